Background: an optimization exercise with open tools, aiming at a short achievable clock period and few clock cycles per item. Do not read the settings as production practice.
Function was checked by simulation only, so behaviour that the tests miss may differ from the original.
Runs are listed by start time; runs that overlapped did not see each other's results, and the first one shown may already differ from the original design.
Not every run is shown, and edits may drop behaviour that the tests do not exercise.
Power is estimated from default activity; no workload was simulated.

**flow/config.mk**
```make
export PLATFORM = sky130hd
export DESIGN_NAME = rpk_dec
export DESIGN_NICKNAME = rpk_dec
export VERILOG_FILES = /design/flow/design.v
export SDC_FILE = /design/flow/constraint.sdc
export NUM_CORES = 8
export LEC_CHECK = 0
export CAP_MARGIN = 20
export CORE_MARGIN = 2
export CORE_UTILIZATION = 30
export PLACE_DENSITY = 0.4
export SLEW_MARGIN = 20
```
**flow/constraint.sdc**
```tcl
create_clock -name core_clock -period 10.0 [get_ports {clk}]
set_input_delay 2.0000 -clock core_clock [delete_from_list [all_inputs] [get_ports {clk}]]
set_output_delay 2.0000 -clock core_clock [all_outputs]
set_load 0.01 [all_outputs]
```
**flow/design.v**
```verilog
module rpk_dec (
    input  wire        clk,
    input  wire        rst,           
    input  wire        begin_i,       
    input  wire [7:0]  begin_ch,
    input  wire [63:0] begin_npix,
    input  wire        abort_i,       
    input  wire [2:0]  abort_kind,
    input  wire        in_valid,
    input  wire [7:0]  in_data,
    output wire        in_ready,
    output wire        pix_valid,
    output wire [31:0] pix_data,
    input  wire        pix_ready,
    output wire [1:0]  phase,
    output wire [2:0]  err
);
    localparam [1:0] PH_IDLE   = 2'd0,
                     PH_ACTIVE = 2'd1,
                     PH_DONE   = 2'd2,
                     PH_POISON = 2'd3;
    localparam [2:0] S_OP  = 3'd0,    
                     S_X1  = 3'd1,    
                     S_X2A = 3'd2,    
                     S_X2B = 3'd3,    
                     S_PIX = 3'd4,    
                     S_ARG = 3'd5,    
                     S_OUT = 3'd6;    
    reg [1:0]  ph;
    reg [2:0]  err_r;
    reg [2:0]  state;
    reg        ch4;           
    reg [63:0] remain;        
    reg [31:0] cur;           
    reg [1:0]  rtype;         
    reg [19:0] run;           
    reg [2:0]  hi;            
    reg [7:0]  len_b1;        
    reg [23:0] arg;           
    reg [1:0]  argcnt;        
    wire active  = (ph == PH_ACTIVE);
    wire in_fire = in_valid && in_ready;
    wire px_fire = pix_valid && pix_ready;
    assign in_ready  = active && (state == S_OP || state == S_X1 || state == S_X2A ||
                                  state == S_X2B || state == S_ARG);
    assign pix_valid = active && (state == S_OUT);
    assign pix_data  = cur;
    assign phase     = ph;
    assign err       = err_r;
    function [6:0] hash7;
        input [31:0] p;
        reg [6:0] t;
        begin
            t = 7'h58 ^ p[30:24];
            t = (t * 7'd13) ^ p[22:16];
            t = (t * 7'd13) ^ p[14:8];
            t = (t * 7'd13) ^ p[6:0];
            hash7 = t;
        end
    endfunction
    wire [31:0] cache_q [0:127];
    reg         cache_we;
    reg  [6:0]  cache_wa;
    reg  [31:0] cache_wd;
    genvar gi;
    generate
        for (gi = 0; gi < 128; gi = gi + 1) begin : g_slot
            reg [31:0] slot;
            always @(posedge clk) begin
                if (begin_i)
                    slot <= 32'h0000_0000;           
                else if (cache_we && cache_wa == gi)
                    slot <= cache_wd;
            end
            assign cache_q[gi] = slot;
        end
    endgenerate
    wire [1:0]  argneed = (rtype == 2'd1) ? 2'd0 :
                          (rtype == 2'd2) ? 2'd1 :
                          (ch4 ? 2'd3 : 2'd2);     
    wire [31:0] argall  = {arg, in_data};           
    reg [31:0] rec_pix;
    always @(*) begin
        case (rtype)
            2'd1: rec_pix = cur ^ {6'd0, in_data[7:6], 6'd0, in_data[5:4],
                                   6'd0, in_data[3:2],
                                   6'd0, (ch4 ? in_data[1:0] : 2'd0)};
            2'd2: rec_pix = cur ^ {3'd0, argall[15:11], 2'd0, argall[10:5],
                                   3'd0, argall[4:0], 8'd0};
            default: rec_pix = ch4 ? argall : {argall[23:0], cur[7:0]};
        endcase
    end
    always @(*) begin
        cache_we = active && state == S_ARG && in_fire && argcnt == argneed;
        cache_wa = hash7(rec_pix);
        cache_wd = rec_pix;
    end
    wire ch_ok = (begin_ch == 8'd3) || (begin_ch == 8'd4);
    always @(posedge clk) begin
        if (rst) begin
            ph    <= PH_IDLE;
            err_r <= 3'd0;
        end else if (begin_i) begin
            if (!ch_ok) begin
                ph    <= PH_POISON;
                err_r <= 3'd3;                       
            end else begin
                ph    <= (begin_npix == 64'd0) ? PH_DONE : PH_ACTIVE;
                err_r <= 3'd0;
            end
        end else if (active && abort_i) begin
            ph    <= PH_POISON;
            err_r <= abort_kind;
        end else if (px_fire && remain == 64'd1) begin
            ph    <= PH_DONE;
        end
    end
    always @(posedge clk) begin
        if (begin_i) begin
            state  <= S_OP;
            ch4    <= (begin_ch == 8'd4);
            remain <= begin_npix;
            cur    <= 32'h0000_00FF;                 
            rtype  <= 2'd0;
            run    <= 20'd0;
            argcnt <= 2'd0;
        end else if (active) begin
            case (state)
                S_OP: if (in_fire) begin
                    if (!in_data[7]) begin           
                        cur   <= cache_q[in_data[6:0]];
                        state <= S_OUT;
                    end else begin
                        rtype <= in_data[6:5];
                        hi    <= in_data[2:0];
                        if (in_data[6:5] != 2'd0) begin
                            run   <= {15'd0, in_data[4:0]} + 20'd1;
                            state <= S_PIX;
                        end else if (!in_data[4]) begin
                            run   <= {16'd0, in_data[3:0]} + 20'd1;
                            state <= S_PIX;
                        end else if (!in_data[3]) begin
                            state <= S_X1;
                        end else begin
                            state <= S_X2A;
                        end
                    end
                end
                S_X1: if (in_fire) begin
                    run   <= {9'd0, hi, in_data} + 20'd17;
                    state <= S_PIX;
                end
                S_X2A: if (in_fire) begin
                    len_b1 <= in_data;
                    state  <= S_X2B;
                end
                S_X2B: if (in_fire) begin
                    run   <= {1'b0, hi, len_b1, in_data} + 20'd2065;
                    state <= S_PIX;
                end
                S_PIX: begin
                    run    <= run - 20'd1;
                    argcnt <= 2'd0;
                    state  <= (rtype == 2'd0) ? S_OUT : S_ARG;
                end
                S_ARG: if (in_fire) begin
                    if (argcnt == argneed) begin
                        cur   <= rec_pix;
                        state <= S_OUT;
                    end else begin
                        arg    <= {arg[15:0], in_data};
                        argcnt <= argcnt + 2'd1;
                    end
                end
                S_OUT: if (px_fire) begin
                    remain <= remain - 64'd1;
                    state  <= (run == 20'd0) ? S_OP : S_PIX;
                end
                default: state <= S_OP;
            endcase
        end
    end
endmodule
```
**flow/run.sh**
```bash
#!/bin/bash
# synth_recipe.tcl (not shown) runs the flow's synth.tcl, then flattens the netlist and writes it again
# the make line also repeats each setting of config.mk as NAME=value (left out here)
make -C /OpenROAD-flow-scripts/flow DESIGN_CONFIG=/design/flow/config.mk WORK_HOME=/design/flow/orfs CLKGATE_MAP_FILE= SYNTH_SCRIPT=/design/flow/synth_recipe.tcl finish
```
==> metrics.md, run 1 <==
| Metric | Value |
|---|---|
| Sequential area share after synthesis | approximately 43% |
| Syn Area/Cell | 10.4 um2 |
| Final hold vios | 0 |
| Slew margin rel. | around 8.1% |
| CTS resizes | 0 |
| Tcrit/Tclk final | between 90% and 100% |
| Antenna violations before repair | 240 |
| Count of different cell masters after synthesis | ~110 |
| Yosys reg bits | 4260 |
| Post-Place Setup Slack | -0.303 ns |
| Initial cell density of the core | 30.1% |
| Worst EP required | around 11 ns |
| Pin count of the biggest net entering global routing | 295 |
| Reg-to-reg endpoint | g_slot[123].slot[9] |
| Simple-Gate Fraction of Synth Area | 19.5% |
| Worst Hold Margin | around 0.46 ns |
| Die Y | ~800 um |
| Fin util | about 36% |
| Vias in the first global route | 158000 |
| Arr. time, crit path | about 10 ns |
| RSZ-0062 raised after global routing | false |
| Fraction of the mapped netlist area in adder cells | less than 1% |
| Detailed Route WL | about 1400000 um |
| Final ANT Viol Nets | 0 |
| Post-CTS Setup Bufs | 0 |
| P per Cell Area | 221 mW/mm2 |
| CTS Hold Bufs | 0 |
| Yosys top cell area share | 41.8% |
| Most used DFF post-synth | dfxtp_1 |
| DRT iter0 DRCs | 29400 |
| Hold crit path type | flop to flop |
| First-pass iteration count of the detailed router | 9 |
| PortBufs | 127 |
| Final worst slack | a little under 0.7 ns |
| Min-Delay Endpoint | err_r[1] |
| Most frequent cell after synthesis | dfxtp_1 |
| CTS Buffer Depth | 4 |
| Leak | between 100 and 150 nW |
| Layout cell share with drive strength beyond 1 | between 10% and 20% |
| Most common library cells after synthesis | 4160 x dfxtp_1, 4157 x mux2i_1, 4148 x nand2b_1 |
| Critical path type | primary input to flop |
| Worst-path fanout max | 14 |
| Fin Clk Skew | roughly 0.067 ns |
| Status | finished clean |
| Setup_tns | 0 ns |
| Tot GR Track Use | between 30% and 40% |
| Clock slew at reported path FFs | about 0.06 ns |
| Area Overhead vs Synth | 21.1% |
| Worst r2r src | rtype[1] |
| Worst setup SP type | primary input |
| Vias per inst | roughly 6 |
| Dpl hpwl | approximately 930000 um |
| Post-Syn Area | roughly 0.20 mm2 |
| Pwr Total | approximately 53 mW |
| Largest family of logic cells by synthesized area | multiplexers |
| DRC | 0 |
| R2r setup slk | 1.02 ns |
| Pins Over Slew Limit | 0 |
| H-tree depth | 6 |
| Largest cells by area after synthesis | dfxtp_1 42%, mux2i_1 21%, nand2b_1 13% |
| I/O Pins | 128 |
| Compound-gate portion of the synthesized area | a little under 9% |
| Die area | 0.670 mm2 |
| CTS sink cnt | approximately 4300 |
| Worst reg-to-reg path cell count | 29 |
| Synth area leader | dfxtp_1 |
| CTS root buf | clkbuf_16 |
| Multiplexer share of the synthesized area | between 20 and 25% |
| XOR/XNOR share of the synthesized area | less than 1% |
| CTS tree | built |
| Syn nets | 19300 |
| CTS buffer count | 520 |
| Peak supply drop | 1.46 mV |
| MaxCap Viol Count | 0 |
| Ys Warns | 1 |
| Total grt overflow | 0 |
| Clock Latency Late Sink | approximately 1.2 ns |
| Detailed-route via count | about 180k |
| Routed len/inst | approximately 47 um |
| Die Span X | roughly 800 um |
| Number of synthesized flops with an enable pin | 100 |
| First-pass GRT wire length | about 1700000 um |
| FP Rows | between 200 and 300 |
| Worst hold start | err_r[1] |
| FFs w/ async S/R, synth | 0% |
| Cells after synthesis | 19100 |
| Final Net Count | roughly 20000 |
| CORE AREA | ~0.66 mm2 |
| Crit end category | flop |
| # setup viols final | 0 |
| Final min period | between 9 and 10 ns |
| Hold Path Stages | 2 |
| Gpl congestion | 0.953 |
| Max Fclk | around 0.11 GHz |
| Worst Tran Pin Value | 1.38 ns |
registers in the layout, indices dropped and copies added, names as in the netlist:
name         count
remain          64
rtype            2
argcnt           2
run             20
arg             24
err_r            3
ch4              1
state            3
cur             32
ph               2
g_slot.slot   4096
len_b1           8
hi               3
worst max path at each step:
| stage | from | to | slack, ns | cells past startpoint |
|---|---|---|---|---|
| 2_1_floorplan | in_data[6] | g_slot[33].slot[10] | 0.93 | 24 |
| 3_3_place_gp | in_data[7] | g_slot[12].slot[17] | -0.53 | 29 |
| 3_5_place_dp | in_data[7] | g_slot[12].slot[12] | -0.30 | 29 |
| 4_1_cts | in_data[7] | g_slot[123].slot[9] | 0.86 | 28 |
| 5_1_grt | in_data[7] | g_slot[123].slot[19] | 0.41 | 28 |
| 6_report | in_data[7] | g_slot[123].slot[9] | 0.67 | 28 |
routing by layer:
layer	track usage (%)	vias up	part of all wire, %
met2	56.0	12800	41
met5	0.128	-	0.029
li1	-	68700	-
met4	26.3	42	7.9
met3	9.05	3201	10
met1	51.3	90300	41
placed cells by master, fill, tap and decap left out, types with 156 or more instances in the layout:
cell type  count
clkbuf_16    530
buf_4        943
nand2_1      369
nand4_1      296
buf_12       651
diode_2      177
and3_1       319
dfxtp_1     4160
mux2i_1     4153
nand2b_1    4124
a22oi_1     1612
nor4_1       156
nand3_1      156
cell families after synthesis:
family / after synthesis
flops: 4260
xor+xnor: 124
mux: 4311
compound gates: 2322
simple gates: 6134
fa+ha+maj: 44
buf+inv: 1944
report_power, final:
group	internal (mW)	switching [mW]	leakage, nW
clock network	11.2	8.55	8.41
logic	7.06	9.39	69.1
registers	17.1	0.0242	34.4
total	35.3	18.0	112
final cells by class:
cell class	count	area, um2
Multi-Input combinational cell	12900	104000
Tap cell	8729	10900
Timing Repair Buffer	1726	21500
Inverter	39	146
Antenna cell	177	443
Clock inverter	138	1710
Fill cell	65700	421000
Clock buffer	778	15400
Sequential cell	4260	86300
critical path, stage by stage:
cell and delay (ns):
clkdlybuf4s50_1 0.51, nand2b_1 0.19, a31o_1 0.26, a21oi_2 0.22, ha_1 0.29, inv_1 0.11
fa_1 0.43, inv_1 0.11, fa_1 0.43, xor2_1 0.21, fa_1 0.61, fa_1 0.48
nor2b_1 0.16, mux2_1 0.30, a211oi_2 0.14, buf_4 0.15, fa_1 0.41, ha_1 0.28
a21o_1 0.17, a21oi_1 0.18, xor2_1 0.21, xnor2_1 0.09, xnor3_4 0.66, buf_4 0.28
buf_4 0.30, mux2i_4 0.44, buf_12 0.29, mux2i_1 0.26
stage by stage:
step	instance area, um2	std cells
global route	240000	28600
finish	241000	28800
CTS	240000	28600
global placement	223000	27700
detailed placement	223000	27700
floorplan	199000	19100
Testbench counts, summed over its fixed seeds: cycles 187,566, pixels 69,704.
==> inputs of run 2 (changes only) <==
==> flow/design.v (replaced) <==
module rpk_dec (
    input  wire        clk,
    input  wire        rst,           
    input  wire        begin_i,       
    input  wire [7:0]  begin_ch,
    input  wire [63:0] begin_npix,
    input  wire        abort_i,       
    input  wire [2:0]  abort_kind,
    input  wire        in_valid,
    input  wire [7:0]  in_data,
    output wire        in_ready,
    output wire        pix_valid,
    output wire [31:0] pix_data,
    input  wire        pix_ready,
    output wire [1:0]  phase,
    output wire [2:0]  err
);
    localparam [1:0] PH_IDLE   = 2'd0,
                     PH_ACTIVE = 2'd1,
                     PH_DONE   = 2'd2,
                     PH_POISON = 2'd3;
    reg [1:0]  ph;
    reg [2:0]  err_r;
    reg        pv;            
    reg        ir;            
    reg        b_op;          
    reg        b_l1;          
    reg        b_l2;          
    reg        b_arg;         
    reg        ch4;           
    reg [63:0] remain;        
    reg [31:0] cur;           
    reg [1:0]  rtype;         
    reg [19:0] run;           
    reg [2:0]  hi;            
    reg        len2;          
    reg [7:0]  len_b1;        
    reg [3:0]  kpre;          
    reg [23:0] arg;           
    reg [1:0]  argleft;       
    reg        m_idx;         
    reg [6:0]  idx;           
    reg [127:0] idx_oh;       
    reg        peek_v;        
    reg        newpix;        
    reg        wen;           
    reg [6:0]  wa;
    reg [31:0] wd;
    wire in_fire = in_valid && ir && pix_ready;
    wire px_fire = pv && pix_ready;
    assign in_ready  = ir && pix_ready;
    assign pix_valid = pv;
    assign pix_data  = cur;
    assign phase     = ph;
    assign err       = err_r;
    function [6:0] mul13;
        input [6:0] x;
        begin
            case (x)
            7'd0: mul13 = 7'd0;
            7'd1: mul13 = 7'd13;
            7'd2: mul13 = 7'd26;
            7'd3: mul13 = 7'd39;
            7'd4: mul13 = 7'd52;
            7'd5: mul13 = 7'd65;
            7'd6: mul13 = 7'd78;
            7'd7: mul13 = 7'd91;
            7'd8: mul13 = 7'd104;
            7'd9: mul13 = 7'd117;
            7'd10: mul13 = 7'd2;
            7'd11: mul13 = 7'd15;
            7'd12: mul13 = 7'd28;
            7'd13: mul13 = 7'd41;
            7'd14: mul13 = 7'd54;
            7'd15: mul13 = 7'd67;
            7'd16: mul13 = 7'd80;
            7'd17: mul13 = 7'd93;
            7'd18: mul13 = 7'd106;
            7'd19: mul13 = 7'd119;
            7'd20: mul13 = 7'd4;
            7'd21: mul13 = 7'd17;
            7'd22: mul13 = 7'd30;
            7'd23: mul13 = 7'd43;
            7'd24: mul13 = 7'd56;
            7'd25: mul13 = 7'd69;
            7'd26: mul13 = 7'd82;
            7'd27: mul13 = 7'd95;
            7'd28: mul13 = 7'd108;
            7'd29: mul13 = 7'd121;
            7'd30: mul13 = 7'd6;
            7'd31: mul13 = 7'd19;
            7'd32: mul13 = 7'd32;
            7'd33: mul13 = 7'd45;
            7'd34: mul13 = 7'd58;
            7'd35: mul13 = 7'd71;
            7'd36: mul13 = 7'd84;
            7'd37: mul13 = 7'd97;
            7'd38: mul13 = 7'd110;
            7'd39: mul13 = 7'd123;
            7'd40: mul13 = 7'd8;
            7'd41: mul13 = 7'd21;
            7'd42: mul13 = 7'd34;
            7'd43: mul13 = 7'd47;
            7'd44: mul13 = 7'd60;
            7'd45: mul13 = 7'd73;
            7'd46: mul13 = 7'd86;
            7'd47: mul13 = 7'd99;
            7'd48: mul13 = 7'd112;
            7'd49: mul13 = 7'd125;
            7'd50: mul13 = 7'd10;
            7'd51: mul13 = 7'd23;
            7'd52: mul13 = 7'd36;
            7'd53: mul13 = 7'd49;
            7'd54: mul13 = 7'd62;
            7'd55: mul13 = 7'd75;
            7'd56: mul13 = 7'd88;
            7'd57: mul13 = 7'd101;
            7'd58: mul13 = 7'd114;
            7'd59: mul13 = 7'd127;
            7'd60: mul13 = 7'd12;
            7'd61: mul13 = 7'd25;
            7'd62: mul13 = 7'd38;
            7'd63: mul13 = 7'd51;
            7'd64: mul13 = 7'd64;
            7'd65: mul13 = 7'd77;
            7'd66: mul13 = 7'd90;
            7'd67: mul13 = 7'd103;
            7'd68: mul13 = 7'd116;
            7'd69: mul13 = 7'd1;
            7'd70: mul13 = 7'd14;
            7'd71: mul13 = 7'd27;
            7'd72: mul13 = 7'd40;
            7'd73: mul13 = 7'd53;
            7'd74: mul13 = 7'd66;
            7'd75: mul13 = 7'd79;
            7'd76: mul13 = 7'd92;
            7'd77: mul13 = 7'd105;
            7'd78: mul13 = 7'd118;
            7'd79: mul13 = 7'd3;
            7'd80: mul13 = 7'd16;
            7'd81: mul13 = 7'd29;
            7'd82: mul13 = 7'd42;
            7'd83: mul13 = 7'd55;
            7'd84: mul13 = 7'd68;
            7'd85: mul13 = 7'd81;
            7'd86: mul13 = 7'd94;
            7'd87: mul13 = 7'd107;
            7'd88: mul13 = 7'd120;
            7'd89: mul13 = 7'd5;
            7'd90: mul13 = 7'd18;
            7'd91: mul13 = 7'd31;
            7'd92: mul13 = 7'd44;
            7'd93: mul13 = 7'd57;
            7'd94: mul13 = 7'd70;
            7'd95: mul13 = 7'd83;
            7'd96: mul13 = 7'd96;
            7'd97: mul13 = 7'd109;
            7'd98: mul13 = 7'd122;
            7'd99: mul13 = 7'd7;
            7'd100: mul13 = 7'd20;
            7'd101: mul13 = 7'd33;
            7'd102: mul13 = 7'd46;
            7'd103: mul13 = 7'd59;
            7'd104: mul13 = 7'd72;
            7'd105: mul13 = 7'd85;
            7'd106: mul13 = 7'd98;
            7'd107: mul13 = 7'd111;
            7'd108: mul13 = 7'd124;
            7'd109: mul13 = 7'd9;
            7'd110: mul13 = 7'd22;
            7'd111: mul13 = 7'd35;
            7'd112: mul13 = 7'd48;
            7'd113: mul13 = 7'd61;
            7'd114: mul13 = 7'd74;
            7'd115: mul13 = 7'd87;
            7'd116: mul13 = 7'd100;
            7'd117: mul13 = 7'd113;
            7'd118: mul13 = 7'd126;
            7'd119: mul13 = 7'd11;
            7'd120: mul13 = 7'd24;
            7'd121: mul13 = 7'd37;
            7'd122: mul13 = 7'd50;
            7'd123: mul13 = 7'd63;
            7'd124: mul13 = 7'd76;
            7'd125: mul13 = 7'd89;
            7'd126: mul13 = 7'd102;
            7'd127: mul13 = 7'd115;
            endcase
        end
    endfunction
    function [6:0] hash7;
        input [31:0] p;
        begin
            hash7 = mul13(mul13(mul13(7'h58 ^ p[30:24]) ^ p[22:16]) ^ p[14:8]) ^ p[6:0];
        end
    endfunction
    wire [31:0]  cache_q [0:127];
    reg  [127:0] cache_v;
    reg          begin_q;
    wire [127:0] wsel      = wen ? (128'd1 << wa) : 128'd0;
    wire [127:0] cache_v_n = begin_q ? 128'd0 : (cache_v | wsel);
    always @(posedge clk) begin
        begin_q <= begin_i;
        cache_v <= cache_v_n;
    end
    genvar gi;
    generate
        for (gi = 0; gi < 128; gi = gi + 1) begin : g_slot
            reg [31:0] slot;
            always @(posedge clk) begin
                if (wsel[gi])
                    slot <= wd;
            end
            assign cache_q[gi] = slot;
        end
    endgenerate
    reg [31:0] cache_rd;
    integer k;
    always @(*) begin
        cache_rd = 32'h0000_0000;
        for (k = 0; k < 128; k = k + 1)
            cache_rd = cache_rd | ({32{idx_oh[k]}} & cache_q[k]);
    end
    wire [31:0] lookup = (wen && wa == idx) ? wd : cache_rd;
    always @(posedge clk) begin
        peek_v <= in_valid && !in_fire && !begin_i && !rst;
        if (in_valid) begin
            idx    <= in_data[6:0];
            idx_oh <= (128'd1 << in_data[6:0]) & cache_v_n;
        end
    end
    always @(posedge clk) begin
        wen <= newpix && !begin_i;
        wa  <= hash7(cur);
        wd  <= cur;
    end
    reg [31:0] rec_pix;
    always @(*) begin
        case (rtype)
            2'd1: rec_pix = cur ^ {6'd0, in_data[7:6], 6'd0, in_data[5:4],
                                   6'd0, in_data[3:2],
                                   6'd0, (ch4 ? in_data[1:0] : 2'd0)};
            2'd2: rec_pix = cur ^ {3'd0, arg[7:3], 2'd0, arg[2:0], in_data[7:5],
                                   3'd0, in_data[4:0], 8'd0};
            default: rec_pix = ch4 ? {arg, in_data} : {arg[15:0], in_data, cur[7:0]};
        endcase
    end
    wire [1:0] need = (rtype == 2'd1) ? 2'd0 :
                      (rtype == 2'd2) ? 2'd1 :
                      (ch4 ? 2'd3 : 2'd2);
    wire ch_ok   = (begin_ch == 8'd3) || (begin_ch == 8'd4);
    wire npix_nz = (begin_npix != 64'd0);
    wire active  = (ph == PH_ACTIVE);
    wire last    = (remain == 64'd1);
    wire last2   = (remain == 64'd2);
    always @(posedge clk) begin
        if (rst) begin
            ph    <= PH_IDLE;
            err_r <= 3'd0;
        end else if (begin_i) begin
            if (!ch_ok) begin
                ph    <= PH_POISON;
                err_r <= 3'd3;                       
            end else begin
                ph    <= npix_nz ? PH_ACTIVE : PH_DONE;
                err_r <= 3'd0;
            end
        end else if (active && abort_i) begin
            ph    <= PH_POISON;
            err_r <= abort_kind;
        end else if (px_fire && last) begin
            ph    <= PH_DONE;
        end
    end
    wire stop = rst || (active && abort_i) || (px_fire && last);
    wire lenpend = b_l1 || b_l2;
    wire nxt    = px_fire && (run != 20'd0) && !lenpend;
    wire run0   = nxt ? (run == 20'd1) : (run == 20'd0);
    wire lastn  = pv ? last2 : last;
    wire [4:0]  kd   = {1'b0, kpre} + {4'd0, pv};
    wire [19:0] ofs1 = 20'd16   - {15'd0, kd};
    wire [19:0] ofs2 = 20'd2064 - {15'd0, kd};
    always @(posedge clk) begin
        newpix <= 1'b0;
        if (begin_i) begin
            {b_op, b_l1, b_l2, b_arg} <= 4'b1000;
            m_idx   <= 1'b0;
            pv      <= 1'b0;
            ir      <= ch_ok && npix_nz;
            ch4     <= (begin_ch == 8'd4);
            remain  <= begin_npix;
            cur     <= 32'h0000_00FF;                
            rtype   <= 2'd0;
            run     <= 20'd0;
        end else if (stop) begin
            pv      <= 1'b0;
            ir      <= 1'b0;
            m_idx   <= 1'b0;
        end else if (m_idx) begin
            cur     <= lookup;
            m_idx   <= 1'b0;
            pv      <= 1'b1;
            ir      <= !last;
        end else if (pix_ready) begin
            if (px_fire)
                remain <= remain - 64'd1;
            if (nxt) begin
                run <= run - 20'd1;
                if (rtype == 2'd0) begin
                    ir <= run0 && !lastn;
                end else begin
                    pv <= 1'b0;
                end
            end else if (px_fire && lenpend) begin
                kpre <= kpre + 4'd1;
                pv   <= (kpre < 4'd14) && !lastn;
            end else if (px_fire) begin
                pv <= 1'b0;
            end
            if (in_fire) begin
                if (b_op) begin
                    if (!in_data[7]) begin           
                        run <= 20'd0;
                        if (peek_v) begin
                            cur   <= lookup;
                            pv    <= 1'b1;
                            ir    <= !lastn;
                        end else begin
                            m_idx <= 1'b1;
                            ir    <= 1'b0;
                        end
                    end else begin
                        rtype   <= in_data[6:5];
                        hi      <= in_data[2:0];
                        len2    <= in_data[3];
                        argleft <= (in_data[6:5] == 2'd1) ? 2'd0 :
                                   (in_data[6:5] == 2'd2) ? 2'd1 :
                                   (ch4 ? 2'd3 : 2'd2);
                        b_op    <= 1'b0;
                        if (in_data[6:5] != 2'd0) begin
                            run   <= {15'd0, in_data[4:0]};
                            b_arg <= 1'b1;
                        end else if (!in_data[4]) begin
                            run   <= {16'd0, in_data[3:0]};
                            b_op  <= 1'b1;
                            pv    <= 1'b1;
                            ir    <= (in_data[3:0] == 4'd0) && !lastn;
                        end else begin
                            b_l1  <= 1'b1;
                            kpre  <= 4'd0;
                            pv    <= !lastn;
                        end
                    end
                end
                if (b_l1) begin
                    b_l1 <= 1'b0;
                    if (len2) begin
                        len_b1 <= in_data;
                        b_l2   <= 1'b1;
                    end else begin
                        run  <= {9'd0, hi, in_data} + ofs1;
                        b_op <= 1'b1;
                        pv   <= 1'b1;
                        ir   <= 1'b0;
                    end
                end
                if (b_l2) begin
                    run  <= {1'b0, hi, len_b1, in_data} + ofs2;
                    b_l2 <= 1'b0;
                    b_op <= 1'b1;
                    pv   <= 1'b1;
                    ir   <= 1'b0;
                end
                if (b_arg) begin
                    if (argleft == 2'd0) begin
                        cur     <= rec_pix;
                        newpix  <= 1'b1;
                        argleft <= need;
                        pv     <= 1'b1;
                        ir     <= !lastn;
                        b_op   <= run0;
                        b_arg  <= !run0;
                    end else begin
                        arg     <= {arg[15:0], in_data};
                        argleft <= argleft - 2'd1;
                    end
                end
            end
        end
    end
endmodule
==> flow/flow/run.sh (new file) <==
#!/bin/bash
set -euo pipefail
bash standard.sh SETUP_SLACK_MARGIN=5.8 finish > standard.log 2>&1
==> flow/standard.sh (new file) <==
#!/bin/bash
# synth_recipe.tcl (not shown) runs the flow's synth.tcl, then flattens the netlist and writes it again
# the make line also repeats each setting of config.mk as NAME=value (left out here)
make -C /OpenROAD-flow-scripts/flow DESIGN_CONFIG=/design/flow/config.mk WORK_HOME=/design/flow/orfs CLKGATE_MAP_FILE= SYNTH_SCRIPT=/design/flow/synth_recipe.tcl "${@:-finish}"
--- a/flow/config.mk
+++ b/flow/config.mk
@@ -6,7 +6,8 @@
 export NUM_CORES = 8
 export LEC_CHECK = 0
+export ABC_CLOCK_PERIOD_IN_PS = 4000
 export CAP_MARGIN = 20
 export CORE_MARGIN = 2
-export CORE_UTILIZATION = 30
-export PLACE_DENSITY = 0.4
+export CORE_UTILIZATION = 35
+export PLACE_DENSITY = 0.5
 export SLEW_MARGIN = 20
removed: flow/run.sh
==> run 2 against run 1 <==
  * Now fails the layout checks on antenna rules
  * Global-route usage shrank 0.19 points
  * Sequential share of layout area increased by 32 points
  * Wire length down 28%
  * Largest cell class is now sequential cells
  * Synthesized cell count shrank 50%
  * Count of clock-buffer cells in the layout decreased by 210
  * Cell area down 17%
  * Non-clock buffer count shrank 912
  * Highest routed layer unchanged
  * Flip-flop and latch count grew 315
  * Combinational power fell by 91%
==> metrics.md, run 2 <==
| Metric | Value |
|---|---|
| Status | finished with violations |
| SO Faults | antenna rules |
| Clock Latency Late Sink | 1.11 ns (-0.05 ns) |
| Area Overhead vs Synth | 18.5% |
| Post-Syn Area | 0.168 mm2 (-15%) |
| Layout cell share with drive strength beyond 1 | 16.0% (+1.1 points) |
| Detailed-route via count | 131000 (-25%) |
| Area of the multi-input gates | 0.0326 mm2 (-69%) |
| Crit end category | flop |
| Reg power frac | 51.9% (+20 points) |
| Pin count of the biggest net entering global routing | 130 (-56%) |
| Leak | 64.3 nW (-43%) |
| MaxCap Viol Count | 0 (unchanged) |
| Clock slew at reported path FFs | 0.06 ns (about the same) |
| Final ANT Viol Nets | 3 (+3) |
| Final hold vios | 0 (unchanged) |
| FF/Latch Area | 0.135 mm2 (+57%) |
| Hold crit path type | flop to flop |
| Most used DFF post-synth | edfxtp_1 |
| DRC | 0 (unchanged) |
| CTS Buffer Depth | 4 (unchanged) |
| H-tree depth | 5 (-1) |
| DRT iter0 DRCs | 34500 (+18%) |
| FILL cells | 42600 (-35%) |
| CTS sink cnt | 4575 (+7.4%) |
| Sequential area share after synthesis | 80.3% (+37 points) |
| Count of different cell masters after synthesis | 98 (-10%) |
| Largest cells by area after synthesis | edfxtp_1 77%, a22oi_1 3.9%, a221oi_1 3.2% |
| CTS buffer count | 462 (-11%) |
| First-pass iteration count of the detailed router | 9 (unchanged) |
| Largest Register | g_slot.slot |
| Tot GR Track Use | 38.6% (-0.19 points) |
| Final worst slack | 5.34 ns (+4.67 ns) |
| Final min period | 4.66 ns (-4.67 ns) |
| Worst EP required | 10.92 ns (-0.13 ns) |
| Die area | 0.486 mm2 (-27%) |
| Vias in the first global route | 109000 (-31%) |
| P per Cell Area | 201 mW/mm2 (-9.1%) |
| Antenna violations before repair | 175 (-27%) |
| Vias per inst | 7.51 (+23%) |
| Synth area leader | edfxtp_1 |
| RSZ-0062 raised after global routing | true |
| I/O Pins | 128 (unchanged) |
| Most common library cells after synthesis | 4339 x edfxtp_1, 877 x a22oi_1, 613 x a221oi_1 |
| Biggest regs | g_slot.slot: 4096 flops, cache_v: 128 flops, idx_oh: 128 flops |
| Post-Place Setup Slack | 4.28 ns (+4.59 ns) |
| Critical path type | flop to flop |
| # setup viols final | 0 (unchanged) |
| Pins Over Slew Limit | 0 (unchanged) |
| Most frequent cell after synthesis | edfxtp_1 |
| Gpl congestion | 0.953 (unchanged) |
| CTS root buf | clkbuf_16 |
| Switching pwr | 9.19 mW (-49%) |
| Yosys top cell area share | 77.5% (+36 points) |
| FP Rows | 254 (-15%) |
| CORE AREA | 0.479 mm2 (-28%) |
| FFs w/ async S/R, synth | 0% (unchanged) |
| Max Fclk | 0.215 GHz (+100%) |
| Clock power frac | 44.4% (+7.3 points) |
| Setup_tns | 0 ns (unchanged) |
| Cells after synthesis | 9556 (-50%) |
| Hold Path Stages | 0 (-2) |
| Commonest non-fill, non-tap cells in the layout | 4339 x edfxtp_1, 877 x a22oi_1, 612 x a221oi_1 |
| Syn Area/Cell | 17.6 um2 (+69%) |
| Max reg flops | 4096 (unchanged) |
| Detailed Route WL | 974000 um (-28%) |
| Total grt overflow | 0 (unchanged) |
| Dpl hpwl | 554000 um (-40%) |
| Yosys reg bits | 4575 (+7.4%) |
| Sw Ratio | 22.9% (-11 points) |
| Ys Warns | 1 (unchanged) |
| Number of synthesized flops with an enable pin | 4339 (+4200%) |
| Tcrit/Tclk final | 46.6% (-47 points) |
| Die Span X | 697 um (-15%) |
| PortBufs | 127 (unchanged) |
| Worst setup SP type | flop |
| Slew margin rel. | 6.26% (-1.9 points) |
| Worst-path fanout max | 14 (unchanged) |
| Initial cell density of the core | 35.1% (+5.1 points) |
| CTS tree | built |
| Routed len/inst | 55.8 um (+18%) |
| Final Net Count | 10500 (-47%) |
| CTS Hold Bufs | 0 (unchanged) |
| First-pass GRT wire length | 1210000 um (-30%) |
| Arr. time, crit path | 5.58 ns (-4.80 ns) |
| Most common cell after layout, fill and taps aside | edfxtp_1 |
| Fin Clk Skew | 0.0851 ns (+0.0184 ns) |
| Syn nets | 9700 (-50%) |
| Worst reg-to-reg path cell count | 9 (-69%) |
| P_int | 30.9 mW (-13%) |
| Peak supply drop | 0.186 mV (-87%) |
| Combinational cell fraction of total power | 3.7% (-27 points) |
| Worst Tran Pin Value | 1.41 ns (+0.0312 ns) |
| Die Y | 697 um (-15%) |
-- run 2: area by class of cell --
cell class,count,share of cell area [%]
sequential,4575,67.8
multi-input combinational,4422,16.4
clock buffer,568,6.12
tap,6400,4.02
timing repair buffer,814,3.73
clock inverter,294,1.44
antenna,319,0.401
inverter,44,0.0854
-- run 2: logic make-up (layout without fill, tap and decap cells) --
logic type | Yosys count | after routing | share of synthesized area (%)
and+or+nand+nor | 1633 | 1633 | 4.98
AOI/OAI and AO/OA | 2540 | 2541 | 11.9
muxes | 54 | 54 | 0.359
xor gates and xnor gates | 135 | 135 | 0.742
other | 0 | 319 | 0
DFF | 4575 | 4575 | 80.3
buffers and inverters | 560 | 1720 | 1.28
adders and majority gates | 59 | 59 | 0.438
-- run 2: critical path, stage by stage (launching register included) --
cell and delay [ns]:
edfxtp_1 0.51, buf_4 0.31, buf_4 0.37, a22oi_1 0.52
nand4_1 0.19, nor4_1 0.99, nand3_1 0.89, o211ai_1 0.36
a21oi_1 0.11, a211o_1 0.27
-- run 2: metrics by stage --
stage               utilization (%)  power (mW)  instances  cell area (um2)  hold WS, ns
finish                         41.6        40.1      17400           199000        0.402
detailed placement             38.1        22.5      16200           182000        0.401
global placement               38.0        22.5      16200           182000        0.398
floorplan                         -        21.6       9556           168000        0.390
global route                   41.5        40.4      17100           199000        0.421
CTS                            41.3        39.7      17100           198000        0.415
-- run 2: power groups by stage --
stage	clock (mW)	sequential [mW]	combinational, mW
after floorplan	0	21.2	0.426
after global placement	0	21.2	1.33
after detailed placement	0	21.2	1.33
after CTS	17.6	20.8	1.34
after global routing	18.3	20.8	1.39
final	17.8	20.8	1.49
-- run 2: final timing paths --
path / start / end / slack (ns)
max reg2reg: idx_oh[92] / cur[1] / 5.34
min: cur[15] / wd[15] / 0.40
max: idx_oh[92] / cur[1] / 5.34
min reg2reg: cur[15] / wd[15] / 0.40
-- run 2: layer usage --
layer  wire (um)  GRT usage, %  up-vias  part of all wire, %
met1      313000          46.9    65800                   32
met5         647         0.402        -                0.066
met2      388000          52.2    18300                   40
met4       90800          29.3       40                  9.3
li1            -             -    42000                    -
met3      182000          19.3     4770                   19
-- run 2: timing repair --
item                                    CTS  global route
gates cloned                              2             1
endpoints found under the setup margin   65            59
setup buffers                            11            29
pin swaps                                 7            23
gates resized for setup                  94            51
Testbench counts for the RTL of run 2, summed over its fixed seeds: cycles 95,673, pixels 69,704.
==> inputs of run 3 (changes only) <==
==> flow/flow/run.sh (replaced) <==
#!/bin/bash
set -euo pipefail
here=$(pwd)
bash standard.sh SETUP_SLACK_MARGIN=5.8 MAX_REPAIR_ANTENNAS_ITER_DRT=10 \
  PRE_DETAIL_ROUTE_TCL="$here/flow/pre_drt.tcl" finish > standard.log 2>&1
==> flow/flow/pre_drt.tcl (new file) <==
# Diodes for the nets whose global routes come close to an antenna limit.
repair_antennas -ratio_margin 30
check_antennas
--- a/flow/config.mk
+++ b/flow/config.mk
@@ -9,5 +9,5 @@
 export CAP_MARGIN = 20
 export CORE_MARGIN = 2
-export CORE_UTILIZATION = 35
-export PLACE_DENSITY = 0.5
+export CORE_UTILIZATION = 40
+export PLACE_DENSITY = 0.55
 export SLEW_MARGIN = 20
==> run 3 against run 2 <==
  * Area after synthesis did not move
  * Global-route usage rose by 4.6 points
  * The run now fails in detailed routing (5_2_route)
  * Synthesized cell count did not move
==> metrics.md, run 3 <==
| Metric | Value |
|---|---|
| Status | aborted with a tool error |
| Halt Stage | detailed routing (5_2_route) |
| Stop err | [ERROR GRT-0232] Routing congestion too high. Check the congestion heatmap in the GUI. |
| Tot GR Track Use | 43.2% (+4.6 points) |
| CTS Buffer Depth | 4 (unchanged) |
| Dpl hpwl | 532000 um (-4.1%) |
| H-tree depth | 5 (unchanged) |
| Yosys reg bits | 4575 (unchanged) |
| Yosys top cell area share | 77.5% (unchanged) |
| Die Span X | 652 um (-6.4%) |
| Syn nets | 9700 (unchanged) |
| First-pass GRT wire length | 1180000 um (-2.4%) |
| Antenna violations before repair | 187 (+6.9%) |
| Ys Warns | 1 (unchanged) |
| Syn Area/Cell | 17.6 um2 (unchanged) |
| Post-GRT worst EP | in_ready |
| Post-Syn Area | 0.168 mm2 (unchanged) |
| FFs w/ async S/R, synth | 0% (unchanged) |
| WEP type | primary output |
| Number of synthesized flops with an enable pin | 4339 (unchanged) |
| Gpl congestion | 0.972 (+2.0%) |
| Pin count of the biggest net entering global routing | 130 (unchanged) |
| Post-Place Setup Slack | 4.36 ns (+0.0741 ns) |
| CTS sink cnt | 4575 (unchanged) |
| FP Rows | 238 (-6.3%) |
| CTS buffer count | 456 (-1.3%) |
| Synth area leader | edfxtp_1 |
| Die Y | 652 um (-6.4%) |
| Initial cell density of the core | 40.1% (+4.9 points) |
| Cells after synthesis | 9556 (unchanged) |
| Post-placement cell count | 15300 (-5.6%) |
| I/O Pins | 128 (unchanged) |
| PortBufs | 127 (unchanged) |
| Most used DFF post-synth | edfxtp_1 |
| Area after DPL | 0.181 mm2 (-0.72%) |
| Vias in the first global route | 109000 (+0.36%) |
| Count of different cell masters after synthesis | 98 (unchanged) |
| Most frequent cell after synthesis | edfxtp_1 |
| Total grt overflow | 0 (unchanged) |
| Largest cells by area after synthesis | edfxtp_1 77%, a22oi_1 3.9%, a221oi_1 3.2% |
| Most common library cells after synthesis | 4339 x edfxtp_1, 877 x a22oi_1, 613 x a221oi_1 |
| Sequential area share after synthesis | 80.3% (unchanged) |
| CTS root buf | clkbuf_16 |
## run 3: cell counts after synthesis
No cell type changed its count.
## run 3: worst max path at each step
| stage | start | endpoint | slack [ns] |
|---|---|---|---|
| 2_1_floorplan | in_data[0] | run[14] | 5.40 |
| 3_3_place_gp | in_data[0] | run[14] | 4.25 |
| 3_5_place_dp | in_data[0] | run[14] | 4.36 |
| 4_1_cts | pix_ready | in_ready | 5.55 |
| 5_1_grt | pix_ready | in_ready | 5.63 |
## run 3: kinds of logic after synthesis
logic type               count (synthesis)  share of synthesized area [%]
XOR/XNOR                               135                          0.742
AO/OA/AOI/OAI                         2540                           11.9
AND/OR/NAND/NOR                       1633                           4.98
buffers and inverters                  560                           1.28
multiplexers                            54                          0.359
adder cells (fa/ha/maj)                 59                          0.438
flip-flops                            4575                           80.3
## run 3: power groups by stage
stage | clock (mW) | combinational (mW) | sequential (mW)
global route | 18.1 | 1.35 | 20.8
CTS | 17.4 | 1.30 | 20.8
detailed placement | 0 | 1.29 | 21.2
global placement | 0 | 1.28 | 21.2
floorplan | 0 | 0.426 | 21.2
## run 3: per-layer routing
layer,global-route usage (%)
met5,2.29
met1,51.4
met2,55.7
met3,25.6
met4,34.3
## run 3: repair_timing
action                                 4_1_cts  5_1_grt
setup endpoints to repair                  233      127
endpoints found under the hold margin        0        0
setup buffers                               23       40
cloned                                       2        2
resized for setup                          101       49
pin swaps                                   18       24
hold buffers                                 0        0
==> inputs of run 4 (changes only) <==
==> flow/flow/run.sh (replaced) <==
#!/bin/bash
set -euo pipefail
bash standard.sh SETUP_SLACK_MARGIN=5.8 MAX_REPAIR_ANTENNAS_ITER_DRT=10 finish > standard.log 2>&1
--- a/flow/config.mk
+++ b/flow/config.mk
@@ -7,7 +7,7 @@
 export LEC_CHECK = 0
 export ABC_CLOCK_PERIOD_IN_PS = 4000
-export CAP_MARGIN = 20
+export CAP_MARGIN = 60
 export CORE_MARGIN = 2
 export CORE_UTILIZATION = 40
 export PLACE_DENSITY = 0.55
-export SLEW_MARGIN = 20
+export SLEW_MARGIN = 40
removed: flow/flow/pre_drt.tcl
==> run 4 against run 3 <==
  * Now clean on timing, DRC and antenna
  * Area after synthesis did not move
  * Synthesized cell count did not move
  * Global-route usage rose by 0.36 points
==> metrics.md, run 4 <==
| Metric | Value |
|---|---|
| Status | finished clean |
| CTS sink cnt | 4575 (unchanged) |
| Combinational cell fraction of total power | roughly 4% |
| Commonest non-fill, non-tap cells in the layout | 4339 x edfxtp_1, 876 x a22oi_1, 609 x a221oi_1 |
| Peak supply drop | approximately 0.18 mV |
| Dpl hpwl | 601000 um (+13%) |
| Sequential area share after synthesis | 80.3% (unchanged) |
| Pwr Total | a little under 40 mW |
| CORE AREA | approximately 0.42 mm2 |
| Ys Warns | 1 (unchanged) |
| CTS buffer count | 456 (unchanged) |
| Worst setup SP type | flop |
| Most common library cells after synthesis | 4339 x edfxtp_1, 877 x a22oi_1, 613 x a221oi_1 |
| P per Cell Area | roughly 190 mW/mm2 |
| Antenna violations before repair | 165 (-12%) |
| Setup_tns | 0 ns |
| Initial cell density of the core | 40.1% (unchanged) |
| FP Rows | 238 (unchanged) |
| Final hold vios | 0 |
| PortBufs | 127 (unchanged) |
| Worst Tran Pin Value | between 1 and 1.5 ns |
| Syn nets | 9700 (unchanged) |
| DRC | 0 |
| Fin Clk Skew | around 0.069 ns |
| Clock power frac | 43.5% |
| Post-Syn Area | 0.168 mm2 (unchanged) |
| # setup viols final | 0 |
| Slowest cell delay on critical path | ~0.7 ns |
| Yosys top cell area share | 77.5% (unchanged) |
| Vias per inst | 7.94 |
| Biggest regs | g_slot.slot: 4096 flops, cache_v: 128 flops, idx_oh: 128 flops |
| Cells after synthesis | 9556 (unchanged) |
| Final ANT Viol Nets | 0 |
| Clock Latency Late Sink | between 1 and 1.5 ns |
| Detailed Route WL | between 900000 and 1000000 um |
| Sequence of cells on the critical path | buf_4, buf_4, buf_16, buf_4, a22oi_1, nand4_1, nor4_2, nand2_1, nor4_4, buf_4, a31oi_1, a21oi_1, nor2_1, a211o_1 |
| CP max stage cell | nand4_1 |
| FILL cells | between 30000 and 40000 |
| CTS root buf | clkbuf_16 |
| DRT iter0 DRCs | 35700 |
| FFs w/ async S/R, synth | 0% (unchanged) |
| Tot GR Track Use | 43.6% (+0.36 points) |
| MaxCap Viol Count | 0 |
| CTS Buffer Depth | 4 (unchanged) |
| Detailed-route via count | about 130k |
| Crit-path most repeated cell | buf_4 |
| Vias in the first global route | 111000 (+1.7%) |
| Layout cell share with drive strength beyond 1 | a little under a fifth |
| Gpl congestion | 0.972 (unchanged) |
| Switching pwr | roughly 9.0 mW |
| Largest cells by area after synthesis | edfxtp_1 77%, a22oi_1 3.9%, a221oi_1 3.2% |
| Tcrit/Tclk final | between 40% and 50% |
| Final Net Count | between 10000 and 15000 |
| CTS Hold Bufs | 0 (unchanged) |
| First-pass GRT wire length | 1190000 um (+0.94%) |
| Max Fclk | 0.219 GHz |
| Area Overhead vs Synth | 22.3% |
| Synth area leader | edfxtp_1 |
| Die Span X | 652 um (unchanged) |
| Syn Area/Cell | 17.6 um2 (unchanged) |
| Most frequent cell after synthesis | edfxtp_1 |
| Reg power frac | between 50% and 60% |
| Pin count of the biggest net entering global routing | 103 (-21%) |
| Arr. time, crit path | between 5 and 6 ns |
| I/O Pins | 128 (unchanged) |
| P_int | a little over 30 mW |
| Largest Register | g_slot.slot |
| Routed len/inst | 56.5 um |
| R2r setup slk | approximately 5.4 ns |
| Pins Over Slew Limit | 0 |
| Yosys reg bits | 4575 (unchanged) |
| Slew margin rel. | about 28% |
| Final min period | 4.56 ns |
| Crit end category | flop |
| Worst EP required | 10.96 ns |
| Total grt overflow | 0 (unchanged) |
| Sw Ratio | ~23% |
| Most common cell after layout, fill and taps aside | edfxtp_1 |
| Max reg flops | 4096 |
| Count of different cell masters after synthesis | 98 (unchanged) |
| Clock slew at reported path FFs | around 0.06 ns |
| Die area | around 0.43 mm2 |
| RSZ-0062 raised after global routing | true |
| First-pass iteration count of the detailed router | 13 |
| Most used DFF post-synth | edfxtp_1 |
| Number of synthesized flops with an enable pin | 4339 (unchanged) |
| Worst-path fanout max | 16 |
| CTS tree | built |
| Hold crit path type | flop to flop |
| Critical path type | flop to flop |
| H-tree depth | 5 (unchanged) |
| Die Y | 652 um (unchanged) |
| Leak | 67.5 nW |
-- run 4: layout make-up --
class	count	area (um2)	area share (%)
antenna	315	788	0.383
inverter	44	169	0.0821
multi-input combinational	4421	32500	15.8
timing repair buffer	1200	15600	7.60
clock buffer	591	12200	5.94
sequential	4575	135000	65.7
tap	5520	6910	3.36
clock inverter	255	2220	1.08
-- run 4: power groups by stage --
stage | combinational (mW) | clock, mW | sequential, mW
after floorplan | 0.426 | 0 | 21.2
after global placement | 1.28 | 0 | 21.2
after detailed placement | 1.35 | 0 | 21.2
after CTS | 1.36 | 16.9 | 20.8
after global routing | 1.43 | 17.6 | 20.8
final | 1.54 | 17.2 | 20.8
-- run 4: repair_timing --
action / 4_1_cts / 5_1_grt
pin swaps: 8 / 13
endpoints found under the setup margin: 41 / 20
setup buffers: 6 / 21
gates cloned: 2 / 0
resized for setup: 71 / 31
-- run 4: final timing paths --
kind,cells after the start,from,to
worst max register to register,14,idx_oh[41],cur[4]
worst min-delay path,0,cur[15],wd[15]
worst max-delay path,14,idx_oh[41],cur[4]
worst min register to register,0,cur[15],wd[15]
-- run 4: critical path, delay by kind of cell, from the launching register on --
family	cells	cell delay, ns
and+or+nand+nor	5	1.86
buffers and inverters	5	1.23
AOI/OAI and AO/OA	4	0.88
DFF	1	0.38
-- run 4: layer usage --
metal,vias to the layer above,track usage (%),part of all wire (%)
li1,42800,-,-
met1,66100,51.3,31
met2,19600,56.4,38
met3,5862,25.5,20
met4,58,35.9,11
met5,-,2.49,0.12
-- run 4: kinds of logic (layout without fill, tap and decap cells) --
logic type                 count (synthesis)  count (layout)  share of synthesized area [%]
AOI/OAI and AO/OA                       2540            2540                           11.9
xor gates and xnor gates                 135             135                          0.742
adders and majority gates                 59              59                          0.438
buffers and inverters                    560            2090                           1.28
DFF                                     4575            4575                           80.3
muxes                                     54              54                          0.359
other                                      0             315                              0
and+or+nand+nor                         1633            1633                           4.98
-- run 4: metrics by stage --
stage,hold WS [ns],setup slack [ns],cells,utilization (%),cell area (um2)
2_1_floorplan,0.390,5.40,9556,-,168000
3_3_place_gp,0.370,4.25,15300,43.1,181000
3_5_place_dp,0.375,4.36,15700,45.1,189000
4_1_cts,0.383,5.62,16600,48.6,204000
5_1_grt,0.381,5.63,16600,48.8,205000
6_report,0.374,5.44,16900,49.0,206000
==> inputs of run 5 (changes only) <==
--- a/flow/design.v
+++ b/flow/design.v
@@ -41,10 +41,6 @@
     reg        m_idx;         
     reg [6:0]  idx;           
-    reg [127:0] idx_oh;       
     reg        peek_v;        
     reg        newpix;        
-    reg        wen;           
-    reg [6:0]  wa;
-    reg [31:0] wd;
     wire in_fire = in_valid && ir && pix_ready;
     wire px_fire = pv && pix_ready;
@@ -195,12 +191,25 @@
         end
     endfunction
+    reg          wen1, wen2, wen3;    
+    reg  [6:0]   wa1, wa2, wa3;
+    reg  [31:0]  wd1, wd2, wd3;
+    reg  [127:0] wsel;                
     wire [31:0]  cache_q [0:127];
     reg  [127:0] cache_v;
     reg          begin_q;
-    wire [127:0] wsel      = wen ? (128'd1 << wa) : 128'd0;
     wire [127:0] cache_v_n = begin_q ? 128'd0 : (cache_v | wsel);
     always @(posedge clk) begin
         begin_q <= begin_i;
         cache_v <= cache_v_n;
+        wen1    <= newpix && !begin_i;
+        wa1     <= hash7(cur);
+        wd1     <= cur;
+        wen2    <= wen1 && !begin_i;
+        wa2     <= wa1;
+        wd2     <= wd1;
+        wsel    <= (wen1 && !begin_i) ? (128'd1 << wa1) : 128'd0;
+        wen3    <= wen2 && !begin_i;
+        wa3     <= wa2;
+        wd3     <= wd2;
     end
     genvar gi;
@@ -210,29 +219,33 @@
             always @(posedge clk) begin
                 if (wsel[gi])
-                    slot <= wd;
+                    slot <= wd2;
             end
             assign cache_q[gi] = slot;
         end
     endgenerate
-    reg [31:0] cache_rd;
-    integer k;
-    always @(*) begin
-        cache_rd = 32'h0000_0000;
-        for (k = 0; k < 128; k = k + 1)
-            cache_rd = cache_rd | ({32{idx_oh[k]}} & cache_q[k]);
-    end
-    wire [31:0] lookup = (wen && wa == idx) ? wd : cache_rd;
+    wire [127:0] isel = (128'd1 << in_data[6:0]) & cache_v_n;
+    reg  [31:0]  part [0:15];
+    integer g, k;
     always @(posedge clk) begin
         peek_v <= in_valid && !in_fire && !begin_i && !rst;
         if (in_valid) begin
-            idx    <= in_data[6:0];
-            idx_oh <= (128'd1 << in_data[6:0]) & cache_v_n;
+            idx <= in_data[6:0];
+            for (g = 0; g < 16; g = g + 1) begin
+                part[g] <= 32'h0000_0000;
+                for (k = 0; k < 8; k = k + 1)
+                    if (isel[g*8+k])
+                        part[g] <= cache_q[g*8+k];
+            end
         end
     end
-    always @(posedge clk) begin
-        wen <= newpix && !begin_i;
-        wa  <= hash7(cur);
-        wd  <= cur;
+    reg [31:0] part_or;
+    always @(*) begin
+        part_or = 32'h0000_0000;
+        for (g = 0; g < 16; g = g + 1)
+            part_or = part_or | part[g];
     end
+    wire [31:0] lookup = (wen1 && wa1 == idx) ? wd1 :
+                         (wen2 && wa2 == idx) ? wd2 :
+                         (wen3 && wa3 == idx) ? wd3 : part_or;
     reg [31:0] rec_pix;
     always @(*) begin
==> flow/flow/run.sh (replaced) <==
#!/bin/bash
set -euo pipefail
here=$(pwd)
bash standard.sh SETUP_SLACK_MARGIN=5.8 MAX_REPAIR_ANTENNAS_ITER_DRT=10 \
  POST_DETAIL_ROUTE_TCL="$here/flow/post_drt.tcl" finish > standard.log 2>&1
==> flow/flow/post_drt.tcl (new file) <==
# Sourced by ORFS's detail_route.tcl after its own antenna repair rounds:
# more rounds of diode insertion and rerouting while violations are left.
set post_drt_rounds 0
while { [check_antennas] && $post_drt_rounds < 6 } {
  repair_antennas
  detailed_route {*}$::all_args
  incr post_drt_rounds
}
==> run 5 against run 4 <==
  * Via count shrank 18%
  * Die area grew 10%
  * Maximum frequency grew 5.2%
  * Sequential share of layout area grew 2.7 points
  * Worst setup slack gained 0.23 ns
  * Largest cell class unchanged
  * Largest power group unchanged
==> metrics.md, run 5 <==
| Metric | Value |
|---|---|
| Status | finished clean |
| Total grt overflow | 0 (unchanged) |
| Post-placement cell count | 17400 (+11%) |
| Antenna violations before repair | 40 (-76%) |
| H-tree depth | 6 (+1) |
| Slowest cell delay on critical path | 0.13 ns (-0.58 ns) |
| Pins Over Slew Limit | 0 (unchanged) |
| I/O Pins | 128 (unchanged) |
| RSZ-0062 raised after global routing | true |
| Largest cells by area after synthesis | edfxtp_1 76%, dfxtp_1 4.8%, a22oi_1 4.3% |
| PortBufs | 127 (unchanged) |
| Count of different cell masters after synthesis | 74 (-24%) |
| Clock power frac | 44.2% (+0.7 points) |
| Sequential area share after synthesis | 81.1% (+0.85 points) |
| Gpl congestion | 0.873 (-10%) |
| CTS Hold Bufs | 0 (unchanged) |
| Clock slew at reported path FFs | 0.06 ns (about the same) |
| Post-Syn Area | 0.186 mm2 (+10%) |
| CP max stage cell | and2_4 |
| Synth area leader | edfxtp_1 |
| Detailed Route WL | 591000 um (-38%) |
| Worst r2r src | cur[24] |
| Final Net Count | 11900 (+10%) |
| Number of synthesized flops with an enable pin | 4723 (+8.8%) |
| Most common library cells after synthesis | 4723 x edfxtp_1, 1052 x a22oi_1, 674 x nor2_1 |
| Sequence of cells on the critical path | buf_8, and2_4, buf_6 |
| Crit end category | output pin |
| Vias in the first global route | 105000 (-5.2%) |
| Yosys reg bits | 5167 (+13%) |
| P per Cell Area | 197 mW/mm2 (+2.7%) |
| Die Span X | 686 um (+5.1%) |
| Die area | 0.470 mm2 (+10%) |
| DRT iter0 DRCs | 14900 (-58%) |
| P_int | 34.6 mW (+14%) |
| Final ANT Viol Nets | 0 (unchanged) |
| CORE AREA | 0.463 mm2 (+10%) |
| Sw Ratio | 20.6% (-2.2 points) |
| Leak | 68.4 nW (+1.4%) |
| DRC | 0 (unchanged) |
| Pin count of the biggest net entering global routing | 112 (+8.7%) |
| MaxCap Viol Count | 0 (unchanged) |
| Most used DFF post-synth | edfxtp_1 |
| Arr. time, crit path | 2.34 ns (-3.18 ns) |
| Layout Cells excl Fill | 18400 (+8.9%) |
| Max Fclk | 0.231 GHz (+5.2%) |
| Largest Register | g_slot.slot |
| First-pass iteration count of the detailed router | 9 (-4) |
| CTS sink cnt | 5167 (+13%) |
| Worst setup SP type | primary input |
| CTS root buf | clkbuf_16 |
| Reg power frac | 54.1% (+1.5 points) |
| # setup viols final | 0 (unchanged) |
| Switching pwr | 8.97 mW (-0.21%) |
| FP Rows | 250 (+5.0%) |
| FFs w/ async S/R, synth | 0% (unchanged) |
| Fin Clk Skew | 0.0462 ns (-0.0228 ns) |
| CTS buffer count | 531 (+16%) |
| Most frequent cell after synthesis | edfxtp_1 |
| Routed len/inst | 32.1 um (-43%) |
| Worst hold start | wd1[19] |
| Final hold vios | 0 (unchanged) |
| Area after DPL | 0.203 mm2 (+7.3%) |
| Clock Latency Late Sink | 1.07 ns (-0.02 ns) |
| Tcrit/Tclk final | 43.4% (-2.3 points) |
| Area of the multi-input gates | 0.0349 mm2 (+7.2%) |
| Initial cell density of the core | 40.1% (+0.045 points) |
| Area Overhead vs Synth | 19.0% |
| Most common cell after layout, fill and taps aside | edfxtp_1 |
| Worst-path fanout max | 2 (-14) |
| Final min period | 4.34 ns (-0.225 ns) |
| Hold crit path type | flop to flop |
| First-pass GRT wire length | 821000 um (-31%) |
| Detailed-route via count | 111000 (-18%) |
| Yosys top cell area share | 76.3% (-1.1 points) |
| Worst Tran Pin Value | 0.909 ns (-0.174 ns) |
| CTS Buffer Depth | 4 (unchanged) |
| Biggest regs | g_slot.slot: 4096 flops, part: 512 flops |
| FF/Latch Area | 0.151 mm2 (+12%) |
| Critical path type | primary input to output pin |
| Worst EP required | 8.00 ns (-2.96 ns) |
| Syn Area/Cell | 17.0 um2 (-3.7%) |
| CTS tree | built |
| Setup_tns | 0 ns (unchanged) |
| Peak supply drop | 0.190 mV (+6.0%) |
| Tot GR Track Use | 24.4% (-19 points) |
| Dpl hpwl | 368000 um (-39%) |
| Ys Warns | 2 (+1) |
| Die Y | 686 um (+5.1%) |
| Max reg flops | 4096 (unchanged) |
| Layout cell share with drive strength beyond 1 | 16.4% (-2.0 points) |
| Combinational cell fraction of total power | 1.6% (-2.3 points) |
| Commonest non-fill, non-tap cells in the layout | 4723 x edfxtp_1, 1052 x a22oi_1, 667 x nor2_1 |
| FILL cells | 38500 (+13%) |
| Syn nets | 11100 (+14%) |
| Cells after synthesis | 11000 (+15%) |
| Vias per inst | 6.00 (-24%) |
| Worst setup startpoint | pix_ready |
| Slew margin rel. | 39.4% (+12 points) |
| Design area | 0.221 mm2 (+7.5%) |
run 5: worst max-delay path: cells and delay by family:
kind | cells | cell delay, ns
simple gates | 1 | 0.13
buf+inv | 2 | 0.20
run 5: through the flow:
stage	power, mW	hold slack, ns	setup slack [ns]	utilization, %
final	43.6	0.343	5.66	47.7
after floorplan	24.2	0.326	5.71	-
after global placement	24.7	0.332	3.88	42.6
after detailed placement	24.7	0.330	4.21	43.9
after global routing	44.7	0.348	5.66	47.7
after CTS	43.8	0.343	5.60	47.6
run 5: path summary, 6_finish.rpt:
kind,end,cells past startpoint,slack [ns]
max,in_ready,3,5.66
max reg2reg,wa1[6],13,5.93
min,wd2[19],0,0.34
min reg2reg,wd2[19],0,0.34
run 5: power by group through the flow:
| stage | logic [mW] | clock network [mW] | registers, mW |
|---|---|---|---|
| 6_report | 0.714 | 19.3 | 23.6 |
| 5_1_grt | 0.738 | 20.3 | 23.6 |
| 4_1_cts | 0.679 | 19.5 | 23.6 |
| 3_5_place_dp | 0.669 | 0 | 24.0 |
| 3_3_place_gp | 0.597 | 0 | 24.1 |
| 2_1_floorplan | 0.225 | 0 | 23.9 |
run 5: repair_timing:
item / in CTS / in global routing
setup buffers: 6 / 23
setup endpoints to repair: 363 / 144
pin swaps: 4 / 10
cloned: 0 / 1
resized for setup: 104 / 70
run 5: kinds of logic after synthesis:
kind of cell | Yosys count | share of synthesized area (%)
multiplexers | 93 | 0.525
AND/OR/NAND/NOR | 2344 | 5.97
AO/OA/AOI/OAI | 2509 | 10.0
XOR/XNOR | 145 | 0.684
flip-flops | 5167 | 81.1
adder cells (fa/ha/maj) | 59 | 0.396
buffers and inverters | 641 | 1.30
run 5: layer usage:
layer	track usage, %	part of all wire (%)
met3	5.74	10
met4	9.74	4.6
met1	33.4	40
met2	37.8	45
met5	0	0.0054
run 5: layout make-up:
cell class	count	area share [%]
flip-flops and latches	5167	68.4
inverters	72	0.134
clock inverters	266	1.03
diodes	15	0.0170
well taps	6174	3.49
multi-input cells	5150	15.8
clock buffers	699	6.54
repair buffers	876	4.60
Testbench counts for the RTL of run 5, summed over its fixed seeds: cycles 95,673, pixels 69,704.
==> inputs of run 6 (changes only) <==
--- a/flow/design.v
+++ b/flow/design.v
@@ -191,7 +191,8 @@
         end
     endfunction
-    reg          wen1, wen2, wen3;    
-    reg  [6:0]   wa1, wa2, wa3;
-    reg  [31:0]  wd1, wd2, wd3;
+    reg          wen1, wen2;          
+    reg  [6:0]   wa1, wa2;
+    reg  [31:0]  wd3;                 
+    reg  [31:0]  wd1, wd2;
     reg  [127:0] wsel;                
     wire [31:0]  cache_q [0:127];
@@ -209,6 +210,4 @@
         wd2     <= wd1;
         wsel    <= (wen1 && !begin_i) ? (128'd1 << wa1) : 128'd0;
-        wen3    <= wen2 && !begin_i;
-        wa3     <= wa2;
         wd3     <= wd2;
     end
@@ -226,9 +225,12 @@
     wire [127:0] isel = (128'd1 << in_data[6:0]) & cache_v_n;
     reg  [31:0]  part [0:15];
+    reg          hit2, hit3;          
     integer g, k;
     always @(posedge clk) begin
         peek_v <= in_valid && !in_fire && !begin_i && !rst;
         if (in_valid) begin
-            idx <= in_data[6:0];
+            idx  <= in_data[6:0];
+            hit2 <= wen1 && !begin_i && (wa1 == in_data[6:0]);
+            hit3 <= wen2 && !begin_i && (wa2 == in_data[6:0]);
             for (g = 0; g < 16; g = g + 1) begin
                 part[g] <= 32'h0000_0000;
@@ -246,6 +248,5 @@
     end
     wire [31:0] lookup = (wen1 && wa1 == idx) ? wd1 :
-                         (wen2 && wa2 == idx) ? wd2 :
-                         (wen3 && wa3 == idx) ? wd3 : part_or;
+                         hit2 ? wd2 : hit3 ? wd3 : part_or;
     reg [31:0] rec_pix;
     always @(*) begin
==> run 6 against run 5 <==
  * Area after synthesis is 0.24% higher
  * Largest cell class unchanged
  * Largest power group unchanged
  * Still clean on timing, DRC and antenna
  * Worst setup slack worse by 0.0059 ns
  * Hold slack worse by 0.00067 ns
  * Critical path type unchanged
==> metrics.md, run 6 <==
| Metric | Value |
|---|---|
| Syn Area/Cell | 16.8 um2 (-0.80%) |
| Final min period | 4.34 ns (+0.00588 ns) |
| Setup_tns | 0 ns (unchanged) |
| Yosys top cell area share | 76.2% (-0.15 points) |
| CTS root buf | clkbuf_16 |
| Syn nets | 11200 (+1.0%) |
| Detailed-route via count | 111000 (+0.13%) |
| CTS buffer count | 537 (+1.1%) |
| Layout Cells excl Fill | 18500 (+0.69%) |
| Fin Clk Skew | 0.0605 ns (+0.0143 ns) |
| Count of different cell masters after synthesis | 76 (+2.7%) |
| P per Cell Area | 198 mW/mm2 (+0.50%) |
| Most used DFF post-synth | edfxtp_1 |
| Tot GR Track Use | 24.3% (-0.094 points) |
| Most common library cells after synthesis | 4725 x edfxtp_1, 1029 x a22oi_1, 765 x nor2_1 |
| Ys Warns | 2 (unchanged) |
| PortBufs | 127 (unchanged) |
| CTS sink cnt | 5161 (-0.12%) |
| FP Rows | 250 (unchanged) |
| Number of synthesized flops with an enable pin | 4725 (+0.042%) |
| Sequential area share after synthesis | 80.9% (-0.25 points) |
| Largest cells by area after synthesis | edfxtp_1 76%, dfxtp_1 4.7%, a22oi_1 4.1% |
| Yosys reg bits | 5161 (-0.12%) |
| Sequence of cells on the critical path | buf_12, and2_4, buf_6 |
| I/O Pins | 128 (unchanged) |
| Total grt overflow | 0 (unchanged) |
| Worst-path fanout max | 2 (unchanged) |
| Worst EP required | 8.00 ns (about the same) |
| Status | finished clean |
| Max reg flops | 4096 (unchanged) |
| Die Span X | 686 um (+0.12%) |
| CORE AREA | 0.464 mm2 (+0.14%) |
| Delay-heaviest family, CP | buffers and inverters |
| # setup viols final | 0 (unchanged) |
| Max Fclk | 0.230 GHz (-0.14%) |
| Most frequent cell after synthesis | edfxtp_1 |
| Final hold vios | 0 (unchanged) |
| First-pass GRT wire length | 817000 um (-0.50%) |
| Largest Register | g_slot.slot |
| DRT iter0 DRCs | 14300 (-4.4%) |
| CTS tree | built |
| Pin count of the biggest net entering global routing | 124 (+11%) |
| First-pass iteration count of the detailed router | 10 (+1) |
| FFs w/ async S/R, synth | 0% (unchanged) |
| Tcrit/Tclk final | 43.4% (+0.059 points) |
| Most common cell after layout, fill and taps aside | edfxtp_1 |
| Vias per inst | 5.97 (-0.57%) |
| Slowest cell delay on critical path | 0.13 ns (about the same) |
| Gpl congestion | 0.877 (+0.48%) |
| CP max stage cell | and2_4 |
| Cells after synthesis | 11100 (+1.0%) |
| Pins Over Slew Limit | 0 (unchanged) |
| Clock slew at reported path FFs | 0.06 ns (about the same) |
| Worst setup SP type | primary input |
| Leak | 72.3 nW (+5.7%) |
| Final Net Count | 12100 (+1.1%) |
| Vias in the first global route | 105000 (-0.12%) |
| Initial cell density of the core | 40.2% (+0.042 points) |
| Peak supply drop | 0.182 mV (-4.1%) |
| Worst Tran Pin Value | 0.858 ns (-0.0518 ns) |
| Hold crit path type | flop to flop |
| Buf/Inv on CP | 2 (unchanged) |
| Slew margin rel. | 42.8% (+3.5 points) |
| Post-placement cell count | 17500 (+0.74%) |
| Worst Hold Margin | 0.342 ns (-0.000672 ns) |
| Fin util | 47.7% (-0.068 points) |
| MaxCap Viol Count | 0 (unchanged) |
| Post-Syn Area | 0.186 mm2 (+0.24%) |
| Arr. time, crit path | 2.34 ns (about the same) |
| H-tree depth | 6 (unchanged) |
| Final ANT Viol Nets | 0 (unchanged) |
| Commonest non-fill, non-tap cells in the layout | 4725 x edfxtp_1, 1029 x a22oi_1, 762 x nor2_1 |
| Critical path type | primary input to output pin |
| Die Y | 686 um (+0.12%) |
| Routed len/inst | 31.8 um (-0.95%) |
| DRC | 0 (unchanged) |
| Dpl hpwl | 374000 um (+1.5%) |
| Clock Latency Late Sink | 1.08 ns (about the same) |
| Antenna violations before repair | 29 (-28%) |
| RSZ-0062 raised after global routing | true |
| Crit end category | output pin |
| Die area | 0.471 mm2 (+0.24%) |
| Biggest regs | g_slot.slot: 4096 flops, part: 512 flops |
| Detailed Route WL | 590000 um (-0.26%) |
| Synth area leader | edfxtp_1 |
| Layout cell share with drive strength beyond 1 | 15.9% (-0.49 points) |
| Area Overhead vs Synth | 18.7% |
| CTS Hold Bufs | 0 (unchanged) |
| CTS Buffer Depth | 4 (unchanged) |
run 6: final timing paths:
check             startpoint  endpoint  slack (ns)  cells past startpoint
setup / recovery   pix_ready  in_ready        5.66                      3
hold / removal        wd1[1]    wd2[1]        0.34                      0
setup reg to reg     cur[24]    wa1[6]        5.90                     14
hold reg to reg       wd1[1]    wd2[1]        0.34                      0
run 6: layer usage:
metal | vias up | wire, um | GRT usage, %
met1 | 57200 | 238000 | 33.8
met5 | - | 60 | 0
met3 | 912 | 59500 | 5.53
met2 | 5870 | 263000 | 36.8
met4 | 10 | 28600 | 10.5
li1 | 46700 | - | -
run 6: where the power goes:
| part | total (mW) | switching, mW | internal (mW) |
|---|---|---|---|
| logic | 0.792 | 0.545 | 0.247 |
| clock network | 19.5 | 8.42 | 11.1 |
| registers | 23.5 | 0.162 | 23.4 |
run 6: kinds of logic (layout without fill, tap and decap cells):
group | Yosys count | in the layout | synth area share (%)
and+or+nand+nor | 2382 | 2382 | 6.00
muxes | 114 | 114 | 0.665
adders and majority gates | 59 | 59 | 0.395
DFF | 5161 | 5161 | 80.9
AOI/OAI and AO/OA | 2563 | 2563 | 10.1
buffers and inverters | 650 | 1929 | 1.32
other | 0 | 21 | 0
xor gates and xnor gates | 144 | 144 | 0.685
run 6: final cells by class:
class,instances,area [um2]
diodes,21,52.6
clock buffers,699,14500
clock inverters,268,2540
fillers,38500,243000
inverters,70,274
multi-input cells,5262,34900
flip-flops and latches,5161,151000
well taps,6174,7720
repair buffers,892,9930
run 6: repair_timing:
action	4_1_cts	5_1_grt
cloned	0	0
endpoints found under the setup margin	73	50
gates resized for setup	71	30
pin swaps	4	5
setup buffers	14	12
run 6: through the flow:
stage | area [um2] | setup WS, ns | power, mW
5_1_grt | 221000 | 5.65 | 44.9
6_report | 221000 | 5.66 | 43.8
4_1_cts | 221000 | 5.59 | 44.0
3_3_place_gp | 198000 | 3.95 | 24.7
2_1_floorplan | 186000 | 5.67 | 24.2
3_5_place_dp | 203000 | 4.28 | 24.7
run 6: worst register-to-register path: cells and delay by family, from the launching register on:
kind | cells | cell delay [ns]
AOI/OAI and AO/OA | 4 | 0.77
buffers and inverters | 3 | 0.46
DFF | 1 | 0.38
muxes | 3 | 0.91
and+or+nand+nor | 3 | 1.06
adders and majority gates | 1 | 0.32
Testbench counts for the RTL of run 6, summed over its fixed seeds: cycles 95,673, pixels 69,704.

## separate check: timing with driven ports
How much do the figures lean on ideal ports? The routed layouts below were timed once more, with nothing changed but the port constraints.
Step 1, drivers: a clkbuf_16 drives clk and a buf_2 each remaining input, both assumed.
Step 2 moves the port delays by t, midway between the first and last clock arrival at a register: inputs arrive t later, outputs are due t later. That takes back most of the time a late clock gives input paths.
a / b / c = ideal ports / drivers / drivers and shift; a / b = the first two.
run	t, ns	setup WS [ns]	cell pins on the clock port's net
run 1	1.284	0.674 / 0.796 / -0.488	1
run 2	1.183	5.340 / 5.340 / 4.800	1
run 4	1.185	5.437 / 5.437 / 4.865	1
run 5	1.162	5.662 / 5.617 / 4.707	1
run 6	1.163	5.657 / 5.603 / 4.738	1
Met with ideal ports but missed after step 2: setup timing in run 1. For run 1, which loses most, drivers alone change the setup slack by +0.122 ns; drivers and shift together by -1.162 ns.
